Background: an optimization exercise with open tools, aiming at small area, a short achievable clock period and few clock cycles. Do not read the settings as production practice.
Function was checked by simulation only, so behaviour that the tests miss may differ from the original.
The runs stand in the order in which they began. Some may have run side by side, so a run need not build on the results above it, and the first need not be the original design.
Some runs may be left out. An edit can pass the tests and still lose a function that they never use.

<file path="flow/design.v">
module twocan_bpk (
    input  wire         clk,
    input  wire         rst,         
    input  wire         req_valid,
    input  wire [127:0] req,
    output wire         req_ready,
    output reg          rsp_valid,
    output reg  [127:0] rsp
);
    localparam BV_MAX  = 512;
    localparam TXT_MAX = 86;
    localparam OP_NOP    = 8'h00, OP_HDEC  = 8'h01, OP_HENC  = 8'h02;
    localparam OP_NEW    = 8'h20, OP_GETI  = 8'h21, OP_PUTI  = 8'h22;
    localparam OP_GETS   = 8'h23, OP_PUTS  = 8'h24, OP_PUTD  = 8'h25;
    localparam OP_TCLR   = 8'h28, OP_TPUSH = 8'h29, OP_TGET  = 8'h2A;
    localparam OP_DEC6   = 8'h30, OP_ENC6  = 8'h31, OP_A2B   = 8'h32;
    localparam OP_B2A    = 8'h33, OP_TYPE  = 8'h34;
    localparam OP_STAT   = 8'hF0, OP_RESET = 8'hFF;
    localparam ST_OK = 8'h00, ST_ILLEGAL = 8'h80, ST_PGN_RANGE = 8'h81, ST_RANGE = 8'h82;
    localparam ST_VALUE = 8'h83, ST_BAD_ARMOR = 8'h84, ST_AIS_TYPE = 8'h85, ST_UNIMPL = 8'h87;
    localparam S_IDLE = 3'd0, S_GSTR = 3'd1, S_PCHK = 3'd2, S_PWR = 3'd3;
    localparam S_ACHK = 3'd4, S_AWR = 3'd5, S_B2A = 3'd6;
    localparam NW = BV_MAX / 32;     
    reg [31:0]       bvw [0:NW-1];   
    reg [9:0]        bvlen;
    reg [7:0]        txt [0:TXT_MAX-1];
    reg [6:0]        txtlen;
    reg [2:0]  state;
    reg [12:0] pos;                  
    reg [12:0] pend;                 
    reg [6:0]  gi;                   
    reg [6:0]  lastnz;               
    reg [9:0]  newlen;               
    assign req_ready = (state == S_IDLE);
    wire [7:0]  op = req[7:0];
    wire [11:0] fa = req[19:8];
    wire [11:0] fb = req[31:20];
    wire [31:0] fw = req[63:32];
    wire [63:0] fd = req[127:64];
    wire za = (fa == 12'd0);
    wire zb = (fb == 12'd0);
    wire zw = (fw == 32'd0);
    wire zd = (fd == 64'd0);
    function [5:0] armor_val;        
        input [7:0] c;
        reg [7:0] v;
        begin
            v = c - 8'd48;
            if (v > 8'd40) v = v - 8'd8;
            armor_val = v[5:0];
        end
    endfunction
    function armor_ok;
        input [7:0] c;
        armor_ok = (c >= 8'd48 && c <= 8'd87) || (c >= 8'd96 && c <= 8'd119);
    endfunction
    function [7:0] armor_chr;        
        input [5:0] v;
        armor_chr = (v < 6'd40) ? {2'b00, v} + 8'd48 : {2'b00, v} + 8'd56;
    endfunction
    function [31:0] rev32;
        input [31:0] x;
        integer k;
        for (k = 0; k < 32; k = k + 1) rev32[k] = x[31-k];
    endfunction
    wire [12:0] rd_pos = (state == S_IDLE) ? ((op == OP_TYPE) ? 13'd0 : {1'b0, fa}) : pos;
    wire [3:0]  rd_w   = rd_pos[8:5];
    wire [3:0]  rd_w1  = rd_w + 4'd1;
    wire [31:0] rd_lo  = bvw[rd_w];
    wire [31:0] rd_hi  = (rd_w == 4'd15) ? 32'd0 : bvw[rd_w1];
    wire [63:0] rd_pair = {rd_hi, rd_lo} >> rd_pos[4:0];
    wire [31:0] rd_win = rd_pair[31:0];         
    wire [31:0] rd_msb = rev32(rd_win);         
    wire [5:0]  rd6 = rd_msb[31:26];            
    reg [5:0] rd6_masked;
    integer mk;
    always @* begin
        for (mk = 0; mk < 6; mk = mk + 1)
            rd6_masked[5-mk] = rd6[5-mk] & ((pos + mk) < {3'b0, bvlen});
    end
    wire [7:0] txt_g   = txt[gi];
    wire [7:0] txt_idx = txt[fa[6:0]];
    reg         ill;
    reg [127:0] imm;           
    reg         go_single;     
    reg [2:0]   go_state;      
    reg         do_new, do_puti, do_tclr, do_push, do_sreset;
    wire [12:0] fab = {1'b0, fa} + {1'b0, fb};
    wire [12:0] txt6 = {6'b0, txtlen} * 13'd6;
    wire        len_bad6 = zb || ((fb % 12'd6) != 12'd0);
    wire        fld_out = fab > {3'b0, bvlen};
    wire [7:0] hb0 = fw[7:0], hb1 = fw[15:8], hb2 = fw[23:16], hb3 = fw[31:24];
    reg  [16:0] dec_pgn;
    reg  [7:0]  dec_dst;
    always @* begin
        if (hb3[0]) begin
            dec_dst = 8'd255;
            dec_pgn = {1'b1, hb2, (hb2 > 8'd239) ? hb1 : 8'h00};
        end else if (hb2 > 8'd239) begin
            dec_dst = 8'd255;
            dec_pgn = {1'b0, hb2, hb1};
        end else begin
            dec_dst = hb1;
            dec_pgn = {1'b0, hb2, 8'h00};
        end
    end
    wire [7:0]  enc_b1 = (fw[15:8] > 8'd239) ? fw[7:0] : fd[15:8];
    wire [31:0] enc_id = {3'b000, fd[18:16], 1'b0, fw[16], fw[15:8], enc_b1, fd[7:0]};
    wire [31:0] geti_v = rd_msb >> (6'd32 - fb[5:0]);
    wire [31:0] ones_len = (fb[5:0] == 6'd32) ? 32'hFFFFFFFF : ((32'd1 << fb[5:0]) - 32'd1);
    wire [31:0] ones_lm1 = (32'd1 << (fb[5:0] - 6'd1)) - 32'd1;
    always @* begin
        ill = 1'b0;
        imm = 128'd0;
        go_single = 1'b1;
        go_state = S_IDLE;
        do_new = 1'b0; do_puti = 1'b0; do_tclr = 1'b0; do_push = 1'b0; do_sreset = 1'b0;
        case (op)
            OP_NOP:   ill = !(za && zb && zw && zd);
            OP_HDEC:  ill = !(za && zb && zd);
            OP_HENC:  ill = !(za && zb && fd[63:19] == 45'd0);
            OP_NEW:   ill = !(za && zw && zd);
            OP_GETI:  ill = !(zw && zd);
            OP_PUTI:  ill = !zd;
            OP_GETS:  ill = !(zw && zd);
            OP_PUTS:  ill = !(zw && zd);
            OP_PUTD:  ill = !zd;
            OP_TCLR:  ill = !(za && zb && zw && zd);
            OP_TPUSH: ill = !(za && zb && fw[31:8] == 24'd0 && zd);
            OP_TGET:  ill = !(zb && zw && zd);
            OP_DEC6:  ill = !(za && zb && fw[31:8] == 24'd0 && zd);
            OP_ENC6:  ill = !(za && zb && fw[31:8] == 24'd0 && zd);
            OP_A2B:   ill = !(zb && zw && zd);
            OP_B2A:   ill = !(za && zb && zw && zd);
            OP_TYPE:  ill = !(za && zb && zw && zd);
            OP_STAT:  ill = !(za && zb && zw && zd);
            OP_RESET: ill = !(za && zb && zw && zd);
            default:  ill = 1'b1;
        endcase
        if (ill) begin
            imm[7:0] = ST_ILLEGAL;
        end else begin
            case (op)
                OP_HDEC: begin
                    imm[63:32] = {15'd0, dec_pgn};
                    imm[71:64] = hb0;
                    imm[79:72] = dec_dst;
                    imm[82:80] = hb3[4:2];
                end
                OP_HENC: begin
                    if (fw[31:17] != 15'd0) imm[7:0] = ST_PGN_RANGE;
                    else imm[63:32] = enc_id;
                end
                OP_NEW: begin
                    if (fb > BV_MAX) imm[7:0] = ST_RANGE;
                    else begin
                        imm[31:8] = {12'd0, fb};
                        do_new = 1'b1;
                    end
                end
                OP_GETI: begin
                    if (zb || fb > 12'd32 || fld_out) imm[7:0] = ST_RANGE;
                    else begin
                        imm[63:32] = geti_v;
                        imm[64] = (geti_v == ones_len);
                        imm[65] = (geti_v == ones_lm1);
                    end
                end
                OP_PUTI: begin
                    if (zb || fb > 12'd32 || fld_out) imm[7:0] = ST_RANGE;
                    else if (({32'd0, fw} >> fb) != 64'd0) imm[7:0] = ST_VALUE;
                    else do_puti = 1'b1;
                end
                OP_GETS: begin
                    if (len_bad6 || fld_out) imm[7:0] = ST_RANGE;
                    else begin
                        go_single = 1'b0;
                        go_state = S_GSTR;
                    end
                end
                OP_PUTS: begin
                    if (len_bad6 || fld_out) imm[7:0] = ST_RANGE;
                    else if (txt6 > {1'b0, fb}) imm[7:0] = ST_VALUE;
                    else begin
                        go_single = 1'b0;
                        go_state = S_PCHK;
                    end
                end
                OP_PUTD: imm[7:0] = ST_UNIMPL;
                OP_TCLR: do_tclr = 1'b1;
                OP_TPUSH: begin
                    if (txtlen == TXT_MAX) imm[7:0] = ST_RANGE;
                    else begin
                        imm[31:8] = {17'd0, txtlen + 7'd1};
                        do_push = 1'b1;
                    end
                end
                OP_TGET: begin
                    if ({1'b0, fa} >= {6'd0, txtlen}) imm[7:0] = ST_RANGE;
                    else begin
                        imm[63:32] = {24'd0, txt_idx};
                        imm[31:8] = {17'd0, txtlen};
                    end
                end
                OP_DEC6: begin
                    if (!armor_ok(fw[7:0])) imm[7:0] = ST_BAD_ARMOR;
                    else imm[63:32] = {26'd0, armor_val(fw[7:0])};
                end
                OP_ENC6: begin
                    if (fw[7:0] > 8'd63) imm[7:0] = ST_VALUE;
                    else imm[63:32] = {24'd0, armor_chr(fw[5:0])};
                end
                OP_A2B: begin
                    if (fa > 12'd5 || txt6 < {1'b0, fa} || (txt6 - {1'b0, fa}) > BV_MAX)
                        imm[7:0] = ST_RANGE;
                    else begin
                        go_single = 1'b0;
                        go_state = S_ACHK;
                    end
                end
                OP_B2A: begin
                    go_single = 1'b0;
                    go_state = S_B2A;
                end
                OP_TYPE: begin
                    if (bvlen < 10'd6) imm[7:0] = ST_RANGE;
                    else if (rd6 == 6'd0 || rd6 > 6'd27) begin
                        imm[7:0] = ST_AIS_TYPE;
                        imm[63:32] = {26'd0, rd6};
                    end else imm[63:32] = {26'd0, rd6};
                end
                OP_RESET: do_sreset = 1'b1;
                default: ;    
            endcase
        end
    end
    wire accept = req_valid && (state == S_IDLE);
    reg        wr_en;
    reg [12:0] wr_pos;
    reg [5:0]  wr_len;
    reg [31:0] wr_val;
    always @* begin
        wr_en  = 1'b0;
        wr_pos = pos;
        wr_len = 6'd6;
        wr_val = 32'd0;
        if (state == S_IDLE) begin
            wr_en  = accept && do_puti;
            wr_pos = {1'b0, fa};
            wr_len = fb[5:0];
            wr_val = fw;
        end else if (state == S_PWR) begin
            wr_en  = (pos < pend);
            wr_val = {26'd0, (gi < txtlen) ? txt_g[5:0] : 6'd0};
        end else if (state == S_AWR) begin
            wr_en  = (gi < txtlen);
            wr_val = {26'd0, armor_val(txt_g)};
        end
    end
    wire [31:0]       wr_u    = rev32(wr_val) >> (6'd32 - wr_len);    
    wire [32:0] wr_ones = (33'd1 << wr_len) - 33'd1;
    wire [63:0] wr_data = {32'd0, wr_u} << wr_pos[4:0];
    wire [63:0] wr_mask = {32'd0, wr_ones[31:0]} << wr_pos[4:0];
    wire [3:0]  wr_w    = wr_pos[8:5];
    integer wk;
    always @(posedge clk) begin
        if (!rst) begin
            for (wk = 0; wk < NW; wk = wk + 1) begin
                if (accept && do_new)
                    bvw[wk] <= 32'd0;
                else if (wr_en && wr_pos < BV_MAX) begin
                    if (wk == wr_w)
                        bvw[wk] <= (bvw[wk] & ~wr_mask[31:0]) | (wr_data[31:0] & wr_mask[31:0]);
                    else if (wk == wr_w + 1)
                        bvw[wk] <= (bvw[wk] & ~wr_mask[63:32]) | (wr_data[63:32] & wr_mask[63:32]);
                end
            end
        end
    end
    reg       tw_en;
    reg [6:0] tw_addr;
    reg [7:0] tw_data;
    always @* begin
        tw_en = 1'b0;
        tw_addr = gi;
        tw_data = 8'd0;
        if (state == S_IDLE) begin
            tw_en = accept && do_push;
            tw_addr = txtlen;
            tw_data = fw[7:0];
        end else if (state == S_GSTR) begin
            tw_en = (pos < pend);
            tw_data = (rd6 < 6'd32) ? {2'b00, rd6} + 8'd64 : {2'b00, rd6};
        end else if (state == S_B2A) begin
            tw_en = (pos < {3'b0, bvlen});
            tw_data = armor_chr(rd6_masked);
        end
    end
    always @(posedge clk) begin
        if (!rst && tw_en)
            txt[tw_addr] <= tw_data;
    end
    always @(posedge clk) begin
        if (rst) begin
            state     <= S_IDLE;
            rsp_valid <= 1'b0;
            rsp       <= 128'd0;
            bvlen     <= 10'd0;
            txtlen    <= 7'd0;
            pos       <= 13'd0;
            pend      <= 13'd0;
            gi        <= 7'd0;
            lastnz    <= 7'd0;
            newlen    <= 10'd0;
        end else begin
            rsp_valid <= 1'b0;
            case (state)
                S_IDLE: if (accept) begin
                    pos    <= (op == OP_A2B || op == OP_B2A) ? 13'd0 : {1'b0, fa};
                    pend   <= fab;
                    gi     <= 7'd0;
                    lastnz <= 7'd0;
                    newlen <= txt6[9:0] - fa[9:0];
                    if (go_single) begin
                        rsp_valid <= 1'b1;
                        rsp       <= imm;
                        if (do_new)    bvlen  <= fb[9:0];
                        if (do_tclr)   txtlen <= 7'd0;
                        if (do_push)   txtlen <= txtlen + 7'd1;
                        if (do_sreset) begin
                            bvlen  <= 10'd0;
                            txtlen <= 7'd0;
                        end
                    end else begin
                        state <= go_state;
                    end
                end
                S_GSTR: begin
                    if (pos < pend) begin
                        if (rd6 != 6'd0) lastnz <= gi + 7'd1;
                        gi  <= gi + 7'd1;
                        pos <= pos + 13'd6;
                    end else begin
                        txtlen    <= lastnz;
                        rsp       <= {96'd0, 17'd0, lastnz, ST_OK};
                        rsp_valid <= 1'b1;
                        state     <= S_IDLE;
                    end
                end
                S_PCHK: begin
                    if (gi < txtlen) begin
                        if (txt_g < 8'd32 || txt_g > 8'd95) begin
                            rsp       <= {120'd0, ST_VALUE};
                            rsp_valid <= 1'b1;
                            state     <= S_IDLE;
                        end
                        gi <= gi + 7'd1;
                    end else begin
                        gi    <= 7'd0;
                        state <= S_PWR;
                    end
                end
                S_PWR: begin
                    if (pos < pend) begin
                        gi  <= gi + 7'd1;
                        pos <= pos + 13'd6;
                    end else begin
                        rsp       <= {120'd0, ST_OK};
                        rsp_valid <= 1'b1;
                        state     <= S_IDLE;
                    end
                end
                S_ACHK: begin
                    if (gi < txtlen) begin
                        if (!armor_ok(txt_g)) begin
                            rsp       <= {120'd0, ST_BAD_ARMOR};
                            rsp_valid <= 1'b1;
                            state     <= S_IDLE;
                        end
                        gi <= gi + 7'd1;
                    end else begin
                        gi    <= 7'd0;
                        state <= S_AWR;
                    end
                end
                S_AWR: begin
                    if (gi < txtlen) begin
                        gi  <= gi + 7'd1;
                        pos <= pos + 13'd6;
                    end else begin
                        bvlen     <= newlen;
                        rsp       <= {96'd0, 14'd0, newlen, ST_OK};
                        rsp_valid <= 1'b1;
                        state     <= S_IDLE;
                    end
                end
                S_B2A: begin
                    if (pos < {3'b0, bvlen}) begin
                        gi  <= gi + 7'd1;
                        pos <= pos + 13'd6;
                    end else begin
                        txtlen    <= gi;
                        rsp       <= {64'd0, 19'd0, pos - {3'b0, bvlen}, 17'd0, gi, ST_OK};
                        rsp_valid <= 1'b1;
                        state     <= S_IDLE;
                    end
                end
                default: state <= S_IDLE;
            endcase
        end
    end
endmodule
</file>
<file path="flow/run.sh">
#!/bin/bash
# synth_recipe.tcl (not shown) runs the flow's synth.tcl, then flattens the netlist and writes it again
# the make line also repeats each setting of config.mk as NAME=value (left out here)
make -C /OpenROAD-flow-scripts/flow DESIGN_CONFIG=/design/flow/config.mk WORK_HOME=/design/flow/orfs CLKGATE_MAP_FILE= SYNTH_SCRIPT=/design/flow/synth_recipe.tcl finish
</file>
<file path="flow/config.mk">
export PLATFORM = sky130hd
export DESIGN_NAME = twocan_bpk
export DESIGN_NICKNAME = twocan_bpk
export VERILOG_FILES = /design/flow/design.v
export SDC_FILE = /design/flow/constraint.sdc
export NUM_CORES = 4
export LEC_CHECK = 0
export CAP_MARGIN = 20
export CORE_MARGIN = 2
export CORE_UTILIZATION = 25
export PLACE_DENSITY = 0.4
export SLEW_MARGIN = 20
</file>
<file path="flow/constraint.sdc">
create_clock -name core_clock -period 10.0 [get_ports {clk}]
set_input_delay 2.0000 -clock core_clock [delete_from_list [all_inputs] [get_ports {clk}]]
set_output_delay 2.0000 -clock core_clock [all_outputs]
set_load 0.01 [all_outputs]
</file>
==> flow_metrics.env, run 1 <==
export IMPL_first_pass_iters=13
export IMPL_ys_types=134
export IMPL_ant_nets=0
export IMPL_grt_pass1_wl_mm=852
export IMPL_async_reset_ff_frac=0
export IMPL_fp_dieArea_um2=410000
export IMPL_fp_dieH_um=640
export IMPL_r2r_start="state[0]$_SDFFE_PP0P_"
export IMPL_drtIter0Drc=15400
export IMPL_reg2reg_slack_ps=1120
export IMPL_post_drt_wl_per_cell_um=37.5
export IMPL_critPathTopFamily="compound AO/OA/AOI/OAI gates"
export IMPL_synthFlopType="edfxtp_1"
export IMPL_ctsHoldBuffers=0
export IMPL_outcome="complete, no violations"
export IMPL_r2r_cells=27
export IMPL_io_buffers=199
export IMPL_period_minus_slack_ps=9340
export IMPL_routed_wl_mm=629
export IMPL_path_clk_slew_ps=60
export IMPL_setup_viol=0
export IMPL_die_w_um=640
export IMPL_syn_area_per_cell_um2=9.36
export IMPL_hold_viol_final=0
export IMPL_grt_antenna_before_repair=39
export IMPL_insertion_delay_ps=960
export IMPL_vias=104000
export IMPL_path_buf_inv=8
export IMPL_relSlewSlack=0.126
export IMPL_yosysWarnings=2
export IMPL_synth_cells=10800
export IMPL_fillers=41900
export IMPL_cp_end_kind="register"
export IMPL_slowest_stage="mux2i_1"
export IMPL_syn_area_um2=101000
export IMPL_rsz0062_at_grt="no"
export IMPL_worstSetupEndpoint="rsp[65]$_SDFFE_PP0P_"
export IMPL_fp_coreArea_um2=403000
export IMPL_finalClockSkew_ps=138
export IMPL_hold_class="reg2reg"
export IMPL_critPathArrivalTime_ps=10130
export IMPL_startpoint="req[5]"
export IMPL_grt_ovfl_total=0
export IMPL_critical_path_class="in2reg"
export IMPL_crit_path_max_fanout=12
export IMPL_max_freq_mhz=107
export IMPL_rows=233
export IMPL_finalCritPeriodShare=0.934
export IMPL_mostFrequentLayoutCell="edfxtp_1"
export IMPL_final_cell_mix="1200 x edfxtp_1, 1191 x nor2_1, 1122 x a21oi_1, 1014 x nand2_1, 970 x buf_4"
export IMPL_post_dp_cell_area_um2=115000
export IMPL_cp_depth=26
export IMPL_crit_top_cell="buf_4"
export IMPL_synthToLayoutAreaGrowth_pct=19.1
export IMPL_yosysSeqAreaShare=0.385
export IMPL_synth_edf_count=1200
export IMPL_htreeDepth=4
export IMPL_post_route_cells_drive_above_1_share=0.178
export IMPL_clock_path_buffers=4
export IMPL_crit_required_ps=10790
export IMPL_max_cap_violations=0
export IMPL_numCtsBuffers=178
export IMPL_tightest_slew_ps=1300
export IMPL_post_cts_setup_buffers=0
export IMPL_cts_repair_resized=0
export IMPL_place_gp_congestion=1.01
export IMPL_grt_max_degree=122
export IMPL_start_kind="primary input"
export IMPL_routed_via_density=6.21
export IMPL_num_io_pins=261
export IMPL_clock_sinks=1345
export IMPL_reg2reg_to="rsp[65]$_SDFFE_PP0P_"
export IMPL_finalNetCount=11500
export IMPL_fin_area_um2=120000
export IMPL_cts_tree="built"
export IMPL_start_util=0.251
export IMPL_grt_pass1_vias=98200
export IMPL_grt_util_all_layers=0.295
export IMPL_cts_root_buf="clkbuf_16"
export IMPL_critPathMaxStageDelay_ps=820
export IMPL_ys_ff_latch=1345
export IMPL_hpwl_mm=454
export IMPL_drc=0
export IMPL_finalMaxSlewViolations=0
-- worst min-delay path by stage --
stage / start / to / slack, ps / depth (start not counted)
floorplan: newlen[3]$_SDFFE_PP0P_ / newlen[3]$_SDFFE_PP0P_ / 430 / 2
global placement: rsp[77]$_SDFFE_PP0P_ / rsp[77]$_SDFFE_PP0P_ / 440 / 2
detailed placement: newlen[4]$_SDFFE_PP0P_ / newlen[4]$_SDFFE_PP0P_ / 440 / 2
CTS: newlen[4]$_SDFFE_PP0P_ / newlen[4]$_SDFFE_PP0P_ / 450 / 2
global route: newlen[4]$_SDFFE_PP0P_ / newlen[4]$_SDFFE_PP0P_ / 470 / 2
finish: newlen[6]$_SDFFE_PP0P_ / newlen[6]$_SDFFE_PP0P_ / 450 / 2
-- cell usage after synthesis (all sizes together), types with 63 or more instances --
library cell	n	share of area
nor2	1228	0.046
edfxtp	1200	0.36
a21oi	1131	0.056
nand2	1038	0.039
clkbuf	715	0.027
o21ai	647	0.032
a211oi	409	0.031
mux4	381	0.085
buf	351	0.020
nand3	253	0.013
a22oi	216	0.016
mux2i	215	0.022
o221ai	202	0.018
nor3	188	0.0095
ha	173	0.021
dfxtp	145	0.029
o211ai	144	0.011
a31oi	139	0.0088
inv	132	0.0049
a221oi	118	0.010
xnor2	117	0.010
o22ai	98	0.0062
a2111oi	95	0.0088
nor4	90	0.0069
a222oi	88	0.0087
a22o	78	0.0068
mux2	72	0.0081
o31ai	67	0.0051
nor2b	65	0.0040
a21o	64	0.0048
and2	63	0.0039
nand4	63	0.0039
-- layer usage --
metal / vias to the layer above / GRT usage / share of wire
met5: - / 0 / 0.00015
met4: 14 / 0.155 / 0.063
met3: 1522 / 0.0568 / 0.088
met2: 6565 / 0.460 / 0.44
met1: 52800 / 0.386 / 0.41
li1: 43100 / - / -
-- kinds of logic after synthesis --
logic type	Yosys count	synth area share
buffers and inverters	1204	0.0520
muxes	668	0.114
and+or+nand+nor	3261	0.144
AOI/OAI and AO/OA	3970	0.266
xor gates and xnor gates	179	0.0155
DFF	1345	0.385
adders and majority gates	178	0.0224
other	1	0.0000371
-- final cells by class --
type | count | area (um2) | area share
Multi-Input combinational cell | 8317 | 58200 | 0.483
Sequential cell | 1345 | 39000 | 0.324
Timing Repair Buffer | 1218 | 10200 | 0.0847
Tap cell | 5405 | 6760 | 0.0562
Clock buffer | 213 | 4630 | 0.0384
Clock inverter | 108 | 1090 | 0.00908
Inverter | 138 | 522 | 0.00433
Antenna cell | 14 | 35.0 | 0.000291
-- worst register-to-register path: stages (launching register included) --
cell and delay, ps:
dfxtp_2 440, or3_4 690, inv_4 740, o22ai_4 430, buf_12 280, buf_4 220, a222oi_1 470, o21ai_0 310
a211oi_1 410, buf_4 200, a21oi_1 180, buf_4 250, a211oi_1 350, buf_4 170, a21oi_1 40, a2111oi_2 660
buf_4 230, nand2_1 90, a22oi_1 250, buf_4 180, o21ai_1 60, buf_4 180, a221oi_1 380, nand2_1 260
a22oi_1 190, nand4_1 120, or4_1 630, o41ai_2 360
-- sequential cells by signal (all words and copies together) (netlist names), named ones only --
| register | count |
|---|---|
| rsp_valid | 1 |
| txtlen | 7 |
| bvw | 512 |
| state | 3 |
| txt | 688 |
| rsp | 67 |
| newlen | 10 |
| lastnz | 7 |
| pend | 13 |
| pos | 13 |
| gi | 7 |
| bvlen | 10 |
-- stage by stage --
stage	setup slack, ps	util	hold WS (ps)	cells	TNS [ps]
final	655	0.299	451	16800	0
after global routing	536	0.299	469	16700	0
after CTS	943	0.299	453	16700	0
after detailed placement	47.7	0.285	445	16400	0
after global placement	-586	0.284	439	16400	-35810
after floorplan	339	-	432	10900	0
Testbench counts, summed over its fixed seeds: cycles 17,428.
Power of run 1 is not shown: the default activity estimate is doubtful for this run.
==> run 2, diff against run 1 <==
==> flow/design.v (replaced) <==
module twocan_bpk (
    input  wire         clk,
    input  wire         rst,         
    input  wire         req_valid,
    input  wire [127:0] req,
    output wire         req_ready,
    output reg          rsp_valid,
    output reg  [127:0] rsp
);
    localparam BV_MAX  = 512;
    localparam TXT_MAX = 86;
    localparam OP_NOP    = 8'h00, OP_HDEC  = 8'h01, OP_HENC  = 8'h02;
    localparam OP_NEW    = 8'h20, OP_GETI  = 8'h21, OP_PUTI  = 8'h22;
    localparam OP_GETS   = 8'h23, OP_PUTS  = 8'h24, OP_PUTD  = 8'h25;
    localparam OP_TCLR   = 8'h28, OP_TPUSH = 8'h29, OP_TGET  = 8'h2A;
    localparam OP_DEC6   = 8'h30, OP_ENC6  = 8'h31, OP_A2B   = 8'h32;
    localparam OP_B2A    = 8'h33, OP_TYPE  = 8'h34;
    localparam OP_STAT   = 8'hF0, OP_RESET = 8'hFF;
    localparam ST_OK = 8'h00, ST_ILLEGAL = 8'h80, ST_PGN_RANGE = 8'h81, ST_RANGE = 8'h82;
    localparam ST_VALUE = 8'h83, ST_BAD_ARMOR = 8'h84, ST_AIS_TYPE = 8'h85, ST_UNIMPL = 8'h87;
    localparam S_IDLE = 2'd0, S_GSTR = 2'd1, S_PSTR = 2'd2, S_FILL = 2'd3;
    localparam NW = BV_MAX / 32;     
    reg [31:0]       bvw [0:NW-1];   
    reg [9:0]        bvlen;
    reg [7:0]        txt [0:TXT_MAX-1];
    reg [6:0]        txtlen;
    reg [1:0]  state;
    reg [9:0]  pos;                  
    reg [9:0]  pend;                 
    reg [6:0]  gi;                   
    reg [4:0]  grp;                  
    reg [6:0]  lastnz;               
    reg [2:0]  fillw;                
    wire idle = (state == S_IDLE);
    assign req_ready = idle;
    wire [7:0]  op = req[7:0];
    wire [11:0] fa = req[19:8];
    wire [11:0] fb = req[31:20];
    wire [31:0] fw = req[63:32];
    wire [63:0] fd = req[127:64];
    wire za = (fa == 12'd0);
    wire zb = (fb == 12'd0);
    wire zw = (fw == 32'd0);
    wire zd = (fd == 64'd0);
    wire zw8 = (fw[31:8] == 24'd0);
    function [5:0] armor_val;        
        input [7:0] c;
        reg [7:0] v;
        begin
            v = c - 8'd48;
            if (v > 8'd40) v = v - 8'd8;
            armor_val = v[5:0];
        end
    endfunction
    function armor_ok;
        input [7:0] c;
        armor_ok = (c >= 8'd48 && c <= 8'd87) || (c >= 8'd96 && c <= 8'd119);
    endfunction
    function [7:0] armor_chr;        
        input [5:0] v;
        armor_chr = (v < 6'd40) ? {2'b00, v} + 8'd48 : {2'b00, v} + 8'd56;
    endfunction
    function [7:0] itu_chr;          
        input [5:0] v;
        itu_chr = {1'b0, ~v[5], v};
    endfunction
    wire [TXT_MAX-1:0] tlt;
    wire [TXT_MAX-1:0] bad_str, bad_arm;
    genvar g;
    generate for (g = 0; g < TXT_MAX; g = g + 1) begin : g_chk
        assign tlt[g]     = (txtlen > g);
        assign bad_str[g] = tlt[g] & (txt[g][7] | ~(txt[g][6] ^ txt[g][5]));
        assign bad_arm[g] = tlt[g] & ~armor_ok(txt[g]);
    end endgenerate
    wire any_bad_str = |bad_str;
    wire any_bad_arm = |bad_arm;
    wire [9:0] txt6 = {txtlen, 2'b00} + {1'b0, txtlen, 1'b0};
    wire [6:0] tr_idx = idle ? fa[6:0] : gi;
    wire [7:0] tr_chr = txt[tr_idx];
    wire [8:0] rp_s  = idle ? fa[8:0] : pos[8:0];
    wire [4:0] rp_b1 = idle ? (fb[4:0] - 5'd1) : 5'd29;
    wire [3:0] rp_w  = rp_s[8:5];
    wire [5:0] rp_e  = {1'b0, rp_s[4:0]} + {1'b0, rp_b1};      
    wire [2:0] rp_io = rp_w[3:1];                              
    wire [3:0] rp_ie = {1'b0, rp_w[3:1]} + {3'b0, rp_w[0]};    
    wire [31:0] rp_odd  = bvw[{rp_io, 1'b1}];
    wire [31:0] rp_even = rp_ie[3] ? 32'd0 : bvw[{rp_ie[2:0], 1'b0}];
    wire [63:0] rp_oe = {rp_odd, rp_even};
    wire [5:0]  rp_r  = ~{rp_e[5] ^ rp_w[0], rp_e[4:0]};
    reg  [63:0] rp_rev;
    integer rk;
    always @* for (rk = 0; rk < 64; rk = rk + 1) rp_rev[rk] = rp_oe[63 - rk];
    wire [127:0] rp_dbl = {rp_rev, rp_rev} >> rp_r;
    wire [31:0]  rx = rp_dbl[31:0];
    reg         ill;
    reg [127:0] imm;           
    reg         go_single;     
    reg [1:0]   go_state;      
    reg         do_new, do_puti, do_tclr, do_push, do_sreset, do_a2b, do_b2a;
    wire [12:0] fab = {1'b0, fa} + {1'b0, fb};
    wire        fld_out = fab > {3'b0, bvlen};
    wire        b_int_bad = zb || (fb > 12'd32);
    wire        b_mod6 = ((fb % 12'd6) != 12'd0);
    wire        len_bad6 = zb || b_mod6;
    wire [7:0] hb0 = fw[7:0], hb1 = fw[15:8], hb2 = fw[23:16], hb3 = fw[31:24];
    reg  [16:0] dec_pgn;
    reg  [7:0]  dec_dst;
    always @* begin
        if (hb3[0]) begin
            dec_dst = 8'd255;
            dec_pgn = {1'b1, hb2, (hb2 > 8'd239) ? hb1 : 8'h00};
        end else if (hb2 > 8'd239) begin
            dec_dst = 8'd255;
            dec_pgn = {1'b0, hb2, hb1};
        end else begin
            dec_dst = hb1;
            dec_pgn = {1'b0, hb2, 8'h00};
        end
    end
    wire [7:0]  enc_b1 = (fw[15:8] > 8'd239) ? fw[7:0] : fd[15:8];
    wire [31:0] enc_id = {3'b000, fd[18:16], 1'b0, fw[16], fw[15:8], enc_b1, fd[7:0]};
    reg [31:0] m_len, m_top;    
    integer mj;
    always @* for (mj = 0; mj < 32; mj = mj + 1) begin
        m_len[mj] = (fb[5:0] > mj);
        m_top[mj] = (fb[5:0] == mj + 1);
    end
    wire [31:0] geti_v  = rx & m_len;
    wire        geti_q0 = &(rx | ~m_len);
    wire        geti_q1 = &((rx ^ m_top) | ~m_len);
    wire        puti_big = |(fw & ~m_len);
    wire [5:0] typ = {bvw[0][0], bvw[0][1], bvw[0][2], bvw[0][3], bvw[0][4], bvw[0][5]};
    wire [19:0] b2a_mul = ({10'd0, bvlen} + 20'd5) * 20'd683;
    wire [6:0]  b2a_m   = b2a_mul[18:12];                    
    wire [9:0]  b2a_m6  = {b2a_m, 2'b00} + {1'b0, b2a_m, 1'b0};
    wire [2:0]  b2a_pad = b2a_m6[2:0] - bvlen[2:0];
    always @* begin
        ill = 1'b0;
        imm = 128'd0;
        go_single = 1'b1;
        go_state = S_IDLE;
        do_new = 1'b0; do_puti = 1'b0; do_tclr = 1'b0; do_push = 1'b0; do_sreset = 1'b0;
        do_a2b = 1'b0; do_b2a = 1'b0;
        case (op)
            OP_NOP:   ill = !(za && zb && zw && zd);
            OP_HDEC:  ill = !(za && zb && zd);
            OP_HENC:  ill = !(za && zb && fd[63:19] == 45'd0);
            OP_NEW:   ill = !(za && zw && zd);
            OP_GETI:  ill = !(zw && zd);
            OP_PUTI:  ill = !zd;
            OP_GETS:  ill = !(zw && zd);
            OP_PUTS:  ill = !(zw && zd);
            OP_PUTD:  ill = !zd;
            OP_TCLR:  ill = !(za && zb && zw && zd);
            OP_TPUSH: ill = !(za && zb && zw8 && zd);
            OP_TGET:  ill = !(zb && zw && zd);
            OP_DEC6:  ill = !(za && zb && zw8 && zd);
            OP_ENC6:  ill = !(za && zb && zw8 && zd);
            OP_A2B:   ill = !(zb && zw && zd);
            OP_B2A:   ill = !(za && zb && zw && zd);
            OP_TYPE:  ill = !(za && zb && zw && zd);
            OP_STAT:  ill = !(za && zb && zw && zd);
            OP_RESET: ill = !(za && zb && zw && zd);
            default:  ill = 1'b1;
        endcase
        if (ill) begin
            imm[7:0] = ST_ILLEGAL;
        end else begin
            case (op)
                OP_HDEC: begin
                    imm[63:32] = {15'd0, dec_pgn};
                    imm[71:64] = hb0;
                    imm[79:72] = dec_dst;
                    imm[82:80] = hb3[4:2];
                end
                OP_HENC: begin
                    if (fw[31:17] != 15'd0) imm[7:0] = ST_PGN_RANGE;
                    else imm[63:32] = enc_id;
                end
                OP_NEW: begin
                    if (fb > BV_MAX) imm[7:0] = ST_RANGE;
                    else begin
                        imm[31:8] = {12'd0, fb};
                        do_new = 1'b1;
                    end
                end
                OP_GETI: begin
                    if (b_int_bad || fld_out) imm[7:0] = ST_RANGE;
                    else begin
                        imm[63:32] = geti_v;
                        imm[64] = geti_q0;
                        imm[65] = geti_q1;
                    end
                end
                OP_PUTI: begin
                    if (b_int_bad || fld_out) imm[7:0] = ST_RANGE;
                    else if (puti_big) imm[7:0] = ST_VALUE;
                    else do_puti = 1'b1;
                end
                OP_GETS: begin
                    if (len_bad6 || fld_out) imm[7:0] = ST_RANGE;
                    else begin
                        go_single = 1'b0;
                        go_state = S_GSTR;
                    end
                end
                OP_PUTS: begin
                    if (len_bad6 || fld_out) imm[7:0] = ST_RANGE;
                    else if ({3'b0, txt6} > {1'b0, fb} || any_bad_str) imm[7:0] = ST_VALUE;
                    else begin
                        go_single = 1'b0;
                        go_state = S_PSTR;
                    end
                end
                OP_PUTD: imm[7:0] = ST_UNIMPL;
                OP_TCLR: do_tclr = 1'b1;
                OP_TPUSH: begin
                    if (txtlen == TXT_MAX) imm[7:0] = ST_RANGE;
                    else begin
                        imm[31:8] = {17'd0, txtlen + 7'd1};
                        do_push = 1'b1;
                    end
                end
                OP_TGET: begin
                    if ({1'b0, fa} >= {6'd0, txtlen}) imm[7:0] = ST_RANGE;
                    else begin
                        imm[63:32] = {24'd0, tr_chr};
                        imm[31:8] = {17'd0, txtlen};
                    end
                end
                OP_DEC6: begin
                    if (!armor_ok(fw[7:0])) imm[7:0] = ST_BAD_ARMOR;
                    else imm[63:32] = {26'd0, armor_val(fw[7:0])};
                end
                OP_ENC6: begin
                    if (fw[7:0] > 8'd63) imm[7:0] = ST_VALUE;
                    else imm[63:32] = {24'd0, armor_chr(fw[5:0])};
                end
                OP_A2B: begin
                    if (fa > 12'd5 || {2'b0, txt6} < fa || ({2'b0, txt6} - fa) > BV_MAX)
                        imm[7:0] = ST_RANGE;
                    else if (any_bad_arm) imm[7:0] = ST_BAD_ARMOR;
                    else begin
                        imm[31:8] = {14'd0, txt6 - {7'd0, fa[2:0]}};
                        do_a2b = 1'b1;
                        if (fa[2:0] != 3'd0) begin
                            go_single = 1'b0;
                            go_state = S_FILL;
                        end
                    end
                end
                OP_B2A: begin
                    imm[63:32] = {29'd0, b2a_pad};
                    imm[31:8]  = {17'd0, b2a_m};
                    do_b2a = 1'b1;
                end
                OP_TYPE: begin
                    if (bvlen < 10'd6) imm[7:0] = ST_RANGE;
                    else if (typ == 6'd0 || typ > 6'd27) begin
                        imm[7:0] = ST_AIS_TYPE;
                        imm[63:32] = {26'd0, typ};
                    end else imm[63:32] = {26'd0, typ};
                end
                OP_RESET: do_sreset = 1'b1;
                default: ;    
            endcase
        end
    end
    wire accept = req_valid && idle;
    wire [5:0] gs_v [0:4];
    wire [4:0] gs_ok;            
    wire [4:0] gs_nz;
    genvar k;
    generate for (k = 0; k < 5; k = k + 1) begin : g_lane
        assign gs_v[k]  = rx[29 - 6*k -: 6];
        assign gs_ok[k] = ({1'b0, pos} + 11'd6 * (k + 1)) <= {1'b0, pend};
        assign gs_nz[k] = gs_ok[k] && (gs_v[k] != 6'd0);
    end endgenerate
    wire       gs_last = ({1'b0, pos} + 11'd30) >= {1'b0, pend};
    reg  [6:0] gs_len;
    always @* begin
        gs_len = lastnz;
        if (gs_nz[0]) gs_len = gi + 7'd1;
        if (gs_nz[1]) gs_len = gi + 7'd2;
        if (gs_nz[2]) gs_len = gi + 7'd3;
        if (gs_nz[3]) gs_len = gi + 7'd4;
        if (gs_nz[4]) gs_len = gi + 7'd5;
    end
    reg        wp_en;
    reg [8:0]  wp_s;
    reg [4:0]  wp_b1;
    reg [31:0] wp_val;
    wire       ps_on = tlt[gi];
    always @* begin
        if (idle) begin
            wp_en  = accept && do_puti;
            wp_s   = fa[8:0];
            wp_b1  = fb[4:0] - 5'd1;
            wp_val = fw;
        end else if (state == S_PSTR) begin
            wp_en  = 1'b1;
            wp_s   = pos[8:0];
            wp_b1  = 5'd5;
            wp_val = {26'd0, ps_on ? tr_chr[5:0] : 6'd0};
        end else begin
            wp_en  = (state == S_FILL) && !pos[9];
            wp_s   = pos[8:0];
            wp_b1  = {2'b0, fillw} - 5'd1;
            wp_val = 32'd0;
        end
    end
    wire [3:0]  wp_w  = wp_s[8:5];
    wire [5:0]  wp_e  = {1'b0, wp_s[4:0]} + {1'b0, wp_b1};
    wire [2:0]  wp_io = wp_w[3:1];
    wire [3:0]  wp_ie = {1'b0, wp_w[3:1]} + {3'b0, wp_w[0]};
    reg  [31:0] wp_rev;
    integer wk2;
    always @* for (wk2 = 0; wk2 < 32; wk2 = wk2 + 1) wp_rev[wk2] = wp_val[31 - wk2];
    wire [63:0] wp_dbl = {wp_rev, wp_rev} >> (~wp_e[4:0]);
    wire [31:0] wp_rot = wp_dbl[31:0];
    reg  [31:0] wp_mlo, wp_mhi;
    integer wj;
    always @* for (wj = 0; wj < 32; wj = wj + 1) begin
        wp_mlo[wj] = (wp_s[4:0] <= wj) && (wp_e >= wj);
        wp_mhi[wj] = (wp_e >= wj + 32);
    end
    wire [31:0] wp_meven = wp_w[0] ? wp_mhi : wp_mlo;
    wire [31:0] wp_modd  = wp_w[0] ? wp_mlo : wp_mhi;
    wire [BV_MAX-1:0] a2b_bits;
    generate for (g = 0; g < TXT_MAX; g = g + 1) begin : g_a2b
        wire [5:0] av = armor_val(txt[g]) & {6{tlt[g]}};
        integer i;
        genvar bi;
        for (bi = 0; bi < 6; bi = bi + 1) begin : g_b
            if (6*g + bi < BV_MAX) begin : g_in
                assign a2b_bits[6*g + bi] = av[5 - bi];
            end
        end
    end endgenerate
    wire bv_clr = accept && do_new;
    wire a2b_go = accept && do_a2b;
    genvar wv;
    generate for (wv = 0; wv < NW; wv = wv + 1) begin : g_bv
        wire sel = wp_en && ((wv % 2 == 1) ? (wp_io == wv / 2) : (wp_ie == wv / 2));
        wire [31:0] msk = (wv % 2 == 1) ? wp_modd : wp_meven;
        integer j;
        always @(posedge clk) begin
            for (j = 0; j < 32; j = j + 1) begin
                if (bv_clr)
                    bvw[wv][j] <= 1'b0;
                else if (a2b_go)
                    bvw[wv][j] <= a2b_bits[32*wv + j];
                else if (sel && msk[j])
                    bvw[wv][j] <= wp_rot[j];
            end
        end
    end endgenerate
    wire       push_go = accept && do_push;
    wire       b2a_go  = accept && do_b2a;
    wire       gs_on   = (state == S_GSTR);
    wire [7:0] lane_d [0:4];
    generate for (k = 0; k < 5; k = k + 1) begin : g_ld
        assign lane_d[k] = gs_on ? itu_chr(gs_v[k]) : fw[7:0];
    end endgenerate
    generate for (g = 0; g < TXT_MAX; g = g + 1) begin : g_txt
        wire [5:0] bvv;
        genvar bi;
        for (bi = 0; bi < 6; bi = bi + 1) begin : g_b
            if (6*g + bi < BV_MAX) begin : g_in
                assign bvv[5 - bi] = bvw[(6*g + bi) / 32][(6*g + bi) % 32];
            end else begin : g_out
                assign bvv[5 - bi] = 1'b0;
            end
        end
        wire we = (push_go && txtlen == g) || (gs_on && grp == g / 5 && gs_ok[g % 5]);
        always @(posedge clk) begin
            if (b2a_go)
                txt[g] <= armor_chr(bvv);
            else if (we)
                txt[g] <= lane_d[g % 5];
        end
    end endgenerate
    always @(posedge clk) begin
        if (rst) begin
            state     <= S_IDLE;
            rsp_valid <= 1'b0;
            bvlen     <= 10'd0;
            txtlen    <= 7'd0;
        end else begin
            rsp_valid <= 1'b0;
            case (state)
                S_IDLE: if (accept) begin
                    pos    <= do_a2b ? imm[17:8] : fa[9:0];
                    pend   <= fab[9:0];
                    gi     <= 7'd0;
                    grp    <= 5'd0;
                    lastnz <= 7'd0;
                    fillw  <= fa[2:0];
                    if (do_new)    bvlen  <= fb[9:0];
                    if (do_a2b)    bvlen  <= imm[17:8];
                    if (do_tclr)   txtlen <= 7'd0;
                    if (do_push)   txtlen <= txtlen + 7'd1;
                    if (do_b2a)    txtlen <= b2a_m;
                    if (do_sreset) begin
                        bvlen  <= 10'd0;
                        txtlen <= 7'd0;
                    end
                    if (go_single) begin
                        rsp_valid <= 1'b1;
                        rsp       <= imm;
                    end else begin
                        state <= go_state;
                    end
                end
                S_GSTR: begin
                    lastnz <= gs_len;
                    gi     <= gi + 7'd5;
                    grp    <= grp + 5'd1;
                    pos    <= pos + 10'd30;
                    if (gs_last) begin
                        txtlen    <= gs_len;
                        rsp       <= {96'd0, 17'd0, gs_len, ST_OK};
                        rsp_valid <= 1'b1;
                        state     <= S_IDLE;
                    end
                end
                S_PSTR: begin
                    gi  <= gi + 7'd1;
                    pos <= pos + 10'd6;
                    if (pos + 10'd6 == pend) begin
                        rsp       <= {120'd0, ST_OK};
                        rsp_valid <= 1'b1;
                        state     <= S_IDLE;
                    end
                end
                default: begin   
                    rsp       <= {96'd0, 14'd0, bvlen, ST_OK};
                    rsp_valid <= 1'b1;
                    state     <= S_IDLE;
                end
            endcase
        end
    end
endmodule
--- a/flow/config.mk
+++ b/flow/config.mk
@@ -7,6 +7,7 @@
 export LEC_CHECK = 0
 export CAP_MARGIN = 20
 export CORE_MARGIN = 2
-export CORE_UTILIZATION = 25
-export PLACE_DENSITY = 0.4
+export CORE_UTILIZATION = 45
+export PLACE_DENSITY = 0.6
+export SETUP_SLACK_MARGIN = 4
 export SLEW_MARGIN = 20
==> flow_metrics.env, run 2 <==
export IMPL_synth_comb_area_leader="compound AO/OA/AOI/OAI gates"
export IMPL_stop_error="[ERROR GRT-0116] Global routing finished with congestion. Check the congestion regions in the DRC Viewer."
export IMPL_synthFlopType="edfxtp_1"
export IMPL_fp_dieH_um=520
export IMPL_num_io_pins=261
export IMPL_post_dp_cell_area_um2=132000
export IMPL_cts_root_buf="clkbuf_16"
export IMPL_synth_adder_area_share=0.128
export IMPL_clock_sinks=1329
export IMPL_rows=189
export IMPL_clock_path_buffers=4
export IMPL_yosysWarnings=3
export IMPL_yosysMostFrequentCell="a21oi_1"
export IMPL_synth_top_area_frac=0.200
export IMPL_synthXorXnorAreaFrac=0.0320
export IMPL_place_worst_setup_slack_ps=486
export IMPL_syn_area_um2=120000
export IMPL_grt_ovfl_total=535
export IMPL_ctsHoldBuffers=0
export IMPL_place_gp_congestion=1.35
export IMPL_grt_pass1_vias=153000
export IMPL_outcome="did not finish"
export IMPL_ys_types=137
export IMPL_stop_stage="global routing (5_1_grt)"
export IMPL_grt_util_all_layers=0.822
export IMPL_start_util=0.452
export IMPL_syn_area_per_cell_um2=8.32
export IMPL_grt_max_degree=164
export IMPL_numCtsBuffers=164
export IMPL_grt_pass1_wl_mm=1540
export IMPL_synth_simple_area_share=0.156
export IMPL_synth_compound_area_frac=0.286
export IMPL_yosysSeqAreaShare=0.289
export IMPL_htreeDepth=4
export IMPL_synth_largest_area_cell="edfxtp_1"
export IMPL_synth_cells=14400
export IMPL_die_w_um=520
export IMPL_io_buffers=199
export IMPL_ys_ff_latch=1329
export IMPL_synthMuxAreaShare=0.0451
export IMPL_synth_edf_count=797
export IMPL_yosys_top_cells_area="edfxtp_1 20%, ha_1 12%, dfxtp_1 8.9%, a21oi_1 6.1%, o21ai_0 5.5%"
export IMPL_hpwl_mm=789
export IMPL_ys_top_cells_by_count="1469 x a21oi_1, 1318 x o21ai_0, 1175 x ha_1"
export IMPL_async_reset_ff_frac=0
==> run 2: cell count changes after synthesis, sizes merged, moves of 187 or more <==
cell    change
a211oi    +187
ha       +1002
edfxtp    -403
o21ai     +715
mux4      -322
inv       +747
nor2      -457
a21oi     +341
nor3      +211
dfxtp     +387
==> run 2: timing repair <==
action | CTS
setup buffers | 555
pin swaps | 239
gates cloned | 47
endpoints found under the setup margin | 1953
gates resized for setup | 1672
==> run 2: logic make-up after synthesis <==
logic type	count (synthesis)
AOI/OAI and AO/OA	5344
and+or+nand+nor	3800
buffers and inverters	1828
DFF	1329
adders and majority gates	1205
muxes	448
xor gates and xnor gates	436
other	1
==> run 2: worst max path at each step <==
| stage | startpoint | to |
|---|---|---|
| after CTS | req[13] | rsp[12]$_DFFE_PP_ |
| after global placement | req[13] | rsp[11]$_DFFE_PP_ |
| after floorplan | req[14] | rsp[13]$_DFFE_PP_ |
| after detailed placement | req[13] | rsp[11]$_DFFE_PP_ |
==> run 2: stage by stage <==
step / hold WS [ps] / instances
4_1_cts: 476 / 19000
3_5_place_dp: 468 / 18100
3_3_place_gp: 466 / 18100
2_1_floorplan: 444 / 14500
==> run 2: layer usage <==
layer  track usage  overflow
met1         0.847        16
met2         0.911       270
met3         0.749        20
met4         0.754       225
met5         0.512         4
Testbench counts for the RTL of run 2, summed over its fixed seeds: cycles 9,326.
==> run 3, diff against run 2 <==
==> flow/design.v (replaced) <==
module twocan_bpk (
    input  wire         clk,
    input  wire         rst,         
    input  wire         req_valid,
    input  wire [127:0] req,
    output wire         req_ready,
    output reg          rsp_valid,
    output wire [127:0] rsp
);
    localparam BV_MAX  = 512;
    localparam TXT_MAX = 86;
    localparam OP_NOP    = 8'h00, OP_HDEC  = 8'h01, OP_HENC  = 8'h02;
    localparam OP_NEW    = 8'h20, OP_GETI  = 8'h21, OP_PUTI  = 8'h22;
    localparam OP_GETS   = 8'h23, OP_PUTS  = 8'h24, OP_PUTD  = 8'h25;
    localparam OP_TCLR   = 8'h28, OP_TPUSH = 8'h29, OP_TGET  = 8'h2A;
    localparam OP_DEC6   = 8'h30, OP_ENC6  = 8'h31, OP_A2B   = 8'h32;
    localparam OP_B2A    = 8'h33, OP_TYPE  = 8'h34;
    localparam OP_STAT   = 8'hF0, OP_RESET = 8'hFF;
    localparam ST_OK = 8'h00, ST_ILLEGAL = 8'h80, ST_PGN_RANGE = 8'h81, ST_RANGE = 8'h82;
    localparam ST_VALUE = 8'h83, ST_BAD_ARMOR = 8'h84, ST_AIS_TYPE = 8'h85, ST_UNIMPL = 8'h87;
    localparam S_IDLE = 2'd0, S_GSTR = 2'd1, S_PSTR = 2'd2;
    localparam NW = BV_MAX / 32;     
    reg [31:0]       bvw [0:NW-1];   
    reg [9:0]        bvlen;
    reg [7:0]        txt [0:TXT_MAX-1];
    reg [6:0]        txtlen;
    reg [1:0]  state;
    reg [9:0]  pos;                  
    reg [9:0]  left;                 
    reg [6:0]  gi;                   
    reg [4:0]  grp;                  
    reg [6:0]  lastnz;               
    reg [29:0] ps_buf;               
    reg        b2a_md;               
    reg        a2b_md;               
    reg [29:0] gs_buf;               
    reg [119:0] rsp_f;               
    reg [7:0]   rsp_st;
    reg         rsp_z;               
    reg         rsp_gi;              
    reg  [5:0]  rsp_gb;              
    wire [31:0] gw = rsp_f[55:24];
    reg  [31:0] gw_rev, gm;          
    integer gk;
    always @* for (gk = 0; gk < 32; gk = gk + 1) begin
        gw_rev[gk] = gw[31 - gk];
        gm[gk]     = gtc({6'd0, rsp_gb}, gk);
    end
    wire [31:0] gv_s = gw_rev >> (~rsp_gb[4:0]);
    wire [31:0] gv   = rsp_gb[5] ? gw_rev : {1'b0, gv_s[31:1]};
    wire        gq0  = &(gw | ~gm);                          
    wire        gq1  = ~gw[0] & (&(gw[31:1] | ~gm[31:1]));   
    wire [119:0] rsp_fo = rsp_gi ? {rsp_f[119:58], gq1, gq0, gv, rsp_f[23:0]} : rsp_f;
    assign rsp = {rsp_fo & {120{~rsp_z}}, rsp_st};
    wire idle = (state == S_IDLE);
    assign req_ready = idle;
    wire accept = req_valid && idle;
    wire [7:0]  op = req[7:0];
    wire [11:0] fa = req[19:8];
    wire [11:0] fb = req[31:20];
    wire [31:0] fw = req[63:32];
    wire [63:0] fd = req[127:64];
    wire za = (fa == 12'd0);
    wire zb = (fb == 12'd0);
    wire zw = (fw == 32'd0);
    wire zd = (fd == 64'd0);
    wire zw8 = (fw[31:8] == 24'd0);
    wire is_nop  = (op == OP_NOP),  is_hdec = (op == OP_HDEC), is_henc = (op == OP_HENC);
    wire is_new  = (op == OP_NEW),  is_geti = (op == OP_GETI), is_puti = (op == OP_PUTI);
    wire is_gets = (op == OP_GETS), is_puts = (op == OP_PUTS), is_putd = (op == OP_PUTD);
    wire is_tclr = (op == OP_TCLR), is_push = (op == OP_TPUSH), is_tget = (op == OP_TGET);
    wire is_dec6 = (op == OP_DEC6), is_enc6 = (op == OP_ENC6), is_a2b  = (op == OP_A2B);
    wire is_b2a  = (op == OP_B2A),  is_type = (op == OP_TYPE);
    wire is_stat = (op == OP_STAT), is_sres = (op == OP_RESET);
    function gtc;
        input [11:0] x;
        input [11:0] c;
        integer i;
        begin
            gtc = 1'b0;
            for (i = 0; i < 12; i = i + 1)
                gtc = c[i] ? (x[i] & gtc) : (x[i] | gtc);
        end
    endfunction
    function [5:0] armor_val;        
        input [7:0] c;
        reg [4:0] u;
        reg [2:0] x, h;
        begin
            u = c[7:3];
            x = u[2:0];
            if (u[3] & u[2]) h = {x[2] ^ (x[1] & x[0]), x[1] ^ x[0], ~x[0]};    
            else             h = {x[2] ^ x[1], ~x[1], x[0]};                    
            armor_val = {h, c[2:0]};
        end
    endfunction
    function armor_ok;
        input [7:0] c;
        reg [4:0] u;
        begin
            u = c[7:3];
            armor_ok = ~u[4] & ((~u[3] & u[2] & u[1]) | (u[3] & ~(u[1] & u[0])));
        end
    endfunction
    function [7:0] armor_chr;        
        input [5:0] v;
        reg [2:0] y;
        reg [4:0] h;
        begin
            y = v[5:3];
            h[4] = 1'b0;
            h[3] = y[2] | y[1];
            h[2] = ~(y[2] | y[1]) | (y[2] & (y[1] | y[0]));
            h[1] = (~y[2] & ~y[1]) | (y[2] & ~y[1] & ~y[0]) | (y[2] & y[1] & y[0]);
            h[0] = (~y[2] & y[0]) | (y[2] & y[1] & ~y[0]);
            armor_chr = {h, v[2:0]};
        end
    endfunction
    function [7:0] itu_chr;          
        input [5:0] v;
        itu_chr = {1'b0, ~v[5], v};
    endfunction
    genvar k, g;
    reg any_bad_str, any_bad_arm;
    function str_bad;
        input [7:0] c;
        str_bad = c[7] | ~(c[6] ^ c[5]);
    endfunction
    wire [4:0] tlt;              
    generate for (g = 0; g < 5; g = g + 1) begin : g_tlt
        assign tlt[g] = gtc({5'd0, txtlen}, g);
    end endgenerate
    wire [9:0] txt6 = {txtlen, 2'b00} + {1'b0, txtlen, 1'b0};
    localparam NG = (TXT_MAX + 4) / 5;
    reg [4:0] fa_g;              
    reg [2:0] fa_l;              
    integer dq;
    always @* begin
        fa_g = 5'd0;
        fa_l = 3'd0;
        for (dq = 0; dq < 128; dq = dq + 1)
            if (fa[6:0] == dq) begin
                fa_g = dq / 5;
                fa_l = dq % 5;
            end
    end
    wire [39:0] tgrp [0:NG-1];
    generate for (g = 0; g < NG; g = g + 1) begin : g_tgrp
        genvar c;
        for (c = 0; c < 5; c = c + 1) begin : g_c
            if (5*g + c < TXT_MAX) begin : g_in
                assign tgrp[g][39 - 8*c -: 8] = txt[5*g + c];
            end else begin : g_out
                assign tgrp[g][39 - 8*c -: 8] = 8'd0;
            end
        end
    end endgenerate
    wire [4:0]  tr_g   = idle ? fa_g : (grp + 5'd1);
    wire [39:0] tr_grp = tgrp[tr_g];
    reg  [7:0]  tr_chr;
    always @* begin
        case (fa_l)
            3'd0: tr_chr = tr_grp[39:32];
            3'd1: tr_chr = tr_grp[31:24];
            3'd2: tr_chr = tr_grp[23:16];
            3'd3: tr_chr = tr_grp[15:8];
            default: tr_chr = tr_grp[7:0];
        endcase
    end
    wire [15:0] dec_fa, dec_pos;
    generate for (k = 0; k < 16; k = k + 1) begin : g_dec
        assign dec_fa[k]  = (fa[8:5] == k);
        assign dec_pos[k] = (pos[8:5] == k);
    end endgenerate
    wire [15:0] rp_dw = idle ? dec_fa : dec_pos;
    wire [5:0]  rp_sh = idle ? fa[5:0] : pos[5:0];
    reg  [31:0] rp_odd, rp_even;
    integer ri;
    always @* begin
        rp_odd  = 32'd0;
        rp_even = 32'd0;
        for (ri = 0; ri < 8; ri = ri + 1) begin
            if (rp_dw[2*ri] || (ri > 0 && rp_dw[2*ri-1])) rp_even = rp_even | bvw[2*ri];
            if (rp_dw[2*ri] || rp_dw[2*ri+1])             rp_odd  = rp_odd  | bvw[2*ri+1];
        end
    end
    wire [63:0]  rp_oe  = {rp_odd, rp_even};
    wire [127:0] rp_dbl = {rp_oe, rp_oe} >> rp_sh;
    wire [31:0]  rw     = rp_dbl[31:0];
    function carry13;
        input [12:0] x, y;
        reg [12:0] gg, pp;
        integer i, d;
        begin
            gg = x & y;
            pp = x | y;
            for (d = 1; d < 13; d = d * 2)
                for (i = 12; i >= 0; i = i - 1)
                    if (i >= d) begin
                        gg[i] = gg[i] | (pp[i] & gg[i-d]);
                        pp[i] = pp[i] & pp[i-d];
                    end
            carry13 = gg[12];
        end
    endfunction
    wire [12:0] fc_x = {1'b0, fa} ^ {1'b0, fb} ^ {3'b111, ~bvlen};
    wire [13:0] fc_c = {({1'b0, fa} & {1'b0, fb}) | ({1'b0, fa} & {3'b111, ~bvlen}) | ({1'b0, fb} & {3'b111, ~bvlen}), 1'b0};
    wire        fld_out = fc_c[13] | carry13(fc_x, fc_c[12:0]);
    wire [6:0]  fs_a  = fa[11:5];
    wire [5:0]  fs_s  = {1'b0, fa[4:0]} + fb[5:0];
    wire [6:0]  fs_lh = {2'd0, bvlen[9:5]};
    wire [6:0]  fs_lm = fs_lh - 7'd1;            
    wire        fs_lz = (bvlen[9:5] == 5'd0);
    wire        fs_le = (fs_s[4:0] <= bvlen[4:0]);
    wire        fs_ok0 = (fs_a < fs_lh) || ((fs_a == fs_lh) && fs_le);
    wire        fs_ok1 = !fs_lz && ((fs_a < fs_lm) || ((fs_a == fs_lm) && fs_le));
    wire        fld_out32 = fs_s[5] ? !fs_ok1 : !fs_ok0;
    wire        b_int_bad = zb || gtc(fb, 12'd32);
    function [1:0] m3add;
        input [1:0] x, y;
        begin
            m3add[0] = (~x[1] & ~x[0] & y[0]) | (x[0] & ~y[1] & ~y[0]) | (x[1] & y[1]);
            m3add[1] = (~x[1] & ~x[0] & y[1]) | (x[1] & ~y[1] & ~y[0]) | (x[0] & y[0]);
        end
    endfunction
    function [1:0] m3dig;
        input [1:0] d;
        m3dig = {d[1] & ~d[0], d[0] & ~d[1]};
    endfunction
    wire [1:0] fb_m3 = m3add(m3add(m3add(m3dig(fb[1:0]), m3dig(fb[3:2])),
                                   m3add(m3dig(fb[5:4]), m3dig(fb[7:6]))),
                             m3add(m3dig(fb[9:8]), m3dig(fb[11:10])));
    wire        b_mod6 = fb[0] || (fb_m3 != 2'd0);
    wire        len_bad6 = zb || b_mod6;
    wire [7:0] hb0 = fw[7:0], hb1 = fw[15:8], hb2 = fw[23:16], hb3 = fw[31:24];
    wire       hb2_hi = gtc({4'd0, hb2}, 12'd239);
    wire [16:0] dec_pgn = {hb3[0], hb2, (hb2_hi ? hb1 : 8'h00)};
    wire [7:0]  dec_dst = (hb3[0] || hb2_hi) ? 8'd255 : hb1;
    wire [7:0]  enc_b1 = gtc({4'd0, fw[15:8]}, 12'd239) ? fw[7:0] : fd[15:8];
    wire [31:0] enc_id = {3'b000, fd[18:16], 1'b0, fw[16], fw[15:8], enc_b1, fd[7:0]};
    reg [31:0] m_len;           
    integer mj;
    always @* for (mj = 0; mj < 32; mj = mj + 1)
        m_len[mj] = gtc({6'd0, fb[5:0]}, mj);
    wire        puti_big = |(fw & ~m_len);
    wire [5:0] typ = {bvw[0][0], bvw[0][1], bvw[0][2], bvw[0][3], bvw[0][4], bvw[0][5]};
    wire       typ_bad = (typ == 6'd0) || gtc({6'd0, typ}, 12'd27);
    wire [19:0] b2a_mul = ({10'd0, bvlen} + 20'd5) * 20'd683;
    wire [6:0]  b2a_m   = b2a_mul[18:12];                    
    wire [9:0]  b2a_m6  = {b2a_m, 2'b00} + {1'b0, b2a_m, 1'b0};
    wire [2:0]  b2a_pad = b2a_m6[2:0] - bvlen[2:0];
    wire        a2b_rng = gtc(fa, 12'd5) || (txtlen == 7'd0 && fa[2:0] != 3'd0) ||
                          (txtlen == TXT_MAX && !fa[2]);
    wire [9:0]  txt6_1 = txt6 - 10'd1, txt6_2 = txt6 - 10'd2, txt6_3 = txt6 - 10'd3;
    wire [9:0]  txt6_4 = txt6 - 10'd4, txt6_5 = txt6 - 10'd5;
    reg  [9:0]  a2b_len;
    always @* begin
        case (fa[2:0])
            3'd1: a2b_len = txt6_1;
            3'd2: a2b_len = txt6_2;
            3'd3: a2b_len = txt6_3;
            3'd4: a2b_len = txt6_4;
            3'd5: a2b_len = txt6_5;
            default: a2b_len = txt6;
        endcase
    end
    wire [31:0] raw_r =
          ({32{is_geti}} & rw)
        | ({32{is_hdec}} & {15'd0, dec_pgn})
        | ({32{is_henc}} & enc_id)
        | ({32{is_tget}} & {24'd0, tr_chr})
        | ({32{is_dec6}} & {26'd0, armor_val(fw[7:0])})
        | ({32{is_enc6}} & {24'd0, armor_chr(fw[5:0])})
        | ({32{is_b2a}}  & {29'd0, b2a_pad})
        | ({32{is_type}} & {26'd0, typ});
    wire [23:0] raw_n =
          ({24{is_new}}  & {12'd0, fb})
        | ({24{is_push}} & {17'd0, txtlen + 7'd1})
        | ({24{is_tget}} & {17'd0, txtlen})
        | ({24{is_a2b}}  & {14'd0, a2b_len})
        | ({24{is_b2a}}  & {17'd0, b2a_m});
    wire [63:0] raw_q =
          ({64{is_hdec}} & {45'd0, hb3[4:2], dec_dst, hb0});
    reg ill;
    always @* begin
        case (op)
            OP_NOP, OP_TCLR, OP_B2A, OP_TYPE, OP_STAT, OP_RESET:
                      ill = !(za && zb && zw && zd);
            OP_HDEC:  ill = !(za && zb && zd);
            OP_HENC:  ill = !(za && zb && fd[63:19] == 45'd0);
            OP_NEW:   ill = !(za && zw && zd);
            OP_GETI, OP_GETS, OP_PUTS:
                      ill = !(zw && zd);
            OP_PUTI, OP_PUTD:
                      ill = !zd;
            OP_TPUSH, OP_DEC6, OP_ENC6:
                      ill = !(za && zb && zw8 && zd);
            OP_TGET, OP_A2B:
                      ill = !(zb && zw && zd);
            default:  ill = 1'b1;
        endcase
    end
    reg [7:0] st;
    always @* begin
        st = ST_OK;
        if (ill) st = ST_ILLEGAL;
        else if (is_henc && fw[31:17] != 15'd0) st = ST_PGN_RANGE;
        else if (is_new && gtc(fb, BV_MAX)) st = ST_RANGE;
        else if ((is_geti || is_puti) && (b_int_bad || fld_out32)) st = ST_RANGE;
        else if (is_puti && puti_big) st = ST_VALUE;
        else if ((is_gets || is_puts) && (len_bad6 || fld_out)) st = ST_RANGE;
        else if (is_puts && ({3'b0, txt6} > {1'b0, fb} || any_bad_str)) st = ST_VALUE;
        else if (is_putd) st = ST_UNIMPL;
        else if (is_push && txtlen == TXT_MAX) st = ST_RANGE;
        else if (is_tget && {1'b0, fa} >= {6'd0, txtlen}) st = ST_RANGE;
        else if (is_dec6 && !armor_ok(fw[7:0])) st = ST_BAD_ARMOR;
        else if (is_enc6 && fw[7:6] != 2'd0) st = ST_VALUE;
        else if (is_a2b && a2b_rng) st = ST_RANGE;
        else if (is_a2b && any_bad_arm) st = ST_BAD_ARMOR;
        else if (is_type && !gtc({2'd0, bvlen}, 12'd5)) st = ST_RANGE;
        else if (is_type && typ_bad) st = ST_AIS_TYPE;
    end
    wire st_zero = st[7] && (st != ST_AIS_TYPE);
    wire ok_new  = accept && is_new  && !ill && !gtc(fb, BV_MAX);
    wire ok_puti = accept && is_puti && !ill && !b_int_bad && !fld_out32 && !puti_big;
    wire ok_gets = accept && is_gets && !ill && !len_bad6 && !fld_out;
    wire ok_puts = accept && is_puts && !ill && !len_bad6 && !fld_out &&
                   !({3'b0, txt6} > {1'b0, fb}) && !any_bad_str;
    wire ok_tclr = accept && is_tclr && !ill;
    wire ok_push = accept && is_push && !ill && (txtlen != TXT_MAX);
    wire ok_a2b  = accept && is_a2b  && !ill && !a2b_rng && !any_bad_arm;
    wire ok_b2a  = accept && is_b2a  && !ill;
    wire ok_sres = accept && is_sres && !ill;
    wire [9:0] ps_left = left;
    wire [6:0] ps_tl = txtlen - gi - 7'd5;  
    wire [5:0] gs_v [0:4];
    wire [4:0] gs_ok;            
    wire [4:0] gs_nz;
    generate for (k = 0; k < 5; k = k + 1) begin : g_lane
        assign gs_v[k]  = {gs_buf[6*k], gs_buf[6*k+1], gs_buf[6*k+2], gs_buf[6*k+3], gs_buf[6*k+4], gs_buf[6*k+5]};
        assign gs_ok[k] = gtc({2'd0, ps_left}, 6 * (k + 1) - 1);
        assign gs_nz[k] = gs_ok[k] && (gs_v[k] != 6'd0);
    end endgenerate
    wire       ps_last = !gtc({2'd0, ps_left}, 12'd30);
    reg  [6:0] gs_len;
    always @* begin
        gs_len = lastnz;
        if (gs_nz[0]) gs_len = gi + 7'd1;
        if (gs_nz[1]) gs_len = gi + 7'd2;
        if (gs_nz[2]) gs_len = gi + 7'd3;
        if (gs_nz[3]) gs_len = gi + 7'd4;
        if (gs_nz[4]) gs_len = gi + 7'd5;
    end
    wire [29:0] ps_codes, ps_first;
    generate for (k = 0; k < 5; k = k + 1) begin : g_pc
        assign ps_codes[29 - 6*k -: 6] = (gtc({5'd0, ps_tl}, k) && gtc({5'd0, txtlen}, {5'd0, gi} + 12'd4)) ?
                                         (a2b_md ? armor_val(tr_grp[39 - 8*k -: 8]) : tr_grp[37 - 8*k -: 6]) : 6'd0;
        assign ps_first[29 - 6*k -: 6] = tlt[k] ? (is_a2b ? armor_val(txt[k]) : txt[k][5:0]) : 6'd0;
    end endgenerate
    wire        wp_en = idle ? ok_puti : (state == S_PSTR);
    wire [15:0] wp_dw = idle ? dec_fa : dec_pos;
    wire [4:0]  wp_s0 = idle ? fa[4:0] : pos[4:0];
    wire [31:0] wl_s  = fw << (~fb[4:0]);
    wire [31:0] wl_in = fb[5] ? fw : {wl_s[30:0], 1'b0};
    wire [31:0] wl    = idle ? wl_in : {ps_buf, 2'b00};
    wire [5:0]  wb    = idle ? fb[5:0] : (gtc({2'd0, left}, 12'd29) ? 6'd30 : left[5:0]);
    reg  [31:0] wd, wm;          
    integer wj;
    always @* for (wj = 0; wj < 32; wj = wj + 1) begin
        wd[wj] = wl[31 - wj];
        wm[wj] = gtc({6'd0, wb}, wj);
    end
    wire [63:0] wd_dbl = {wd, wd} << wp_s0;
    wire [63:0] wm_dbl = {wm, wm} << wp_s0;
    wire [31:0] wp_rot = wd_dbl[63:32];
    wire [31:0] wm_rot = wm_dbl[63:32];
    reg  [31:0] wp_mlo, wp_mhi;
    integer wq;
    always @* for (wq = 0; wq < 32; wq = wq + 1) begin
        wp_mlo[wq] = wm_rot[wq] && !gtc({7'd0, wp_s0}, wq);     
        wp_mhi[wq] = wm_rot[wq] &&  gtc({7'd0, wp_s0}, wq);
    end
    genvar wv;
    generate for (wv = 0; wv < NW; wv = wv + 1) begin : g_bv
        wire sel = wp_en && ((wv % 2 == 1) ? (wp_dw[wv] || wp_dw[wv-1])
                                           : (wp_dw[wv] || (wv > 0 && wp_dw[(wv > 0) ? wv-1 : 0])));
        wire lo  = wp_dw[wv];      
        wire [31:0] msk = lo ? wp_mlo : wp_mhi;
        integer j;
        always @(posedge clk) begin
            for (j = 0; j < 32; j = j + 1) begin
                if (sel && msk[j])
                    bvw[wv][j] <= wp_rot[j];
                else if (ok_new || ok_a2b)
                    bvw[wv][j] <= 1'b0;
            end
        end
    end endgenerate
    wire       gs_on   = (state == S_GSTR);
    wire [7:0] lane_d [0:4];
    wire [7:0] lane_c [0:4];
    wire [4:0] lane_bs, lane_ba;
    generate for (k = 0; k < 5; k = k + 1) begin : g_ld
        assign lane_c[k] = b2a_md ? armor_chr(gs_v[k]) : itu_chr(gs_v[k]);
        assign lane_d[k] = gs_on ? lane_c[k] : fw[7:0];
        assign lane_bs[k] = gs_ok[k] && str_bad(lane_c[k]);
        assign lane_ba[k] = gs_ok[k] && !armor_ok(lane_c[k]);
    end endgenerate
    generate for (g = 0; g < TXT_MAX; g = g + 1) begin : g_txt
        wire we = (idle && txtlen == g) || (gs_on && grp == g / 5 && gs_ok[g % 5]);
        always @(posedge clk) begin
            if (we)
                txt[g] <= lane_d[g % 5];
        end
    end endgenerate
    always @(posedge clk) begin
        if (rst) begin
            state     <= S_IDLE;
            rsp_valid <= 1'b0;
            bvlen     <= 10'd0;
            txtlen    <= 7'd0;
            any_bad_str <= 1'b0;
            any_bad_arm <= 1'b0;
        end else begin
            rsp_valid <= 1'b0;
            case (state)
                S_IDLE: if (accept) begin
                    pos    <= is_gets ? (fa[9:0] + 10'd30) : is_b2a ? 10'd30 : is_a2b ? 10'd0 : fa[9:0];
                    gs_buf <= rw[29:0];
                    left   <= is_b2a ? b2a_m6 : is_a2b ? a2b_len : fb[9:0];
                    b2a_md <= is_b2a;
                    a2b_md <= is_a2b;
                    ps_buf <= ps_first;
                    gi     <= 7'd0;
                    grp    <= 5'd0;
                    lastnz <= 7'd0;
                    if (ok_new)  bvlen  <= fb[9:0];
                    if (ok_a2b)  bvlen  <= a2b_len;
                    if (ok_tclr) txtlen <= 7'd0;
                    if (ok_push) txtlen <= txtlen + 7'd1;
                    if (ok_b2a)  txtlen <= b2a_m;
                    if (ok_sres) begin
                        bvlen  <= 10'd0;
                        txtlen <= 7'd0;
                    end
                    if (ok_tclr || ok_sres || ok_gets || ok_b2a) begin
                        any_bad_str <= 1'b0;
                        any_bad_arm <= 1'b0;
                    end
                    if (ok_push) begin
                        any_bad_str <= any_bad_str | str_bad(fw[7:0]);
                        any_bad_arm <= any_bad_arm | !armor_ok(fw[7:0]);
                    end
                    rsp_f  <= {raw_q, raw_r, raw_n};
                    rsp_st <= st;
                    rsp_z  <= st_zero;
                    rsp_gi <= is_geti;
                    rsp_gb <= fb[5:0];
                    if (ok_gets || ok_b2a)
                        state <= S_GSTR;
                    else if (ok_puts || ok_a2b)
                        state <= S_PSTR;
                    else
                        rsp_valid <= 1'b1;
                end
                S_GSTR: begin
                    lastnz <= gs_len;
                    gs_buf <= rw[29:0];
                    any_bad_str <= any_bad_str | (|lane_bs);
                    any_bad_arm <= any_bad_arm | (|lane_ba);
                    gi     <= gi + 7'd5;
                    grp    <= grp + 5'd1;
                    pos    <= pos + 10'd30;
                    left   <= left - 10'd30;
                    if (ps_last) begin
                        if (!b2a_md) begin
                            txtlen <= gs_len;
                            rsp_f  <= {96'd0, 17'd0, gs_len};
                        end
                        rsp_valid <= 1'b1;
                        state     <= S_IDLE;
                    end
                end
                S_PSTR: begin
                    gi   <= gi + 7'd5;
                    grp  <= grp + 5'd1;
                    pos  <= pos + 10'd30;
                    left <= left - 10'd30;
                    ps_buf <= ps_codes;
                    if (ps_last) begin
                        rsp_valid <= 1'b1;
                        state     <= S_IDLE;
                    end
                end
                default: state <= S_IDLE;
            endcase
        end
    end
endmodule
--- a/flow/config.mk
+++ b/flow/config.mk
@@ -7,7 +7,8 @@
 export LEC_CHECK = 0
 export CAP_MARGIN = 20
 export CORE_MARGIN = 2
-export CORE_UTILIZATION = 45
-export PLACE_DENSITY = 0.6
+export CORE_UTILIZATION = 25
+export PLACE_DENSITY = 0.4
 export SETUP_SLACK_MARGIN = 4
 export SLEW_MARGIN = 20
+export TNS_END_PERCENT = 5
==> flow_metrics.env, run 3 <==
export IMPL_yosysWarnings=4
export IMPL_routed_wl_mm=526
export IMPL_first_pass_iters=10
export IMPL_slowest_stage="fa_1"
export IMPL_period_minus_slack_ps=6670
export IMPL_yosysSeqAreaShare=0.457
export IMPL_cp_end_kind="register"
export IMPL_regMostFlops="txt"
export IMPL_crit_required_ps=10660
export IMPL_numCtsBuffers=178
export IMPL_whs_path_depth=2
export IMPL_ys_types=120
export IMPL_final_cell_mix="1375 x edfxtp_1, 1135 x nand2_1, 1002 x nor2_1, 529 x a21oi_1, 520 x buf_4"
export IMPL_num_io_pins=261
export IMPL_max_cap_violations=0
export IMPL_fp_coreArea_um2=363000
export IMPL_path_clk_slew_ps=60
export IMPL_tightest_slew_ps=1310
export IMPL_grt_util_all_layers=0.272
export IMPL_rows=221
export IMPL_vias=87000
export IMPL_max_freq_mhz=150
export IMPL_critical_path_class="reg2reg"
export IMPL_place_gp_congestion=1.02
export IMPL_fp_dieArea_um2=370000
export IMPL_mostFrequentLayoutCell="edfxtp_1"
export IMPL_cts_root_buf="clkbuf_16"
export IMPL_synthFlopType="edfxtp_1"
export IMPL_routed_via_density=5.94
export IMPL_synthToLayoutAreaGrowth_pct=20.4
export IMPL_syn_area_per_cell_um2=9.59
export IMPL_synth_largest_area_cell="edfxtp_1"
export IMPL_start_util=0.251
export IMPL_setup_ws_ps=3330
export IMPL_htreeDepth=4
export IMPL_outcome="complete, no violations"
export IMPL_clock_path_buffers=4
export IMPL_finalMaxSlewViolations=0
export IMPL_synth_cells=9524
export IMPL_hpwl_mm=375
export IMPL_synth_edf_count=1375
export IMPL_fin_util=0.303
export IMPL_multi_input_area_um2=48100
export IMPL_largest_register_ffs=688
export IMPL_critPathArrivalTime_ps=7330
export IMPL_ctsHoldBuffers=0
export IMPL_min_to="state[1]$_SDFFE_PP0P_"
export IMPL_fp_dieH_um=608
export IMPL_relSlewSlack=0.124
export IMPL_reg2reg_slack_ps=3330
export IMPL_ys_ff_latch=1397
export IMPL_synth_top_area_frac=0.452
export IMPL_grt_antenna_before_repair=37
export IMPL_drc=0
export IMPL_io_buffers=199
export IMPL_yosys_top_cells_area="edfxtp_1 45%, nand2_1 4.8%, nor2_1 4.3%, mux2i_1 4.0%, a22oi_1 3.2%"
export IMPL_r2r_start="bvlen[1]$_SDFFE_PP0P_"
export IMPL_yosysMostFrequentCell="edfxtp_1"
export IMPL_rsz0062_at_grt="yes"
export IMPL_ff_latch_area_um2=41800
export IMPL_ant_nets=0
export IMPL_r2r_cells=25
export IMPL_grt_max_degree=189
export IMPL_finalNetCount=10000
export IMPL_grt_ovfl_total=0
export IMPL_cts_tree="built"
export IMPL_die_w_um=608
export IMPL_ys_top_cells_by_count="1375 x edfxtp_1, 1158 x nand2_1, 1035 x nor2_1"
export IMPL_fillers=37600
export IMPL_setup_viol=0
export IMPL_insertion_delay_ps=920
export IMPL_post_drt_wl_per_cell_um=35.9
export IMPL_drtIter0Drc=11400
export IMPL_crit_top_cell="fa_1"
export IMPL_clock_sinks=1397
export IMPL_syn_area_um2=91300
export IMPL_async_reset_ff_frac=0
export IMPL_whs_ps=527
export IMPL_hold_start="state[1]$_SDFFE_PP0P_"
export IMPL_grt_pass1_vias=83200
export IMPL_reg2reg_to="left[9]$_DFFE_PP_"
export IMPL_largestRegisters="txt (688), bvw (512), rsp_f (63)"
export IMPL_fin_setup_tns_ps=0
export IMPL_place_worst_setup_slack_ps=1460
export IMPL_post_route_cells_drive_above_1_share=0.161
export IMPL_finalCritPeriodShare=0.667
export IMPL_start_kind="register"
export IMPL_crit_path_max_fanout=4
export IMPL_hold_viol_final=0
export IMPL_hold_class="reg2reg"
export IMPL_finalClockSkew_ps=65.8
export IMPL_critPathMaxStageDelay_ps=560
export IMPL_grt_pass1_wl_mm=712
==> run 3: cell count changes after synthesis, sizes merged, moves of 161 or more <==
cell    previous run  this run
dfxtp            532        22
inv              879       190
edfxtp           797      1375
ha              1175       190
a211oi           596       106
nor2             771      1040
a21oi           1472       561
o21ai           1362       556
a21o             217        52
xnor2            282        76
a22oi            204       392
nand3            427       266
==> run 3: cell families (layout without fill, tap and decap cells) <==
family / count (synthesis) / after routing / synth area share
adders and majority gates: 232 / 232 / 0.0350
buffers and inverters: 1111 / 1339 / 0.0534
DFF: 1397 / 1397 / 0.457
other: 1 / 90 / 0.0000411
muxes: 547 / 549 / 0.0700
AOI/OAI and AO/OA: 2844 / 2845 / 0.214
xor gates and xnor gates: 103 / 103 / 0.00988
and+or+nand+nor: 3289 / 3291 / 0.161
==> run 3: worst max-delay path: cells and delay by family (launching register included) <==
kind / cells / cell delay, ps
mux: 1 / 100
buf+inv: 5 / 540
xor+xnor: 1 / 210
flops: 1 / 370
simple gates: 1 / 150
compound gates: 9 / 2050
fa+ha+maj: 8 / 3010
==> run 3: metrics by stage <==
stage / cell area [um2] / std cells
finish: 110000 / 14600
CTS: 109000 / 14600
detailed placement: 101000 / 14100
global placement: 100000 / 14100
global route: 110000 / 14600
floorplan: 91600 / 9584
==> run 3: how the worst max path moves through the flow <==
stage | slack, ps | depth (start not counted) | from | end
3_3_place_gp | 1410 | 11 | req[5] | bvw[15][1]$_SDFFCE_PN0P_
3_5_place_dp | 1460 | 18 | req[13] | ps_buf[22]$_DFFE_PP_
4_1_cts | 3360 | 12 | rsp_gb[5]$_DFFE_PP_ | rsp[64]
5_1_grt | 3060 | 26 | bvlen[1]$_SDFFE_PP0P_ | left[9]$_DFFE_PP_
2_1_floorplan | 3380 | 24 | bvlen[1]$_SDFFE_PP0P_ | left[9]$_DFFE_PP_
6_report | 3330 | 25 | bvlen[1]$_SDFFE_PP0P_ | left[9]$_DFFE_PP_
==> run 3: timing repair <==
item,in CTS,in global routing
pin swaps,93,45
setup endpoints to repair,1175,1117
cloned,6,6
resized for setup,316,196
setup buffers,102,44
==> run 3: metal layers <==
metal  global-route usage  share of wire  up-vias
met4                0.181          0.079        4
li1                     -              -    36500
met5                    0       0.000051        -
met1                0.335           0.38    44300
met2                0.441           0.46     5046
met3               0.0433          0.077     1258
==> run 3: area by class of cell <==
type                            instances  share of cell area
Clock inverter                         99             0.00795
Multi-Input combinational cell       7081               0.437
Tap cell                             4794              0.0546
Inverter                              199             0.00698
Clock buffer                          214              0.0419
Timing Repair Buffer                  827              0.0709
Antenna cell                           29            0.000660
Sequential cell                      1397               0.380
Testbench counts for the RTL of run 3, summed over its fixed seeds: cycles 9,926.
Power of run 3 is not shown: the default activity estimate is doubtful for this run.
==> run 4, diff against run 3 <==
--- a/flow/design.v
+++ b/flow/design.v
@@ -32,6 +32,8 @@
     reg [6:0]  lastnz;               
     reg [29:0] ps_buf;               
     reg        b2a_md;               
+    reg [9:0]  txt6;                 
+    reg [9:0]  gi6, lastnz6;         
     reg        a2b_md;               
     reg [29:0] gs_buf;               
     reg [119:0] rsp_f;               
@@ -130,7 +132,6 @@
     generate for (g = 0; g < 5; g = g + 1) begin : g_tlt
         assign tlt[g] = gtc({5'd0, txtlen}, g);
     end endgenerate
-    wire [9:0] txt6 = {txtlen, 2'b00} + {1'b0, txtlen, 1'b0};
     localparam NG = (TXT_MAX + 4) / 5;
     reg [4:0] fa_g;              
     reg [2:0] fa_l;              
@@ -245,10 +246,6 @@
     wire        puti_big = |(fw & ~m_len);
     wire [5:0] typ = {bvw[0][0], bvw[0][1], bvw[0][2], bvw[0][3], bvw[0][4], bvw[0][5]};
     wire       typ_bad = (typ == 6'd0) || gtc({6'd0, typ}, 12'd27);
-    wire [19:0] b2a_mul = ({10'd0, bvlen} + 20'd5) * 20'd683;
-    wire [6:0]  b2a_m   = b2a_mul[18:12];                    
-    wire [9:0]  b2a_m6  = {b2a_m, 2'b00} + {1'b0, b2a_m, 1'b0};
-    wire [2:0]  b2a_pad = b2a_m6[2:0] - bvlen[2:0];
     wire        a2b_rng = gtc(fa, 12'd5) || (txtlen == 7'd0 && fa[2:0] != 3'd0) ||
                           (txtlen == TXT_MAX && !fa[2]);
     wire [9:0]  txt6_1 = txt6 - 10'd1, txt6_2 = txt6 - 10'd2, txt6_3 = txt6 - 10'd3;
@@ -271,14 +268,13 @@
         | ({32{is_tget}} & {24'd0, tr_chr})
         | ({32{is_dec6}} & {26'd0, armor_val(fw[7:0])})
         | ({32{is_enc6}} & {24'd0, armor_chr(fw[5:0])})
-        | ({32{is_b2a}}  & {29'd0, b2a_pad})
         | ({32{is_type}} & {26'd0, typ});
     wire [23:0] raw_n =
           ({24{is_new}}  & {12'd0, fb})
         | ({24{is_push}} & {17'd0, txtlen + 7'd1})
         | ({24{is_tget}} & {17'd0, txtlen})
         | ({24{is_a2b}}  & {14'd0, a2b_len})
-        | ({24{is_b2a}}  & {17'd0, b2a_m});
+;
     wire [63:0] raw_q =
           ({64{is_hdec}} & {45'd0, hb3[4:2], dec_dst, hb0});
     reg ill;
@@ -338,19 +334,38 @@
     wire [4:0] gs_nz;
     generate for (k = 0; k < 5; k = k + 1) begin : g_lane
         assign gs_v[k]  = {gs_buf[6*k], gs_buf[6*k+1], gs_buf[6*k+2], gs_buf[6*k+3], gs_buf[6*k+4], gs_buf[6*k+5]};
-        assign gs_ok[k] = gtc({2'd0, ps_left}, 6 * (k + 1) - 1);
+        assign gs_ok[k] = gtc({2'd0, ps_left}, 6 * k);
         assign gs_nz[k] = gs_ok[k] && (gs_v[k] != 6'd0);
     end endgenerate
     wire       ps_last = !gtc({2'd0, ps_left}, 12'd30);
     reg  [6:0] gs_len;
+    reg  [9:0] gs_len6;
     always @* begin
         gs_len = lastnz;
-        if (gs_nz[0]) gs_len = gi + 7'd1;
-        if (gs_nz[1]) gs_len = gi + 7'd2;
-        if (gs_nz[2]) gs_len = gi + 7'd3;
-        if (gs_nz[3]) gs_len = gi + 7'd4;
-        if (gs_nz[4]) gs_len = gi + 7'd5;
+        gs_len6 = lastnz6;
+        if (gs_nz[0]) begin gs_len = gi + 7'd1; gs_len6 = gi6 + 10'd6;  end
+        if (gs_nz[1]) begin gs_len = gi + 7'd2; gs_len6 = gi6 + 10'd12; end
+        if (gs_nz[2]) begin gs_len = gi + 7'd3; gs_len6 = gi6 + 10'd18; end
+        if (gs_nz[3]) begin gs_len = gi + 7'd4; gs_len6 = gi6 + 10'd24; end
+        if (gs_nz[4]) begin gs_len = gi + 7'd5; gs_len6 = gi6 + 10'd30; end
     end
+    wire [2:0] b2a_cl = {2'd0, gtc({2'd0, left}, 0)} + {2'd0, gtc({2'd0, left}, 6)} +
+                        {2'd0, gtc({2'd0, left}, 12)} + {2'd0, gtc({2'd0, left}, 18)} +
+                        {2'd0, gtc({2'd0, left}, 24)};
+    reg  [9:0] b2a_c6;
+    always @* begin
+        case (b2a_cl)
+            3'd1: b2a_c6 = 10'd6;
+            3'd2: b2a_c6 = 10'd12;
+            3'd3: b2a_c6 = 10'd18;
+            3'd4: b2a_c6 = 10'd24;
+            3'd5: b2a_c6 = 10'd30;
+            default: b2a_c6 = 10'd0;
+        endcase
+    end
+    wire [2:0] b2a_pad = b2a_c6[2:0] - left[2:0];
+    wire [6:0] b2a_m   = gi + {4'd0, b2a_cl};
+    wire [9:0] b2a_m6  = gi6 + b2a_c6;
     wire [29:0] ps_codes, ps_first;
     generate for (k = 0; k < 5; k = k + 1) begin : g_pc
         assign ps_codes[29 - 6*k -: 6] = (gtc({5'd0, ps_tl}, k) && gtc({5'd0, txtlen}, {5'd0, gi} + 12'd4)) ?
@@ -419,6 +434,7 @@
             rsp_valid <= 1'b0;
             bvlen     <= 10'd0;
             txtlen    <= 7'd0;
+            txt6      <= 10'd0;
             any_bad_str <= 1'b0;
             any_bad_arm <= 1'b0;
         end else begin
@@ -427,7 +443,9 @@
                 S_IDLE: if (accept) begin
                     pos    <= is_gets ? (fa[9:0] + 10'd30) : is_b2a ? 10'd30 : is_a2b ? 10'd0 : fa[9:0];
                     gs_buf <= rw[29:0];
-                    left   <= is_b2a ? b2a_m6 : is_a2b ? a2b_len : fb[9:0];
+                    left   <= is_b2a ? bvlen : is_a2b ? a2b_len : fb[9:0];
+                    gi6    <= 10'd0;
+                    lastnz6 <= 10'd0;
                     b2a_md <= is_b2a;
                     a2b_md <= is_a2b;
                     ps_buf <= ps_first;
@@ -437,11 +455,15 @@
                     if (ok_new)  bvlen  <= fb[9:0];
                     if (ok_a2b)  bvlen  <= a2b_len;
                     if (ok_tclr) txtlen <= 7'd0;
-                    if (ok_push) txtlen <= txtlen + 7'd1;
-                    if (ok_b2a)  txtlen <= b2a_m;
+                    if (ok_push) begin
+                        txtlen <= txtlen + 7'd1;
+                        txt6   <= txt6 + 10'd6;
+                    end
+                    if (ok_tclr) txt6 <= 10'd0;
                     if (ok_sres) begin
                         bvlen  <= 10'd0;
                         txtlen <= 7'd0;
+                        txt6   <= 10'd0;
                     end
                     if (ok_tclr || ok_sres || ok_gets || ok_b2a) begin
                         any_bad_str <= 1'b0;
@@ -465,6 +487,8 @@
                 end
                 S_GSTR: begin
                     lastnz <= gs_len;
+                    lastnz6 <= gs_len6;
+                    gi6    <= gi6 + 10'd30;
                     gs_buf <= rw[29:0];
                     any_bad_str <= any_bad_str | (|lane_bs);
                     any_bad_arm <= any_bad_arm | (|lane_ba);
@@ -473,8 +497,13 @@
                     pos    <= pos + 10'd30;
                     left   <= left - 10'd30;
                     if (ps_last) begin
-                        if (!b2a_md) begin
+                        if (b2a_md) begin
+                            txtlen <= b2a_m;
+                            txt6   <= b2a_m6;
+                            rsp_f  <= {64'd0, 29'd0, b2a_pad, 17'd0, b2a_m};
+                        end else begin
                             txtlen <= gs_len;
+                            txt6   <= gs_len6;
                             rsp_f  <= {96'd0, 17'd0, gs_len};
                         end
                         rsp_valid <= 1'b1;
--- a/flow/config.mk
+++ b/flow/config.mk
@@ -9,6 +9,6 @@
 export CORE_MARGIN = 2
 export CORE_UTILIZATION = 25
 export PLACE_DENSITY = 0.4
-export SETUP_SLACK_MARGIN = 4
+export SETUP_SLACK_MARGIN = 5
 export SLEW_MARGIN = 20
 export TNS_END_PERCENT = 5
==> flow_metrics.env, run 4 <==
export IMPL_place_worst_setup_slack_ps=1090
export IMPL_synth_cells=9545
export IMPL_ys_top_cells_by_count="1394 x edfxtp_1, 1260 x nand2_1, 984 x nor2_1"
export IMPL_outcome="complete, no violations"
export IMPL_path_cells="buf_12 -> buf_12 -> buf_12 -> nor2b_1 -> a22o_1 -> buf_4 -> o2bb2ai_1 -> o21ai_1 -> a31oi_1 -> mux2i_1 -> mux2i_1 -> nand2_1 -> nand3_1 -> a32o_1 -> a222oi_1 -> inv_1"
export IMPL_whs_path_depth=2
export IMPL_htreeDepth=4
export IMPL_yosys_top_cells_area="edfxtp_1 45%, nand2_1 5.1%, nor2_1 4.0%, mux2i_1 3.9%, a22oi_1 3.2%"
export IMPL_fillers=37500
export IMPL_ff_latch_area_um2=42500
export IMPL_vias=93600
export IMPL_crit_top_cell="buf_12"
export IMPL_yosysWarnings=4
export IMPL_hold_viol_final=0
export IMPL_relSlewSlack=0.157
export IMPL_synth_edf_count=1394
export IMPL_max_freq_mhz=179
export IMPL_fin_setup_tns_ps=0
export IMPL_setup_viol=0
export IMPL_fin_util=0.329
export IMPL_synthFlopType="edfxtp_1"
export IMPL_largest_register_ffs=688
export IMPL_start_util=0.251
export IMPL_period_minus_slack_ps=5590
export IMPL_synth_largest_area_cell="edfxtp_1"
export IMPL_grt_antenna_before_repair=41
export IMPL_grt_max_degree=124
export IMPL_cts_root_buf="clkbuf_16"
export IMPL_regMostFlops="txt"
export IMPL_fp_dieH_um=611
export IMPL_place_gp_congestion=1.03
export IMPL_mostFrequentLayoutCell="edfxtp_1"
export IMPL_syn_area_per_cell_um2=9.67
export IMPL_yosysMostFrequentCell="edfxtp_1"
export IMPL_synthToLayoutAreaGrowth_pct=31.1
export IMPL_clock_sinks=1426
export IMPL_fp_coreArea_um2=368000
export IMPL_grt_util_all_layers=0.296
export IMPL_cts_tree="built"
export IMPL_drtIter0Drc=14600
export IMPL_yosysSeqAreaShare=0.461
export IMPL_fp_dieArea_um2=374000
export IMPL_finalClockSkew_ps=139
export IMPL_start_kind="primary input"
export IMPL_die_w_um=611
export IMPL_whs_ps=493
export IMPL_clock_path_buffers=4
export IMPL_finalNetCount=10600
export IMPL_multi_input_area_um2=50600
export IMPL_hpwl_mm=384
export IMPL_ys_types=138
export IMPL_first_pass_iters=9
export IMPL_insertion_delay_ps=950
export IMPL_drc=0
export IMPL_path_clk_slew_ps=60
export IMPL_hold_class="reg2reg"
export IMPL_io_buffers=199
export IMPL_grt_pass1_vias=85800
export IMPL_largestRegisters="txt (688), bvw (512), rsp_f (63)"
export IMPL_final_cell_mix="1394 x edfxtp_1, 1224 x nand2_1, 910 x nor2_1, 786 x buf_4, 458 x a21oi_1"
export IMPL_num_io_pins=261
export IMPL_finalMaxSlewViolations=0
export IMPL_critPathMaxStageDelay_ps=960
export IMPL_async_reset_ff_frac=0
export IMPL_numCtsBuffers=183
export IMPL_synth_top_area_frac=0.454
export IMPL_routed_wl_mm=582
export IMPL_crit_required_ps=10610
export IMPL_max_cap_violations=0
export IMPL_rows=223
export IMPL_ant_nets=0
export IMPL_r2r_cells=17
export IMPL_critPathArrivalTime_ps=6200
export IMPL_post_route_cells_drive_above_1_share=0.248
export IMPL_ys_ff_latch=1426
export IMPL_rsz0062_at_grt="yes"
export IMPL_routed_via_density=6.13
export IMPL_crit_path_max_fanout=9
export IMPL_setup_ws_ps=4410
export IMPL_tightest_slew_ps=1260
export IMPL_post_drt_wl_per_cell_um=38.1
export IMPL_grt_ovfl_total=0
export IMPL_critical_path_class="in2reg"
export IMPL_cp_end_kind="register"
export IMPL_syn_area_um2=92300
export IMPL_ctsHoldBuffers=0
export IMPL_grt_pass1_wl_mm=768
export IMPL_slowest_stage="o21ai_1"
export IMPL_finalCritPeriodShare=0.559
[run 4: final timing paths]
check / startpoint / end / slack [ps]
worst min-delay path: txt6[0]$_SDFFE_PP0P_ / txt6[0]$_SDFFE_PP0P_ / 490
worst max-delay path: req[16] / rsp_f[40]$_SDFFCE_PP0P_ / 4410
worst min register to register: txt6[0]$_SDFFE_PP0P_ / txt6[0]$_SDFFE_PP0P_ / 490
worst max register to register: state[0]$_SDFFE_PP0P_ / rsp_f[40]$_SDFFCE_PP0P_ / 4550
[run 4: what timing repair did]
item	CTS	global route
setup endpoints to repair	1203	1177
pin swaps	241	165
setup buffers	404	207
gates cloned	64	24
resized for setup	1108	505
[run 4: cell families after synthesis]
kind of cell / share of synthesized area
compound gates: 0.213
xor+xnor: 0.0111
fa+ha+maj: 0.0233
buf+inv: 0.0533
flops: 0.461
mux: 0.0711
other cells: 0.0000406
simple gates: 0.167
[run 4: cell type report]
type                    count  share of cell area
repair buffers           1378               0.128
clock inverters            92             0.00700
diodes                     18            0.000372
clock buffers             225              0.0397
multi-input cells        7149               0.418
inverters                 144             0.00508
flip-flops and latches   1426               0.351
well taps                4837              0.0500
[run 4: metrics by stage]
| stage | instance area [um2] | std cells |
|---|---|---|
| after detailed placement | 101000 | 14200 |
| after CTS | 117000 | 15000 |
| after global placement | 101000 | 14200 |
| after global routing | 121000 | 15300 |
| final | 121000 | 15300 |
| after floorplan | 92600 | 9605 |
[run 4: routing by layer]
layer / share of wire / routed length (um) / global-route usage
met5: 0.00013 / 75 / 0
met1: 0.39 / 229000 / 0.386
met4: 0.066 / 38700 / 0.153
met3: 0.11 / 66700 / 0.0805
met2: 0.43 / 248000 / 0.445
[run 4: worst max-delay path, delay by kind of cell]
family / cells / cell delay [ps]
buf+inv: 5 / 740
compound gates: 6 / 2390
mux: 2 / 660
simple gates: 3 / 350
Testbench counts for the RTL of run 4, summed over its fixed seeds: cycles 9,926.
Power of run 4 is not shown: the default activity estimate is doubtful for this run.
==> run 5, diff against run 4 <==
--- a/flow/design.v
+++ b/flow/design.v
@@ -375,17 +375,17 @@
     wire        wp_en = idle ? ok_puti : (state == S_PSTR);
     wire [15:0] wp_dw = idle ? dec_fa : dec_pos;
     wire [4:0]  wp_s0 = idle ? fa[4:0] : pos[4:0];
-    wire [31:0] wl_s  = fw << (~fb[4:0]);
-    wire [31:0] wl_in = fb[5] ? fw : {wl_s[30:0], 1'b0};
-    wire [31:0] wl    = idle ? wl_in : {ps_buf, 2'b00};
+    wire [31:0] wraw  = idle ? fw : {ps_buf, 2'b00};
+    reg  [31:0] wu;
     wire [5:0]  wb    = idle ? fb[5:0] : (gtc({2'd0, left}, 12'd29) ? 6'd30 : left[5:0]);
-    reg  [31:0] wd, wm;          
+    reg  [31:0] wm;              
     integer wj;
     always @* for (wj = 0; wj < 32; wj = wj + 1) begin
-        wd[wj] = wl[31 - wj];
+        wu[wj] = wraw[31 - wj];
         wm[wj] = gtc({6'd0, wb}, wj);
     end
-    wire [63:0] wd_dbl = {wd, wd} << wp_s0;
+    wire [4:0]  wp_amt = idle ? (fa[4:0] + fb[4:0]) : pos[4:0];
+    wire [63:0] wd_dbl = {wu, wu} << wp_amt;
     wire [63:0] wm_dbl = {wm, wm} << wp_s0;
     wire [31:0] wp_rot = wd_dbl[63:32];
     wire [31:0] wm_rot = wm_dbl[63:32];
==> flow_metrics.env, run 5 <==
export IMPL_outcome="complete, no violations"
export IMPL_r2r_cells=15
export IMPL_final_cell_mix="1394 x edfxtp_1, 925 x nand2_1, 871 x nor2_1, 671 x buf_4, 533 x a21oi_1"
export IMPL_critPathArrivalTime_ps=6430
export IMPL_numCtsBuffers=179
export IMPL_multi_input_area_um2=48100
export IMPL_fp_dieH_um=603
export IMPL_finalCritPeriodShare=0.592
export IMPL_relSlewSlack=0.145
export IMPL_finalNetCount=10000
export IMPL_critical_path_class="in2reg"
export IMPL_post_route_cells_drive_above_1_share=0.210
export IMPL_ys_top_cells_by_count="1394 x edfxtp_1, 956 x nand2_1, 938 x nor2_1"
export IMPL_crit_top_cell="o21a_1"
export IMPL_place_worst_setup_slack_ps=1280
export IMPL_startpoint="req[8]"
export IMPL_cp_end_kind="register"
export IMPL_insertion_delay_ps=920
export IMPL_fp_coreArea_um2=356000
export IMPL_start_util=0.251
export IMPL_routed_via_density=5.98
export IMPL_critPathTopFamily="compound AO/OA/AOI/OAI gates"
export IMPL_hpwl_mm=348
export IMPL_grt_pass1_vias=81100
export IMPL_grt_ovfl_total=0
export IMPL_ys_types=110
export IMPL_async_reset_ff_frac=0
export IMPL_synth_largest_area_cell="edfxtp_1"
export IMPL_crit_required_ps=10520
export IMPL_max_freq_mhz=169
export IMPL_r2r_start="state[0]$_SDFFE_PP0P_"
export IMPL_cts_root_buf="clkbuf_16"
export IMPL_cp_depth=19
export IMPL_grt_pass1_wl_mm=700
export IMPL_synthToLayoutAreaGrowth_pct=28.5
export IMPL_yosysMostFrequentCell="edfxtp_1"
export IMPL_first_pass_iters=8
export IMPL_path_cells="buf_16 -> ha_4 -> fa_2 -> ha_4 -> nor2b_4 -> o21a_1 -> o21a_1 -> o21a_1 -> o22a_1 -> or4b_4 -> a2111oi_4 -> o211ai_4 -> buf_12 -> a211o_4 -> or2_4 -> buf_12 -> mux2i_2 -> nand2_1 -> nand2_1"
export IMPL_largestRegisters="txt (688), bvw (512), rsp_f (63)"
export IMPL_die_w_um=603
export IMPL_yosys_top_cells_area="edfxtp_1 47%, mux2i_1 4.1%, nand2_1 4.0%, nor2_1 3.9%, a21oi_1 3.3%"
export IMPL_finalMaxSlewViolations=0
export IMPL_place_gp_congestion=0.968
export IMPL_io_buffers=199
export IMPL_grt_antenna_before_repair=41
export IMPL_rows=219
export IMPL_routed_wl_mm=529
export IMPL_yosysSeqAreaShare=0.474
export IMPL_finalClockSkew_ps=144
export IMPL_setup_viol=0
export IMPL_rsz0062_at_grt="yes"
export IMPL_synth_cells=9201
export IMPL_syn_area_per_cell_um2=9.74
export IMPL_regMostFlops="txt"
export IMPL_largest_register_ffs=688
export IMPL_fillers=36400
export IMPL_syn_area_um2=89600
export IMPL_ys_ff_latch=1426
export IMPL_num_io_pins=261
export IMPL_vias=87700
export IMPL_max_cap_violations=0
export IMPL_fin_util=0.323
export IMPL_fin_setup_tns_ps=0
export IMPL_grt_max_degree=104
export IMPL_ff_latch_area_um2=42500
export IMPL_hold_viol_final=0
export IMPL_synth_edf_count=1394
export IMPL_crit_path_max_fanout=8
export IMPL_reg2reg_slack_ps=4230
export IMPL_synth_top_area_frac=0.467
export IMPL_setup_ws_ps=4080
export IMPL_path_clk_slew_ps=60
export IMPL_clock_sinks=1426
export IMPL_ant_nets=0
export IMPL_post_drt_wl_per_cell_um=36.1
export IMPL_worstSetupEndpoint="bvw[4][4]$_SDFFCE_PN0P_"
export IMPL_fp_dieArea_um2=363000
export IMPL_tightest_slew_ps=1280
export IMPL_period_minus_slack_ps=5920
export IMPL_synthFlopType="edfxtp_1"
export IMPL_drtIter0Drc=12800
export IMPL_path_buf_inv=3
export IMPL_start_kind="primary input"
export IMPL_htreeDepth=4
export IMPL_reg2reg_to="rsp_f[30]$_SDFFCE_PP0P_"
export IMPL_grt_util_all_layers=0.274
export IMPL_slowest_stage="fa_2"
export IMPL_yosysWarnings=4
export IMPL_hold_class="reg2reg"
export IMPL_mostFrequentLayoutCell="edfxtp_1"
export IMPL_clock_path_buffers=4
export IMPL_cts_tree="built"
export IMPL_drc=0
export IMPL_critPathMaxStageDelay_ps=590
## run 5: cell count changes after synthesis, sizes merged, moves of 32 or more
| cell | previous run | this run |
|---|---|---|
| nand2 | 1262 | 961 |
| a22oi | 400 | 149 |
| nand2b | 44 | 239 |
| nor2 | 1022 | 944 |
| o22ai | 197 | 388 |
| and2 | 68 | 229 |
| o21ai | 528 | 560 |
| a221o | 38 | 95 |
| a21oi | 517 | 585 |
| nand3 | 274 | 216 |
| o221ai | 45 | 93 |
| buf | 493 | 334 |
| clkbuf | 405 | 518 |
| nor3 | 309 | 189 |
## run 5: worst min-delay path, delay by kind of cell (launching register included)
family | cells | cell delay, ps
and+or+nand+nor | 2 | 130
DFF | 1 | 360
## run 5: stage by stage
stage	hold WS, ps	instance area (um2)	instances
detailed placement	518	99000	13800
global route	559	115000	14600
CTS	527	110000	14400
floorplan	445	90000	9261
global placement	506	98900	13800
finish	515	115000	14700
## run 5: timing repair
action / CTS / global route
resized for setup: 572 / 594
pin swaps: 95 / 155
endpoints found under the setup margin: 1217 / 1209
cloned: 58 / 32
setup buffers: 212 / 185
hold buffers: 0 / 0
## run 5: logic make-up (layout without fill, tap and decap cells)
family / Yosys count / after routing / share of synthesized area
muxes: 510 / 512 / 0.0647
and+or+nand+nor: 3188 / 3205 / 0.167
AOI/OAI and AO/OA: 2804 / 2809 / 0.211
adders and majority gates: 163 / 163 / 0.0242
xor gates and xnor gates: 115 / 115 / 0.0112
DFF: 1426 / 1426 / 0.474
other: 1 / 75 / 0.0000419
buffers and inverters: 994 / 1605 / 0.0474
## run 5: layout make-up
cell class,count,area share
Multi-Input combinational cell,6865,0.418
Sequential cell,1426,0.369
Timing Repair Buffer,1140,0.107
Tap cell,4751,0.0516
Clock buffer,230,0.0415
Clock inverter,92,0.00723
Inverter,142,0.00517
Antenna cell,14,0.000304
Timing Repair inverter,1,0.0000652
## run 5: how the worst min path moves through the flow
stage                                startpoint               endpoint  cells past startpoint
final                       txt[4][0]$_DFFE_PP_    ps_buf[0]$_DFFE_PP_                      2
after CTS                 bvlen[9]$_SDFFE_PP0P_  bvlen[9]$_SDFFE_PP0P_                      2
after detailed placement  bvlen[9]$_SDFFE_PP0P_  bvlen[9]$_SDFFE_PP0P_                      2
after floorplan           bvlen[9]$_SDFFE_PP0P_  bvlen[9]$_SDFFE_PP0P_                      2
after global placement    bvlen[9]$_SDFFE_PP0P_  bvlen[9]$_SDFFE_PP0P_                      2
after global routing      bvlen[9]$_SDFFE_PP0P_  bvlen[9]$_SDFFE_PP0P_                      2
## run 5: metal layers
layer / global-route usage / wire length (um)
met5: 0 / 247
met4: 0.138 / 32800
met3: 0.0630 / 56000
met2: 0.417 / 227000
met1: 0.363 / 213000
Testbench counts for the RTL of run 5, summed over its fixed seeds: cycles 9,926.
Power of run 5 is not shown: the default activity estimate is doubtful for this run.
==> run 6, diff against run 5 <==
--- a/flow/design.v
+++ b/flow/design.v
@@ -41,6 +41,8 @@
     reg         rsp_z;               
     reg         rsp_gi;              
     reg  [5:0]  rsp_gb;              
+    reg         rsp_tg;              
+    reg  [2:0]  rsp_tl;              
     wire [31:0] gw = rsp_f[55:24];
     reg  [31:0] gw_rev, gm;          
     integer gk;
@@ -52,7 +54,18 @@
     wire [31:0] gv   = rsp_gb[5] ? gw_rev : {1'b0, gv_s[31:1]};
     wire        gq0  = &(gw | ~gm);                          
     wire        gq1  = ~gw[0] & (&(gw[31:1] | ~gm[31:1]));   
-    wire [119:0] rsp_fo = rsp_gi ? {rsp_f[119:58], gq1, gq0, gv, rsp_f[23:0]} : rsp_f;
+    reg  [7:0]  tg_chr;
+    always @* begin
+        case (rsp_tl)
+            3'd0: tg_chr = rsp_f[63:56];
+            3'd1: tg_chr = rsp_f[55:48];
+            3'd2: tg_chr = rsp_f[47:40];
+            3'd3: tg_chr = rsp_f[39:32];
+            default: tg_chr = rsp_f[31:24];
+        endcase
+    end
+    wire [119:0] rsp_fo = rsp_gi ? {rsp_f[119:58], gq1, gq0, gv, rsp_f[23:0]} :
+                          rsp_tg ? {64'd0, 24'd0, tg_chr, rsp_f[23:0]} : rsp_f;
     assign rsp = {rsp_fo & {120{~rsp_z}}, rsp_st};
     wire idle = (state == S_IDLE);
     assign req_ready = idle;
@@ -158,16 +171,6 @@
     end endgenerate
     wire [4:0]  tr_g   = idle ? fa_g : (grp + 5'd1);
     wire [39:0] tr_grp = tgrp[tr_g];
-    reg  [7:0]  tr_chr;
-    always @* begin
-        case (fa_l)
-            3'd0: tr_chr = tr_grp[39:32];
-            3'd1: tr_chr = tr_grp[31:24];
-            3'd2: tr_chr = tr_grp[23:16];
-            3'd3: tr_chr = tr_grp[15:8];
-            default: tr_chr = tr_grp[7:0];
-        endcase
-    end
     wire [15:0] dec_fa, dec_pos;
     generate for (k = 0; k < 16; k = k + 1) begin : g_dec
         assign dec_fa[k]  = (fa[8:5] == k);
@@ -265,7 +268,7 @@
           ({32{is_geti}} & rw)
         | ({32{is_hdec}} & {15'd0, dec_pgn})
         | ({32{is_henc}} & enc_id)
-        | ({32{is_tget}} & {24'd0, tr_chr})
+        | ({32{is_tget}} & tr_grp[31:0])
         | ({32{is_dec6}} & {26'd0, armor_val(fw[7:0])})
         | ({32{is_enc6}} & {24'd0, armor_chr(fw[5:0])})
         | ({32{is_type}} & {26'd0, typ});
@@ -276,7 +279,8 @@
         | ({24{is_a2b}}  & {14'd0, a2b_len})
 ;
     wire [63:0] raw_q =
-          ({64{is_hdec}} & {45'd0, hb3[4:2], dec_dst, hb0});
+          ({64{is_hdec}} & {45'd0, hb3[4:2], dec_dst, hb0})
+        | ({64{is_tget}} & {56'd0, tr_grp[39:32]});
     reg ill;
     always @* begin
         case (op)
@@ -352,20 +356,20 @@
     wire [2:0] b2a_cl = {2'd0, gtc({2'd0, left}, 0)} + {2'd0, gtc({2'd0, left}, 6)} +
                         {2'd0, gtc({2'd0, left}, 12)} + {2'd0, gtc({2'd0, left}, 18)} +
                         {2'd0, gtc({2'd0, left}, 24)};
-    reg  [9:0] b2a_c6;
+    reg  [2:0] b2a_c6l;           
+    reg  [9:0] b2a_m6;            
     always @* begin
         case (b2a_cl)
-            3'd1: b2a_c6 = 10'd6;
-            3'd2: b2a_c6 = 10'd12;
-            3'd3: b2a_c6 = 10'd18;
-            3'd4: b2a_c6 = 10'd24;
-            3'd5: b2a_c6 = 10'd30;
-            default: b2a_c6 = 10'd0;
+            3'd1: begin b2a_c6l = 3'd6; b2a_m6 = gi6 + 10'd6;  end
+            3'd2: begin b2a_c6l = 3'd4; b2a_m6 = gi6 + 10'd12; end
+            3'd3: begin b2a_c6l = 3'd2; b2a_m6 = gi6 + 10'd18; end
+            3'd4: begin b2a_c6l = 3'd0; b2a_m6 = gi6 + 10'd24; end
+            3'd5: begin b2a_c6l = 3'd6; b2a_m6 = gi6 + 10'd30; end
+            default: begin b2a_c6l = 3'd0; b2a_m6 = gi6; end
         endcase
     end
-    wire [2:0] b2a_pad = b2a_c6[2:0] - left[2:0];
+    wire [2:0] b2a_pad = b2a_c6l - left[2:0];
     wire [6:0] b2a_m   = gi + {4'd0, b2a_cl};
-    wire [9:0] b2a_m6  = gi6 + b2a_c6;
     wire [29:0] ps_codes, ps_first;
     generate for (k = 0; k < 5; k = k + 1) begin : g_pc
         assign ps_codes[29 - 6*k -: 6] = (gtc({5'd0, ps_tl}, k) && gtc({5'd0, txtlen}, {5'd0, gi} + 12'd4)) ?
@@ -478,6 +482,8 @@
                     rsp_z  <= st_zero;
                     rsp_gi <= is_geti;
                     rsp_gb <= fb[5:0];
+                    rsp_tg <= is_tget;
+                    rsp_tl <= fa_l;
                     if (ok_gets || ok_b2a)
                         state <= S_GSTR;
                     else if (ok_puts || ok_a2b)
--- a/flow/config.mk
+++ b/flow/config.mk
@@ -11,4 +11,4 @@
 export PLACE_DENSITY = 0.4
 export SETUP_SLACK_MARGIN = 5
 export SLEW_MARGIN = 20
-export TNS_END_PERCENT = 5
+export TNS_END_PERCENT = 0
==> flow_metrics.env, run 6 <==
export IMPL_outcome="complete, no violations"
export IMPL_reg2reg_slack_ps=3830
export IMPL_crit_required_ps=10680
export IMPL_numCtsBuffers=177
export IMPL_path_buf_inv=2
export IMPL_first_pass_iters=7
export IMPL_synthFlopType="edfxtp_1"
export IMPL_ff_latch_area_um2=42600
export IMPL_largestRegisters="txt (688), bvw (512), rsp_f (63)"
export IMPL_grt_antenna_before_repair=36
export IMPL_drc=0
export IMPL_regMostFlops="txt"
export IMPL_place_gp_congestion=0.973
export IMPL_io_buffers=199
export IMPL_finalMaxSlewViolations=0
export IMPL_grt_max_degree=144
export IMPL_grt_util_all_layers=0.267
export IMPL_ctsHoldBuffers=0
export IMPL_synth_edf_count=1398
export IMPL_clock_path_buffers=4
export IMPL_syn_area_per_cell_um2=9.87
export IMPL_post_drt_wl_per_cell_um=36.0
export IMPL_async_reset_ff_frac=0
export IMPL_synth_top_area_frac=0.468
export IMPL_fp_dieH_um=603
export IMPL_vias=84600
export IMPL_synth_largest_area_cell="edfxtp_1"
export IMPL_ys_top_cells_by_count="1398 x edfxtp_1, 998 x nand2_1, 925 x nor2_1"
export IMPL_relSlewSlack=0.167
export IMPL_post_route_cells_drive_above_1_share=0.144
export IMPL_hold_viol_final=0
export IMPL_crit_top_cell="mux2i_1"
export IMPL_fin_setup_tns_ps=0
export IMPL_htreeDepth=4
export IMPL_critPathArrivalTime_ps=6960
export IMPL_slowest_stage="a21boi_0"
export IMPL_ant_nets=0
export IMPL_path_cells="buf_2 -> mux2_8 -> nand2_1 -> nor2_2 -> a222oi_1 -> buf_4 -> nand3_1 -> a21boi_0 -> mux2i_1 -> mux2i_1 -> mux2_2 -> a22oi_1 -> o21bai_1 -> o2bb2ai_1"
export IMPL_path_clk_slew_ps=60
export IMPL_start_util=0.252
export IMPL_drtIter0Drc=12200
export IMPL_grt_pass1_vias=79200
export IMPL_die_w_um=603
export IMPL_crit_path_max_fanout=12
export IMPL_synth_cells=9086
export IMPL_synthToLayoutAreaGrowth_pct=19.5
export IMPL_max_cap_violations=0
export IMPL_max_freq_mhz=159
export IMPL_setup_viol=0
export IMPL_insertion_delay_ps=880
export IMPL_cts_root_buf="clkbuf_16"
export IMPL_critPathTopFamily="compound AO/OA/AOI/OAI gates"
export IMPL_mostFrequentLayoutCell="edfxtp_1"
export IMPL_multi_input_area_um2=45100
export IMPL_grt_pass1_wl_mm=682
export IMPL_hold_class="reg2reg"
export IMPL_final_cell_mix="1398 x edfxtp_1, 986 x nand2_1, 893 x nor2_1, 468 x a21oi_1, 429 x buf_4"
export IMPL_fillers=36800
export IMPL_routed_wl_mm=508
export IMPL_num_io_pins=261
export IMPL_critical_path_class="in2reg"
export IMPL_largest_register_ffs=688
export IMPL_finalClockSkew_ps=64.5
export IMPL_rows=219
export IMPL_critPathMaxStageDelay_ps=680
export IMPL_ys_ff_latch=1430
export IMPL_hpwl_mm=359
export IMPL_ys_types=106
export IMPL_syn_area_um2=89700
export IMPL_cts_tree="built"
export IMPL_rsz0062_at_grt="yes"
export IMPL_yosysSeqAreaShare=0.475
export IMPL_tightest_slew_ps=1240
export IMPL_clock_sinks=1430
export IMPL_fp_coreArea_um2=356000
export IMPL_routed_via_density=5.99
export IMPL_grt_ovfl_total=0
export IMPL_period_minus_slack_ps=6280
export IMPL_cp_end_kind="register"
export IMPL_finalCritPeriodShare=0.628
export IMPL_start_kind="primary input"
export IMPL_yosys_top_cells_area="edfxtp_1 47%, nand2_1 4.2%, mux2i_1 4.0%, nor2_1 3.9%, a21oi_1 2.7%"
export IMPL_yosysWarnings=4
export IMPL_finalNetCount=9497
export IMPL_fp_dieArea_um2=364000
export IMPL_yosysMostFrequentCell="edfxtp_1"
run 6: through the flow:
step / util / setup slack [ps] / hold WS, ps / cell area [um2] / instances
2_1_floorplan: - / 3860 / 470 / 89900 / 9146
3_3_place_gp: 0.276 / 652 / 502 / 98400 / 13700
3_5_place_dp: 0.277 / 1450 / 511 / 98600 / 13700
4_1_cts: 0.296 / 3680 / 522 / 106000 / 14000
5_1_grt: 0.301 / 3800 / 551 / 107000 / 14100
6_report: 0.301 / 3720 / 524 / 107000 / 14100
run 6: cell type report:
type,count,share of cell area
repair inverters,1,0.0000467
inverters,138,0.00509
repair buffers,750,0.0702
multi-input cells,6724,0.420
well taps,4751,0.0555
clock inverters,90,0.00691
flip-flops and latches,1430,0.398
clock buffers,228,0.0439
diodes,19,0.000444
run 6: worst paths after layout:
kind                                   to                  start  cells after the start
setup / recovery  rsp_f[38]$_SDFFCE_PP0P_                req[16]                     14
hold / removal       txt6[0]$_SDFFE_PP0P_   txt6[0]$_SDFFE_PP0P_                      2
setup reg to reg  rsp_f[38]$_SDFFCE_PP0P_  state[0]$_SDFFE_PP0P_                     16
hold reg to reg      txt6[0]$_SDFFE_PP0P_   txt6[0]$_SDFFE_PP0P_                      2
run 6: tightest hold or removal path, delay by kind of cell (launching register included):
family,cells,cell delay [ps]
flops,1,350
simple gates,1,70
compound gates,1,50
run 6: logic make-up after synthesis:
group,after synthesis,share of synthesized area
XOR/XNOR,106,0.0104
AND/OR/NAND/NOR,3061,0.156
other,1,0.0000418
AO/OA/AOI/OAI,2807,0.218
buffers and inverters,993,0.0472
multiplexers,533,0.0700
adder cells (fa/ha/maj),155,0.0227
flip-flops,1430,0.475
run 6: timing repair:
item,4_1_cts,5_1_grt
gates resized for setup,194,241
hold endpoints to repair,0,0
setup buffers,66,51
pin swaps,33,45
endpoints found under the setup margin,1222,1220
cloned,5,10
run 6: per-layer routing:
layer  routed length [um]  GRT usage  vias up
met1               210000      0.357    43300
li1                     -          -    35100
met2               224000      0.413     5114
met3                45300     0.0494     1060
met5                  131          0        -
met4                28700      0.130       20
Testbench counts for the RTL of run 6, summed over its fixed seeds: cycles 9,926.
Power of run 6 is not shown: the default activity estimate is doubtful for this run.
==> run 7, diff against run 6 <==
--- a/flow/config.mk
+++ b/flow/config.mk
@@ -11,4 +11,4 @@
 export PLACE_DENSITY = 0.4
 export SETUP_SLACK_MARGIN = 5
 export SLEW_MARGIN = 20
-export TNS_END_PERCENT = 0
+export TNS_END_PERCENT = 5
==> flow_metrics.env, run 7 <==
export IMPL_outcome="complete, but fails checks"
export IMPL_failed_checks="capacitance limit, slew limit"
export IMPL_ctsHoldBuffers=0
export IMPL_cts_tree="built"
export IMPL_yosysSeqAreaShare=0.475
export IMPL_synth_simple_area_share=0.156
export IMPL_io_buffers=199
export IMPL_final_cell_mix="1398 x edfxtp_1, 976 x nand2_1, 876 x nor2_1, 697 x buf_4, 443 x a21oi_1"
export IMPL_crit_path_max_fanout=11
export IMPL_first_pass_iters=9
export IMPL_ys_ff_latch=1430
export IMPL_insertion_delay_ps=940
export IMPL_max_cap_violations=1
export IMPL_fin_setup_tns_ps=0
export IMPL_yosys_top_cells_area="edfxtp_1 47%, nand2_1 4.2%, mux2i_1 4.0%, nor2_1 3.9%, a21oi_1 2.7%"
export IMPL_routed_via_density=6.05
export IMPL_synth_largest_area_cell="edfxtp_1"
export IMPL_async_reset_ff_frac=0
export IMPL_period_minus_slack_ps=6310
export IMPL_hpwl_mm=361
export IMPL_synthFlopType="edfxtp_1"
export IMPL_rsz0062_at_grt="yes"
export IMPL_post_route_cells_drive_above_1_share=0.205
export IMPL_drtIter0Drc=13300
export IMPL_cp_end_kind="register"
export IMPL_whs_ps=569
export IMPL_synthXorXnorAreaFrac=0.0104
export IMPL_regMostFlops="txt"
export IMPL_finalNetCount=9940
export IMPL_finalMaxSlewViolations=6
export IMPL_fp_dieH_um=603
export IMPL_critPathArrivalTime_ps=6900
export IMPL_wl_met3_mm=58.5
export IMPL_largest_register_ffs=688
export IMPL_mostFrequentLayoutCell="edfxtp_1"
export IMPL_grt_pass1_wl_mm=702
export IMPL_largestRegisters="txt (688), bvw (512), rsp_f (63)"
export IMPL_grt_antenna_before_repair=41
export IMPL_critical_path_class="in2reg"
export IMPL_synthToLayoutAreaGrowth_pct=27.5
export IMPL_path_clk_slew_ps=60
export IMPL_start_kind="primary input"
export IMPL_finalClockSkew_ps=114
export IMPL_tightest_slew_ps=1510
export IMPL_syn_area_um2=89700
export IMPL_clock_path_buffers=4
export IMPL_start_util=0.252
export IMPL_fp_dieArea_um2=364000
export IMPL_hold_viol_final=0
export IMPL_top_layer="met5"
export IMPL_synth_compound_area_frac=0.218
export IMPL_yosysWarnings=4
export IMPL_grt_util_all_layers=0.276
export IMPL_grt_max_degree=162
export IMPL_hold_class="reg2reg"
export IMPL_synth_edf_count=1398
export IMPL_wl_met2_mm=225
export IMPL_vias=88100
export IMPL_fp_coreArea_um2=356000
export IMPL_max_freq_mhz=159
export IMPL_setup_viol=0
export IMPL_synth_comb_area_leader="compound AO/OA/AOI/OAI gates"
export IMPL_syn_area_per_cell_um2=9.87
export IMPL_ys_top_cells_by_count="1398 x edfxtp_1, 998 x nand2_1, 925 x nor2_1"
export IMPL_rows=219
export IMPL_place_gp_congestion=0.980
export IMPL_yosysMostFrequentCell="edfxtp_1"
export IMPL_relSlewSlack=-0.0138
export IMPL_finalCritPeriodShare=0.631
export IMPL_grt_pass1_vias=80400
export IMPL_post_dp_cell_area_um2=99300
export IMPL_synth_top_area_frac=0.468
export IMPL_drc=0
export IMPL_routed_wl_mm=532
export IMPL_htreeDepth=4
export IMPL_num_io_pins=261
export IMPL_clock_sinks=1430
export IMPL_met1_length_mm=214
export IMPL_ys_types=106
export IMPL_cts_root_buf="clkbuf_16"
export IMPL_crit_required_ps=10600
export IMPL_synthMuxAreaShare=0.0700
export IMPL_ant_nets=0
export IMPL_fin_area_um2=114000
export IMPL_synth_adder_area_share=0.0227
export IMPL_synth_cells=9086
export IMPL_post_drt_wl_per_cell_um=36.5
export IMPL_grt_ovfl_total=0
export IMPL_die_w_um=603
export IMPL_numCtsBuffers=180
==> run 7: worst max-delay path, stage by stage <==
cell,delay [ps]
buf_6,130
buf_12,160
buf_4,150
nand3_4,110
a211oi_1,110
or4_4,460
or4b_4,680
o21ai_2,210
buf_6,170
nor3_4,60
buf_12,160
a222oi_1,340
nand3_2,180
a21oi_2,140
nand4_1,290
a222oi_1,1030
buf_4,280
o2bb2ai_4,60
buf_6,150
==> run 7: stage by stage <==
step,util,std cells,setup slack [ps]
2_1_floorplan,-,9146,4000
5_1_grt,0.321,14500,3790
4_1_cts,0.306,14300,3890
3_5_place_dp,0.278,13800,958
6_report,0.321,14600,3690
3_3_place_gp,0.278,13700,473
==> run 7: logic make-up (layout without fill, tap and decap cells) <==
| family | Yosys count | after routing |
|---|---|---|
| AND/OR/NAND/NOR | 3061 | 3065 |
| other | 1 | 90 |
| XOR/XNOR | 106 | 106 |
| multiplexers | 533 | 536 |
| flip-flops | 1430 | 1430 |
| buffers and inverters | 993 | 1625 |
| adder cells (fa/ha/maj) | 155 | 155 |
| AO/OA/AOI/OAI | 2807 | 2814 |
==> run 7: worst paths after layout <==
check             slack, ps                 endpoint                  start  depth (start not counted)
hold reg to reg         570    state[0]$_SDFFE_PP0P_  state[0]$_SDFFE_PP0P_                          2
setup reg to reg       3890  rsp_f[33]$_SDFFCE_PP0P_   grp[0]$_SDFFCE_PP0P_                         17
hold / removal          570    state[0]$_SDFFE_PP0P_  state[0]$_SDFFE_PP0P_                          2
setup / recovery       3690  rsp_f[33]$_SDFFCE_PP0P_                 req[8]                         19
==> run 7: final cells by class <==
cell class | count | area, um2
timing repair buffer | 1178 | 12600
sequential | 1430 | 42600
multi-input combinational | 6737 | 47000
inverter | 138 | 563
clock inverter | 92 | 863
fill | 36500 | 242000
tap | 4751 | 5940
antenna | 29 | 72.6
clock buffer | 217 | 4690
==> run 7: per-layer routing <==
metal	vias up	track usage
met3	1298	0.0669
li1	36100	-
met5	-	0
met4	14	0.146
met2	5954	0.410
met1	44700	0.367
==> run 7: what timing repair did <==
action / CTS / global route
setup buffers: 168 / 242
pin swaps: 83 / 166
gates cloned: 41 / 27
resized for setup: 417 / 586
setup endpoints to repair: 1272 / 1275
Power of run 7 is not shown: the default activity estimate is doubtful for this run.

separate check: timing with driven ports:
The flow's constraints put no driver on any port. The routed layouts listed below were extracted and timed again, unchanged, in two steps. Step 1 assumes that a clkbuf_16 drives the clock port and a buf_2 every other input. Step 2 adds t to the input delays and takes it off the output delays; t is the mean of the earliest and latest rising clock arrival at the registers after step 1. Input paths then give back, and output paths get back, about the clock's delay inside the block. a / b / c = no drivers / after step 1 / after step 2; a / b = the first two.
| run | t, ns | setup slack, ns | hold WS [ns] |
|---|---|---|---|
| run 1 | 1.005 | 0.655 / 0.736 / -0.268 | 0.451 / 0.451 / 0.451 |
| run 3 | 0.994 | 3.328 / 3.328 / 2.765 | 0.527 / 0.527 / 0.527 |
| run 4 | 0.994 | 4.411 / 4.428 / 3.434 | 0.493 / 0.493 / 0.493 |
| run 5 | 0.955 | 4.083 / 4.057 / 3.102 | 0.515 / 0.515 / 0.515 |
| run 6 | 0.968 | 3.722 / 3.674 / 2.706 | 0.524 / 0.524 / 0.524 |
| run 7 | 0.990 | 3.695 / 3.702 / 2.712 | 0.569 / 0.569 / 0.569 |
Met with ideal ports but missed after step 2: setup timing in run 1. For run 6, which loses most, drivers alone change the setup slack by -0.048 ns; drivers and shift together by -1.016 ns.
